From an optimization exercise on the open Yosys and OpenROAD flow, aimed at small area, a short achievable clock period and few clock cycles; shortcuts taken in it are not production practice. Only simulation tests tie the RTL to the original design; equivalence was not proved. Order is by start time. A run may have started before the one above it ended, and the first run may already hold edits. The series may have gaps, and a smaller design here may also do less where the tests do not look. No activity file was given, so power comes from the tool's default toggle rates.

<file path="flow/run.sh">
#!/bin/bash
# synth_recipe.tcl (not shown) runs the flow's synth.tcl, then flattens the netlist and writes it again
# the make line also repeats each setting of config.mk as NAME=value (left out here)
make -C /OpenROAD-flow-scripts/flow DESIGN_CONFIG=/design/flow/config.mk WORK_HOME=/design/flow/orfs CLKGATE_MAP_FILE= SYNTH_SCRIPT=/design/flow/synth_recipe.tcl finish
</file>
<file path="flow/design.v">
module vu128_codec (
    input  wire         clk,
    input  wire         rst,
    input  wire         req_valid,
    output wire         req_ready,
    input  wire [7:0]   req_op,
    input  wire [127:0] req_a,
    input  wire [15:0]  req_off,
    input  wire [15:0]  req_len,
    output reg          rsp_valid,
    output reg  [2:0]   rsp_status,
    output reg          rsp_trunc,
    output reg  [127:0] rsp_r,
    output reg  [4:0]   rsp_n,
    output reg          mem_valid,
    output reg          mem_we,
    output reg  [15:0]  mem_addr,
    output reg  [7:0]   mem_wdata,
    input  wire         mem_ready,
    input  wire [7:0]   mem_rdata
);
    localparam [2:0] ST_OK       = 3'd0,
                     ST_CAPACITY = 3'd1,
                     ST_SHORT    = 3'd2,
                     ST_WIDTH    = 3'd3,
                     ST_ILLEGAL  = 3'd4;
    localparam [2:0] S_IDLE = 3'd0,
                     S_PREP = 3'd1,
                     S_ENC  = 3'd2,
                     S_RD0  = 3'd3,
                     S_RDN  = 3'd4,
                     S_FIN  = 3'd5;
    function [127:0] mask_w(input [127:0] x, input [2:0] wc);
        case (wc)
            3'd0:    mask_w = {120'd0, x[7:0]};
            3'd1:    mask_w = {112'd0, x[15:0]};
            3'd2:    mask_w = {96'd0,  x[31:0]};
            3'd3:    mask_w = {64'd0,  x[63:0]};
            default: mask_w = x;
        endcase
    endfunction
    function [127:0] zz_enc(input [127:0] x, input [2:0] wc);
        reg [127:0] xm;
        reg         sgn;
        begin
            xm = mask_w(x, wc);
            case (wc)
                3'd0:    sgn = xm[7];
                3'd1:    sgn = xm[15];
                3'd2:    sgn = xm[31];
                3'd3:    sgn = xm[63];
                default: sgn = xm[127];
            endcase
            zz_enc = mask_w((xm << 1) ^ {128{sgn}}, wc);
        end
    endfunction
    function [127:0] zz_dec(input [127:0] u, input [2:0] wc);
        reg [127:0] um;
        begin
            um = mask_w(u, wc);
            zz_dec = mask_w((um >> 1) ^ {128{um[0]}}, wc);
        end
    endfunction
    function [127:0] bitrev(input [127:0] x, input [2:0] wc);
        integer i;
        begin
            bitrev = 128'd0;
            if (wc == 3'd2) begin
                for (i = 0; i < 32; i = i + 1) bitrev[31 - i] = x[i];
            end else begin
                for (i = 0; i < 64; i = i + 1) bitrev[63 - i] = x[i];
            end
        end
    endfunction
    function [4:0] max_enc_len(input [2:0] wc);
        case (wc)
            3'd0:    max_enc_len = 5'd2;
            3'd1:    max_enc_len = 5'd3;
            3'd2:    max_enc_len = 5'd5;
            3'd3:    max_enc_len = 5'd9;
            default: max_enc_len = 5'd17;
        endcase
    endfunction
    function [4:0] total_len(input [7:0] b0);
        if (!b0[7])               total_len = 5'd1;
        else if (b0[7:6] == 2'b10) total_len = 5'd2;
        else if (b0[7:5] == 3'b110) total_len = 5'd3;
        else if (b0[7:4] == 4'b1110) total_len = 5'd4;
        else                      total_len = {1'b0, b0[3:0]} + 5'd2;
    endfunction
    function legal_op(input [7:0] op);
        case (op)
            8'h00, 8'h01, 8'h02, 8'h03, 8'h04,
            8'h08, 8'h09, 8'h0A, 8'h0B, 8'h0C,
            8'h40, 8'h41, 8'h42, 8'h43, 8'h44,
            8'h48, 8'h49, 8'h4A, 8'h4B, 8'h4C,
            8'h82, 8'h83, 8'h8A, 8'h8B,
            8'hC0, 8'hC1, 8'hC2, 8'hC3, 8'hC4,
            8'hC8, 8'hC9, 8'hCA, 8'hCB, 8'hCC,
            8'hD2, 8'hD3, 8'hDA, 8'hDB: legal_op = 1'b1;
            default: legal_op = 1'b0;
        endcase
    endfunction
    reg [2:0]   state;
    reg [7:0]   op_q;
    reg [127:0] a_q;
    reg [15:0]  off_q;
    reg [15:0]  len_q;
    reg [135:0] ebuf;     
    reg [4:0]   elen;     
    reg [4:0]   idx;      
    reg [135:0] dbuf;     
    assign req_ready = (state == S_IDLE);
    wire [1:0] cls = op_q[7:6];
    wire       dir = op_q[3];
    wire       map = op_q[4];
    wire [2:0] wc  = op_q[2:0];
    reg [127:0] enc_v;
    always @(*) begin
        case (cls)
            2'b01:   enc_v = zz_enc(a_q, wc);
            2'b10:   enc_v = bitrev(a_q, wc);
            default: enc_v = mask_w(a_q, wc);
        endcase
    end
    reg [135:0] enc_bytes;
    reg [4:0]   enc_n;
    reg [4:0]   nbytes;
    integer     k;
    always @(*) begin
        nbytes = 5'd1;
        for (k = 1; k < 16; k = k + 1)
            if (enc_v[8*k +: 8] != 8'd0) nbytes = k[4:0] + 5'd1;
        if (enc_v < 128'h80) begin
            enc_bytes = {128'd0, enc_v[7:0]};
            enc_n     = 5'd1;
        end else if (enc_v < 128'h4000) begin
            enc_bytes = {120'd0, enc_v[13:6], 2'b10, enc_v[5:0]};
            enc_n     = 5'd2;
        end else if (enc_v < 128'h200000) begin
            enc_bytes = {112'd0, enc_v[20:5], 3'b110, enc_v[4:0]};
            enc_n     = 5'd3;
        end else if (enc_v < 128'h10000000) begin
            enc_bytes = {104'd0, enc_v[27:4], 4'b1110, enc_v[3:0]};
            enc_n     = 5'd4;
        end else begin
            enc_bytes = {enc_v, 4'b1111, nbytes[3:0] - 4'd1};
            enc_n     = nbytes + 5'd1;
        end
    end
    reg [127:0] dec_v;
    always @(*) begin
        case (elen)
            5'd1:    dec_v = {121'd0, dbuf[6:0]};
            5'd2:    dec_v = {114'd0, dbuf[15:8], dbuf[5:0]};
            5'd3:    dec_v = {107'd0, dbuf[23:8], dbuf[4:0]};
            5'd4:    dec_v = {100'd0, dbuf[31:8], dbuf[3:0]};
            default: dec_v = dbuf[135:8];
        endcase
        if (elen >= 5'd2 && elen <= 5'd4 && dbuf[7:4] == 4'b1111)
            dec_v = dbuf[135:8];
    end
    reg dec_too_wide;
    always @(*) begin
        case (wc)
            3'd0:    dec_too_wide = |dec_v[127:8];
            3'd1:    dec_too_wide = |dec_v[127:16];
            3'd2:    dec_too_wide = |dec_v[127:32];
            3'd3:    dec_too_wide = |dec_v[127:64];
            default: dec_too_wide = 1'b0;
        endcase
    end
    reg [127:0] dec_r;
    always @(*) begin
        case (cls)
            2'b01:   dec_r = zz_dec(dec_v, wc);
            2'b10:   dec_r = bitrev(dec_v, wc);
            default: dec_r = mask_w(dec_v, wc);
        endcase
    end
    reg [127:0] map_r;
    always @(*) begin
        if (map)      map_r = bitrev(a_q, wc);
        else if (dir) map_r = zz_dec(a_q, wc);
        else          map_r = zz_enc(a_q, wc);
    end
    wire [16:0] room     = {1'b0, len_q} - {1'b0, off_q};
    wire        no_room  = (off_q > len_q) || (room < {12'd0, max_enc_len(wc)});
    wire        no_byte0 = (off_q >= len_q);
    wire [4:0]  rd_len   = total_len(mem_rdata);
    wire        short_l  = ({1'b0, off_q} + {12'd0, rd_len}) > {1'b0, len_q};
    task respond(input [2:0] st, input [127:0] r, input [4:0] n);
        begin
            rsp_valid  <= 1'b1;
            rsp_status <= st;
            rsp_trunc  <= 1'b0;
            rsp_r      <= r;
            rsp_n      <= n;
            mem_valid  <= 1'b0;
            state      <= S_IDLE;
        end
    endtask
    always @(posedge clk) begin
        if (rst) begin
            state     <= S_IDLE;
            rsp_valid <= 1'b0;
            mem_valid <= 1'b0;
            mem_we    <= 1'b0;
        end else begin
            rsp_valid <= 1'b0;
            case (state)
                S_IDLE: begin
                    if (req_valid) begin
                        op_q  <= req_op;
                        a_q   <= req_a;
                        off_q <= req_off;
                        len_q <= req_len;
                        state <= S_PREP;
                    end
                end
                S_PREP: begin
                    if (!legal_op(op_q)) begin
                        respond(ST_ILLEGAL, 128'd0, 5'd0);
                    end else if (cls == 2'b11) begin
                        respond(ST_OK, map_r, 5'd0);
                    end else if (!dir) begin
                        if (no_room) begin
                            respond(ST_CAPACITY, 128'd0, 5'd0);
                        end else begin
                            ebuf      <= enc_bytes;
                            elen      <= enc_n;
                            idx       <= 5'd0;
                            mem_valid <= 1'b1;
                            mem_we    <= 1'b1;
                            mem_addr  <= off_q;
                            mem_wdata <= enc_bytes[7:0];
                            state     <= S_ENC;
                        end
                    end else begin
                        if (no_byte0) begin
                            respond(ST_SHORT, 128'd0, 5'd0);
                        end else begin
                            dbuf      <= 136'd0;
                            mem_valid <= 1'b1;
                            mem_we    <= 1'b0;
                            mem_addr  <= off_q;
                            state     <= S_RD0;
                        end
                    end
                end
                S_ENC: begin
                    if (mem_ready) begin
                        if (idx + 5'd1 == elen) begin
                            respond(ST_OK, 128'd0, elen);
                        end else begin
                            idx       <= idx + 5'd1;
                            mem_addr  <= mem_addr + 16'd1;
                            mem_wdata <= ebuf[8*(idx + 5'd1) +: 8];
                        end
                    end
                end
                S_RD0: begin
                    if (mem_ready) begin
                        dbuf[7:0] <= mem_rdata;
                        elen      <= rd_len;
                        idx       <= 5'd1;
                        if (short_l) begin
                            respond(ST_SHORT, 128'd0, 5'd0);
                        end else if (rd_len == 5'd1) begin
                            mem_valid <= 1'b0;
                            state     <= S_FIN;
                        end else begin
                            mem_addr <= mem_addr + 16'd1;
                            state    <= S_RDN;
                        end
                    end
                end
                S_RDN: begin
                    if (mem_ready) begin
                        dbuf[8*idx +: 8] <= mem_rdata;
                        if (idx + 5'd1 == elen) begin
                            mem_valid <= 1'b0;
                            state     <= S_FIN;
                        end else begin
                            idx      <= idx + 5'd1;
                            mem_addr <= mem_addr + 16'd1;
                        end
                    end
                end
                S_FIN: begin
                    if (dec_too_wide)
                        respond(ST_WIDTH, 128'd0, elen);
                    else
                        respond(ST_OK, dec_r, elen);
                end
                default: state <= S_IDLE;
            endcase
        end
    end
endmodule
</file>
<file path="flow/config.mk">
export PLATFORM = sky130hd
export DESIGN_NAME = vu128_codec
export DESIGN_NICKNAME = vu128_codec
export VERILOG_FILES = /design/flow/design.v
export SDC_FILE = /design/flow/constraint.sdc
export NUM_CORES = 4
export LEC_CHECK = 0
export CAP_MARGIN = 20
export CORE_MARGIN = 2
export CORE_UTILIZATION = 40
export PLACE_DENSITY = 0.6
export SLEW_MARGIN = 20
</file>
<file path="flow/constraint.sdc">
create_clock -name core_clock -period 8.0 [get_ports {clk}]
set_input_delay 1.6000 -clock core_clock [delete_from_list [all_inputs] [get_ports {clk}]]
set_output_delay 1.6000 -clock core_clock [all_outputs]
set_load 0.01 [all_outputs]
</file>
==> flow_results.xml, run 1 <==
<?xml version="1.0" encoding="UTF-8"?>
<metrics>
  <group name="power_and_ir_drop">
    <metric name="post-layout-total-power" unit="mW">8.52</metric>
    <metric name="power_density" unit="nW/um^2">182</metric>
    <metric name="vdd.ir_drop.worst" unit="uV">157</metric>
    <metric name="power_leakage" unit="nW">16.5</metric>
  </group>
  <group name="timing">
    <metric name="final-max-slew-violation-count" unit="">0</metric>
    <metric name="final_hold_slack" unit="ns">0.535</metric>
    <metric name="setup_violations" unit="">0</metric>
    <metric name="rsz0062_at_grt" unit="">no</metric>
    <metric name="timing_worst_slew_pin_value" unit="ns">1.18</metric>
    <metric name="min_period" unit="ns">6.74</metric>
    <metric name="slew_headroom" unit="">0.204</metric>
    <metric name="fmax" unit="MHz">148</metric>
    <metric name="fin_worst_skew" unit="ns">0.0330</metric>
    <metric name="timing.setup.tns" unit="ns">0</metric>
    <metric name="fin_crit_sh" unit="">0.842</metric>
    <metric name="layout_setup_ws" unit="ns">1.26</metric>
    <metric name="hold_violations" unit="">0</metric>
  </group>
  <group name="critical_path">
    <metric name="worstSetupPathType" unit="">in2reg</metric>
    <metric name="crit_path_end_kind" unit="">flop</metric>
    <metric name="worst_setup_path_endpoint" unit="">rsp_r[126]</metric>
    <metric name="crit_path_start_kind" unit="">primary input</metric>
    <metric name="path_max_fanout" unit="">58</metric>
    <metric name="worstPathRequired" unit="ns">8.42</metric>
    <metric name="arrival" unit="ns">7.16</metric>
    <metric name="regToRegSetupSlack" unit="ns">1.69</metric>
    <metric name="r2r_cells" unit="">14</metric>
    <metric name="cp-startpoint" unit="">mem_rdata[4]</metric>
    <metric name="r2r-start" unit="">op_q[6]</metric>
    <metric name="r2r_endpoint" unit="">ebuf[12]</metric>
  </group>
  <group name="cts">
    <metric name="cts_tree" unit="">done</metric>
    <metric name="numClockSinks" unit="">608</metric>
    <metric name="ctsRootBufferMaster" unit="">clkbuf_16</metric>
    <metric name="clk_latency" unit="ns">0.69</metric>
    <metric name="cts_made_buffers" unit="">73</metric>
    <metric name="holdBufCountCts" unit="">0</metric>
    <metric name="postCtsSetupRepairBufs" unit="">0</metric>
    <metric name="clockBufferDepth" unit="">3</metric>
    <metric name="clkSlewWorstSetupHoldPaths" unit="ns">0.06</metric>
    <metric name="cts_repair_resize_count" unit="">0</metric>
    <metric name="clock_tree.htree_level_count" unit="">3</metric>
  </group>
  <group name="route">
    <metric name="ant_nets" unit="">0</metric>
    <metric name="router_iterations_before_antenna_repair" unit="">10</metric>
    <metric name="routed_wire_length_per_instance" unit="um">29.9</metric>
    <metric name="post_drt_via_cell_ratio" unit="">6.38</metric>
    <metric name="route.final.wire_length" unit="mm">167</metric>
    <metric name="drcViolationCount" unit="">0</metric>
    <metric name="vias" unit="">35800</metric>
    <metric name="first_iter_violations" unit="">5691</metric>
  </group>
  <group name="die">
    <metric name="core_area" unit="um^2">99700</metric>
    <metric name="dieArea" unit="um^2">103000</metric>
    <metric name="std_cell_rows" unit="">116</metric>
    <metric name="io_pins" unit="">345</metric>
    <metric name="fp.dieH" unit="um">320</metric>
    <metric name="floorplan.initialDensity" unit="">0.402</metric>
    <metric name="die_width" unit="um">320</metric>
  </group>
  <group name="worst_hold_path">
    <metric name="hp-class" unit="">reg2reg</metric>
  </group>
  <group name="global_route">
    <metric name="overflow" unit="">0</metric>
    <metric name="number_of_antenna_violations_at_the_first_check_in_global_routing" unit="">10</metric>
    <metric name="grt_first_pass_wirelength" unit="mm">237</metric>
    <metric name="grtUsageTotal" unit="">0.316</metric>
    <metric name="largest_net_degree_at_the_start_of_global_routing" unit="">142</metric>
    <metric name="grt_pass1_vias" unit="">32900</metric>
  </group>
  <group name="logic_synthesis">
    <metric name="yosysUniqueCellTypes" unit="">101</metric>
    <metric name="synth_area_per_cell" unit="um^2">9.60</metric>
    <metric name="synth.yosys.warnings" unit="">1</metric>
    <metric name="synth_fp_nets" unit="">4406</metric>
    <metric name="synthesis.area" unit="um^2">40000</metric>
    <metric name="synth_flop_cell" unit="">edfxtp_1</metric>
    <metric name="async_flop_share" unit="">0</metric>
    <metric name="synth_sequential_area_ratio" unit="">0.454</metric>
    <metric name="synth_enable_flop_cells" unit="">602</metric>
    <metric name="synth-seq-cells" unit="">608</metric>
    <metric name="syn-instance-count" unit="">4172</metric>
  </group>
  <group name="place">
    <metric name="gp_congestion" unit="">1.04</metric>
    <metric name="io_buffers" unit="">343</metric>
    <metric name="dp_slack" unit="ns">0.655</metric>
    <metric name="hpwl_after_dpl" unit="mm">118</metric>
  </group>
  <group name="cells_and_area">
    <metric name="final_common_cell" unit="">edfxtp_1</metric>
    <metric name="mostFrequentLayoutCells" unit="">602 x edfxtp_1, 397 x nand2_1, 357 x a21oi_1, 343 x clkdlybuf4s50_1, 339 x o21ai_0</metric>
    <metric name="postLayoutCoreUtil" unit="">0.469</metric>
    <metric name="final_nets" unit="">4480</metric>
    <metric name="syn_to_final_growth" unit="%">16.9</metric>
    <metric name="layout-drive-gt1-share" unit="">0.0713</metric>
    <metric name="n_fill_cell" unit="">9379</metric>
  </group>
  <group name="flow_run">
    <metric name="maxCapViolations" unit="">0</metric>
  </group>
  <group name="outcome">
    <metric name="outcome" unit="">finished clean</metric>
  </group>
</metrics>
==> metal layers <==
metal | up-vias | GRT usage | routed length, um
li1 | 15700 | - | -
met2 | 2311 | 0.481 | 73500
met3 | 410 | 0.0735 | 17600
met1 | 17300 | 0.415 | 65500
met5 | - | 0 | 55
met4 | 8 | 0.174 | 10800
==> worst min path at each step <==
stage / start / end / slack [ns] / cells after the start
after CTS: mem_we / mem_we / 0.53 / 2
after floorplan: mem_we / mem_we / 0.50 / 2
after global placement: mem_we / mem_we / 0.52 / 2
final: mem_we / mem_we / 0.53 / 2
after global routing: mem_we / mem_we / 0.56 / 2
after detailed placement: mem_we / mem_we / 0.52 / 2
==> flip-flops by register name, summed over array words and instances, names as in the netlist, 8 cells and up <==
name,count
dbuf,136
a_q,128
ebuf,128
rsp_r,128
len_q,16
mem_addr,16
off_q,16
mem_wdata,8
op_q,8
==> per-stage QoR <==
step	std cells	area, um^2
final	5604	46800
after global routing	5601	46800
after detailed placement	5469	44300
after floorplan	4172	40000
after global placement	5469	44300
after CTS	5601	46800
==> kinds of logic after synthesis <==
logic type | count (synthesis) | share of synthesized area
fa+ha+maj | 54 | 0.0172
other cells | 1 | 0.0000936
simple gates | 1126 | 0.128
flops | 608 | 0.454
mux | 223 | 0.0689
compound gates | 1308 | 0.205
buf+inv | 501 | 0.0494
xor+xnor | 351 | 0.0768
==> final cells by class <==
cell class	count	area, um^2	area share
Tap cell	1298	1620	0.0347
Multi-Input combinational cell	3063	20000	0.428
Antenna cell	3	7.51	0.000160
Clock buffer	79	1850	0.0395
Sequential cell	608	18200	0.389
Clock inverter	53	686	0.0147
Timing Repair Buffer	419	4090	0.0874
Inverter	81	307	0.00655
==> critical path, stage by stage <==
cell,delay (ns)
clkdlybuf4s50_1,0.52
buf_4,0.37
nand2b_1,0.10
a31oi_1,0.36
ha_1,0.31
a21o_1,0.15
a21oi_1,0.22
o21bai_1,0.11
a21oi_1,0.53
nor2_1,0.15
nand3_1,0.13
xnor2_1,0.14
ha_1,0.27
a21o_1,0.16
a21o_1,0.17
a21o_1,0.18
a221oi_1,0.29
a2bb2oi_1,0.37
nand2_1,0.15
o211a_4,0.45
buf_12,0.33
==> power breakdown <==
| part | switching [mW] | internal, mW | leakage [nW] | total (mW) |
|---|---|---|---|---|
| registers | 0.145 | 3.59 | 5.59 | 3.73 |
| clock network | 1.47 | 2.09 | 1.21 | 3.56 |
| logic | 0.756 | 0.475 | 9.74 | 1.23 |
==> cell usage after synthesis (16+ instances only) <==
cell      instances  area share
buf_1            52      0.0049
a221oi_1         18      0.0039
a21oi_1         359       0.045
nor3_1           51      0.0064
o22a_1           21      0.0046
or4_1            16      0.0030
a21o_1           28      0.0052
nor4_1           51      0.0080
clkbuf_1        337       0.032
inv_1            77      0.0072
a221o_1          19      0.0047
edfxtp_1        602        0.45
o21ai_0         341       0.043
a22oi_1         128       0.024
o22ai_1         163       0.025
xor2_1          190       0.042
nor2b_1          21      0.0033
a222oi_1         16      0.0040
or3_1            21      0.0033
nor2_1          335       0.031
nand4_1          30      0.0047
mux2i_1         166       0.041
mux4_2           40       0.022
nand2_1         400       0.037
nand3_1         122       0.015
ha_1             52       0.016
a22o_1           22      0.0048
xnor2_1         161       0.035
a211oi_1         17      0.0032
Testbench counts, summed over its fixed seeds: cycles 36,708.
==> inputs of run 2 (changes only) <==
==> flow/design.v (replaced) <==
module vu128_codec (
    input  wire         clk,
    input  wire         rst,
    input  wire         req_valid,
    output wire         req_ready,
    input  wire [7:0]   req_op,
    input  wire [127:0] req_a,
    input  wire [15:0]  req_off,
    input  wire [15:0]  req_len,
    output reg          rsp_valid,
    output reg  [2:0]   rsp_status,
    output wire         rsp_trunc,
    output wire [127:0] rsp_r,
    output reg  [4:0]   rsp_n,
    output reg          mem_valid,
    output reg          mem_we,
    output reg  [15:0]  mem_addr,
    output reg  [7:0]   mem_wdata,
    input  wire         mem_ready,
    input  wire [7:0]   mem_rdata
);
    localparam [2:0] ST_OK       = 3'd0,
                     ST_CAPACITY = 3'd1,
                     ST_SHORT    = 3'd2,
                     ST_WIDTH    = 3'd3,
                     ST_ILLEGAL  = 3'd4;
    assign rsp_trunc = 1'b0;
    reg         s_prep, s_enc, s_dec0, s_decn;
    wire        idle = ~(s_prep | s_enc | s_dec0 | s_decn);
    assign req_ready = idle;
    reg [127:0] R;
    reg [15:0]  len_q;
    reg [4:0]   wth;         
    reg [4:0]   en;          
    reg         fid, fze, fzd, fb32, fb64;
    reg         x_q;         
    reg [2:0]   wc_q;
    reg [4:0]   cnt;         
    reg [4:0]   nlen;        
    reg [1:0]   wsel;        
    reg [15:0]  islot;       
    reg [2:0]   imed;        
    reg         xfirst;      
    reg [8:0]   rem;        
    reg         tw;          
    wire [1:0] r_cls = req_op[7:6];
    wire [2:0] r_wc  = req_op[2:0];
    wire       r_w23 = (r_wc == 3'd2) || (r_wc == 3'd3);
    wire       r_wok = (r_wc <= 3'd4);
    wire       r_legal = ~req_op[5] & r_wok &
                         ((r_cls == 2'b00 || r_cls == 2'b01) ? ~req_op[4] :
                          (r_cls == 2'b10)                   ? (~req_op[4] & r_w23) :
                                                               (~req_op[4] | r_w23));
    wire       r_raw = (r_cls == 2'b11);
    wire       r_dec = req_op[3];
    wire [4:0] r_wth = {r_wc == 3'd4, r_wc >= 3'd3, r_wc >= 3'd2, r_wc >= 3'd1, 1'b1};
    reg        r_sgn;
    always @(*) begin
        case (r_wc)
            3'd0:    r_sgn = req_a[7];
            3'd1:    r_sgn = req_a[15];
            3'd2:    r_sgn = req_a[31];
            3'd3:    r_sgn = req_a[63];
            default: r_sgn = req_a[127];
        endcase
    end
    wire r_br  = (r_cls == 2'b10) || (r_raw && req_op[4]);
    wire r_ze  = (r_cls == 2'b01 && !r_dec) || (r_raw && !req_op[4] && !r_dec);
    wire r_zd  = (r_cls == 2'b01 &&  r_dec) || (r_raw && !req_op[4] &&  r_dec);
    wire r_id  = (r_cls == 2'b00);
    wire [127:0] enm = {{64{en[4]}}, {32{en[3]}}, {16{en[2]}}, {8{en[1]}}, {8{en[0]}}};
    reg  [127:0] M;
    integer i;
    always @(*) begin
        for (i = 0; i < 128; i = i + 1) begin
            M[i] = fid & R[i];
            if (i > 0)   M[i] = M[i] | (fze & R[i-1]);
            if (i < 127) M[i] = M[i] | (fzd & R[i+1] & enm[i+1]);
            if (i < 32)  M[i] = M[i] | (fb32 & R[31-i]);
            if (i < 64)  M[i] = M[i] | (fb64 & R[63-i]);
            M[i] = (M[i] ^ x_q) & enm[i];
        end
    end
    assign rsp_r = M;
    reg [15:0] nz;
    reg [4:0]  nbytes;
    integer k;
    always @(*) begin
        for (k = 0; k < 16; k = k + 1) nz[k] = |M[8*k +: 8];
        nbytes = 5'd1;
        for (k = 1; k < 16; k = k + 1) if (nz[k]) nbytes = k + 1;
    end
    wire lt7  = ~|M[127:7];
    wire lt14 = ~|M[127:14];
    wire lt21 = ~|M[127:21];
    wire lt28 = ~|M[127:28];
    reg [7:0] e_b0;
    reg [4:0] e_n;
    reg [1:0] e_sel;
    always @(*) begin
        if (lt7)       begin e_b0 = {1'b0, M[6:0]};           e_n = 5'd1; e_sel = 2'd0; end
        else if (lt14) begin e_b0 = {2'b10, M[5:0]};          e_n = 5'd2; e_sel = 2'd3; end
        else if (lt21) begin e_b0 = {3'b110, M[4:0]};         e_n = 5'd3; e_sel = 2'd2; end
        else if (lt28) begin e_b0 = {4'b1110, M[3:0]};        e_n = 5'd4; e_sel = 2'd1; end
        else           begin e_b0 = {4'b1111, nbytes[3:0] - 4'd1}; e_n = nbytes + 5'd1; e_sel = 2'd0; end
    end
    reg [4:0] maxlen;
    always @(*) begin
        case (wc_q)
            3'd0:    maxlen = 5'd2;
            3'd1:    maxlen = 5'd3;
            3'd2:    maxlen = 5'd5;
            3'd3:    maxlen = 5'd9;
            default: maxlen = 5'd17;
        endcase
    end
    wire [16:0] room = {1'b0, len_q} - {1'b0, mem_addr};
    wire        no_room = room[16] || (room[15:0] < {11'd0, maxlen});
    wire [7:0] b = mem_rdata;
    wire d_small = ~b[7];
    wire d_m2 = (b[7:6] == 2'b10);
    wire d_m3 = (b[7:5] == 3'b110);
    wire d_m4 = (b[7:4] == 4'b1110);
    wire d_lg = (b[7:4] == 4'b1111);
    wire [4:0] d_len = d_small ? 5'd1 : d_m2 ? 5'd2 : d_m3 ? 5'd3 : d_m4 ? 5'd4 : ({1'b0, b[3:0]} + 5'd2);
    wire d_short = (room[15:5] == 11'd0) && (room[4:0] < d_len);
    reg [8:0] d_wbits;    
    always @(*) begin
        case (wc_q)
            3'd0:    d_wbits = 9'd8;
            3'd1:    d_wbits = 9'd16;
            3'd2:    d_wbits = 9'd32;
            3'd3:    d_wbits = 9'd64;
            default: d_wbits = 9'd128;
        endcase
    end
    wire [127:0] d_b0ins = d_m2 ? ({122'd0, b[5:0]} << 8)  :
                           d_m3 ? ({123'd0, b[4:0]} << 16) :
                           d_m4 ? ({124'd0, b[3:0]} << 24) : 128'd0;
    reg [127:0] ins;
    integer j;
    always @(*) begin
        ins = 128'd0;
        for (j = 0; j < 16; j = j + 1) ins[8*j +: 8] = {8{islot[j]}} & b;
        ins = ins | ({128{imed[0]}} & ({120'd0, b} << 6))
                  | ({128{imed[1]}} & ({120'd0, b} << 13))
                  | ({128{imed[2]}} & ({120'd0, b} << 20));
    end
    reg [7:0] twmask;
    integer t;
    always @(*) begin
        for (t = 0; t < 8; t = t + 1) twmask[t] = rem[8] || ({1'b0, t[7:0]} >= rem);
    end
    wire tw_new = tw | |(b & twmask);
    reg [7:0] e_next;
    always @(*) begin
        case (wsel)
            2'd0: e_next = R[7:0];
            2'd1: e_next = R[11:4];
            2'd2: e_next = R[12:5];
            default: e_next = R[13:6];
        endcase
    end
    always @(posedge clk) begin
        if (rst) begin
            s_prep <= 1'b0; s_enc <= 1'b0; s_dec0 <= 1'b0; s_decn <= 1'b0;
            rsp_valid <= 1'b0;
            mem_valid <= 1'b0;
        end else begin
            rsp_valid <= 1'b0;
            if (idle) begin
                if (req_valid) begin
                    if (!r_legal) begin
                        rsp_valid <= 1'b1; rsp_status <= ST_ILLEGAL; rsp_n <= 5'd0;
                    end else if (r_raw) begin
                        rsp_valid <= 1'b1; rsp_status <= ST_OK; rsp_n <= 5'd0;
                    end else if (!r_dec) begin
                        s_prep <= 1'b1;
                    end else if (req_off >= req_len) begin
                        rsp_valid <= 1'b1; rsp_status <= ST_SHORT; rsp_n <= 5'd0;
                    end else begin
                        s_dec0 <= 1'b1;
                        mem_valid <= 1'b1;
                    end
                end
            end
            if (s_prep) begin
                s_prep <= 1'b0;
                if (no_room) begin
                    rsp_valid <= 1'b1; rsp_status <= ST_CAPACITY; rsp_n <= 5'd0;
                end else begin
                    s_enc <= 1'b1;
                    mem_valid <= 1'b1;
                end
            end
            if (s_enc && mem_ready && cnt == 5'd0) begin
                s_enc <= 1'b0;
                mem_valid <= 1'b0;
                rsp_valid <= 1'b1; rsp_status <= ST_OK; rsp_n <= nlen;
            end
            if (s_dec0 && mem_ready) begin
                s_dec0 <= 1'b0;
                if (d_short) begin
                    mem_valid <= 1'b0;
                    rsp_valid <= 1'b1; rsp_status <= ST_SHORT; rsp_n <= 5'd0;
                end else if (d_small) begin
                    mem_valid <= 1'b0;
                    rsp_valid <= 1'b1; rsp_status <= ST_OK; rsp_n <= 5'd1;
                end else begin
                    s_decn <= 1'b1;
                end
            end
            if (s_decn && mem_ready && cnt == 5'd1) begin
                s_decn <= 1'b0;
                mem_valid <= 1'b0;
                rsp_valid <= 1'b1; rsp_status <= tw_new ? ST_WIDTH : ST_OK; rsp_n <= nlen;
            end
        end
    end
    always @(posedge clk) begin
        if (idle) begin
            R      <= req_a;
            len_q  <= req_len;
            mem_addr <= req_off;
            wc_q   <= r_wc;
            wth    <= r_wth;
            fid    <= r_id;
            fze    <= r_ze;
            fzd    <= r_zd;
            fb32   <= r_br & (r_wc == 3'd2);
            fb64   <= r_br & (r_wc != 3'd2);
            x_q    <= r_ze ? r_sgn : (r_zd & req_a[0]);
            en     <= (r_legal && (r_raw || !r_dec)) ? r_wth : 5'd0;
            mem_we <= ~r_dec;
        end
        if (s_prep) begin
            R         <= M;
            mem_wdata <= e_b0;
            nlen      <= e_n;
            cnt       <= e_n - 5'd1;
            wsel      <= e_sel;
            en        <= 5'd0;
        end
        if (s_enc && mem_ready) begin
            mem_wdata <= e_next;
            R         <= R >> 8;
            mem_addr  <= mem_addr + 16'd1;
            cnt       <= cnt - 5'd1;
        end
        if (s_dec0 && mem_ready) begin
            R        <= d_b0ins | {121'd0, b[6:0] & {7{d_small}}};
            x_q      <= fzd & b[0];
            nlen     <= d_len;
            cnt      <= d_len - 5'd1;
            islot    <= d_lg ? (16'd1 << (b[3:0])) : 16'd0;
            imed     <= {d_m4, d_m3, d_m2};
            xfirst   <= d_lg;
            rem      <= d_wbits - (d_m2 ? 9'd6 : d_m3 ? 9'd5 : d_m4 ? 9'd4 : 9'd0);
            tw       <= 1'b0;
            mem_addr <= mem_addr + 16'd1;
            en       <= d_small ? wth : 5'd0;
        end
        if (s_decn && mem_ready) begin
            R        <= (R >> 8) | ins;
            if (xfirst) x_q <= fzd & b[0];
            xfirst   <= 1'b0;
            rem      <= rem - 9'd8;
            tw       <= tw_new;
            cnt      <= cnt - 5'd1;
            mem_addr <= mem_addr + 16'd1;
            en       <= (cnt == 5'd1 && !tw_new) ? wth : 5'd0;
        end
    end
endmodule
==> run 2 against run 1 <==
Against the previous run:
- critical endpoint is now rsp_n[3]
- core utilization up 3.0 points
- clock power down 62%
- final cell count down 46%
- highest routed layer unchanged
- maximum frequency up 21%
- power down 50%
- die area down 50%
- clock-buffer cell count down 44
- worst setup slack better by 1.1 ns
- still clean
- sequential share of layout area down 9.2 points
- synthesized cell count down 49%
- worst hold slack worse by 0.059 ns
- largest cell class unchanged
==> flow_results.xml, run 2 <==
<?xml version="1.0" encoding="UTF-8"?>
<metrics>
  <group name="cts">
    <metric name="cts_repair_resize_count" unit="">0</metric>
    <metric name="clkSlewWorstSetupHoldPaths" unit="ns">0.06</metric>
    <metric name="clk_latency" unit="ns">0.57</metric>
    <metric name="cts_tree" unit="">done</metric>
    <metric name="numClockSinks" unit="">243</metric>
    <metric name="clock_tree.htree_level_count" unit="">1</metric>
    <metric name="holdBufCountCts" unit="">0</metric>
    <metric name="postCtsSetupRepairBufs" unit="">0</metric>
    <metric name="cts_made_buffers" unit="">29</metric>
    <metric name="clockBufferDepth" unit="">3</metric>
    <metric name="ctsRootBufferMaster" unit="">clkbuf_16</metric>
  </group>
  <group name="logic_synthesis">
    <metric name="synth_enable_flop_cells" unit="">235</metric>
    <metric name="async_flop_share" unit="">0</metric>
    <metric name="yosys.area.top_type" unit="">edfxtp_1</metric>
    <metric name="synth.cells.most_frequent" unit="">235 x edfxtp_1, 179 x o21ai_0, 169 x a22oi_1</metric>
    <metric name="synth.yosys.warnings" unit="">1</metric>
    <metric name="most_common_cell_in_the_netlist" unit="">edfxtp_1</metric>
    <metric name="synth-seq-cells" unit="">243</metric>
    <metric name="synth_sequential_area_ratio" unit="">0.367</metric>
    <metric name="synth_area_per_cell" unit="um^2">9.20</metric>
    <metric name="synth_fp_nets" unit="">2367</metric>
    <metric name="synth_top_cells_by_area" unit="">edfxtp_1 36%, mux2i_1 7.4%, a22oi_1 6.5%, a222oi_1 6.3%, xnor2_1 5.0%</metric>
    <metric name="synth_flop_cell" unit="">edfxtp_1</metric>
    <metric name="syn-instance-count" unit="">2136</metric>
    <metric name="synth.top_cell.area_share" unit="">0.359</metric>
    <metric name="yosysUniqueCellTypes" unit="">89</metric>
    <metric name="synthesis.area" unit="um^2">19600</metric>
  </group>
  <group name="die">
    <metric name="std_cell_rows" unit="">81</metric>
    <metric name="die_width" unit="um">226</metric>
    <metric name="dieArea" unit="um^2">50900</metric>
    <metric name="core_area" unit="um^2">48700</metric>
    <metric name="fp.dieH" unit="um">226</metric>
    <metric name="io_pins" unit="">345</metric>
    <metric name="floorplan.initialDensity" unit="">0.403</metric>
  </group>
  <group name="place">
    <metric name="gp_congestion" unit="">0.964</metric>
    <metric name="hpwl_after_dpl" unit="mm">59.7</metric>
    <metric name="cell_count_after_placement" unit="">2981</metric>
    <metric name="io_buffers" unit="">343</metric>
    <metric name="placedInstanceArea" unit="um^2">23400</metric>
  </group>
  <group name="global_route">
    <metric name="grtUsageTotal" unit="">0.315</metric>
    <metric name="overflow" unit="">0</metric>
    <metric name="largest_net_degree_at_the_start_of_global_routing" unit="">129</metric>
    <metric name="number_of_antenna_violations_at_the_first_check_in_global_routing" unit="">2</metric>
    <metric name="grt_first_pass_wirelength" unit="mm">121</metric>
    <metric name="grt_pass1_vias" unit="">19100</metric>
  </group>
  <group name="timing">
    <metric name="hold_violations" unit="">0</metric>
    <metric name="setup_violations" unit="">0</metric>
    <metric name="rsz0062_at_grt" unit="">no</metric>
    <metric name="timing_worst_slew_pin_value" unit="ns">1.18</metric>
    <metric name="fin_worst_skew" unit="ns">0.0181</metric>
    <metric name="final-max-slew-violation-count" unit="">0</metric>
    <metric name="fin_crit_sh" unit="">0.699</metric>
    <metric name="min_period" unit="ns">5.59</metric>
    <metric name="fmax" unit="MHz">179</metric>
    <metric name="slew_headroom" unit="">0.210</metric>
    <metric name="timing.setup.tns" unit="ns">0</metric>
  </group>
  <group name="critical_path">
    <metric name="critical_path.top_delay_family" unit="">simple AND/OR/NAND/NOR gates</metric>
    <metric name="timing.critical_path.cells" unit="">clkdlybuf4s50_1 &gt; buf_4 &gt; nand3_1 &gt; nor2_1 &gt; nor3_1 &gt; nand4_1 &gt; ha_1 &gt; o21ai_0 &gt; nand2b_1 &gt; nor3_1 &gt; or2_2 &gt; nor4b_1 &gt; a22o_1</metric>
    <metric name="arrival" unit="ns">6.02</metric>
    <metric name="path_max_fanout" unit="">13</metric>
    <metric name="crit_path_start_kind" unit="">primary input</metric>
    <metric name="critical-path-top-cell-by-count" unit="">nor3_1</metric>
    <metric name="regToRegSetupSlack" unit="ns">2.47</metric>
    <metric name="r2r_cells" unit="">15</metric>
    <metric name="crit_path_end_kind" unit="">flop</metric>
    <metric name="worstPathRequired" unit="ns">8.43</metric>
    <metric name="crit_path_top_delay_cell" unit="">clkdlybuf4s50_1</metric>
    <metric name="worstSetupPathType" unit="">in2reg</metric>
    <metric name="count_of_buffer_and_inverter_cells_on_the_critical_path" unit="">2</metric>
    <metric name="r2r-start" unit="">fb64</metric>
    <metric name="slowest_delay" unit="ns">0.80</metric>
    <metric name="r2r_endpoint" unit="">cnt[4]</metric>
  </group>
  <group name="route">
    <metric name="ant_nets" unit="">0</metric>
    <metric name="routed_wire_length_per_instance" unit="um">27.3</metric>
    <metric name="vias" unit="">20000</metric>
    <metric name="router_iterations_before_antenna_repair" unit="">14</metric>
    <metric name="drcViolationCount" unit="">0</metric>
    <metric name="route.final.wire_length" unit="mm">82.8</metric>
    <metric name="post_drt_via_cell_ratio" unit="">6.59</metric>
    <metric name="first_iter_violations" unit="">3266</metric>
  </group>
  <group name="power_and_ir_drop">
    <metric name="power.share.combinational" unit="">0.293</metric>
    <metric name="power.internal" unit="mW">2.82</metric>
    <metric name="power_leakage" unit="nW">8.48</metric>
    <metric name="share_of_total_power_in_sequential_cells" unit="">0.389</metric>
    <metric name="vdd.ir_drop.worst" unit="uV">150</metric>
    <metric name="clockPowerShare" unit="">0.317</metric>
    <metric name="p_switching" unit="mW">1.42</metric>
    <metric name="netSwitchingFraction" unit="">0.334</metric>
    <metric name="power_density" unit="nW/um^2">174</metric>
  </group>
  <group name="cells_and_area">
    <metric name="layout-drive-gt1-share" unit="">0.0482</metric>
    <metric name="final_common_cell" unit="">clkdlybuf4s50_1</metric>
    <metric name="final_nets" unit="">2579</metric>
    <metric name="syn_to_final_growth" unit="%">24.0</metric>
    <metric name="area_of_the_multi_input_gates" unit="um^2">11400</metric>
    <metric name="mostFrequentLayoutCells" unit="">343 x clkdlybuf4s50_1, 235 x edfxtp_1, 179 x o21ai_0, 169 x a22oi_1, 162 x nand2_1</metric>
    <metric name="max_flop_register" unit="">R</metric>
    <metric name="layout.area.seq" unit="um^2">7220</metric>
    <metric name="final_cell_count_no_fill" unit="">3032</metric>
    <metric name="stdcell_area" unit="um^2">24400</metric>
    <metric name="n_fill_cell" unit="">4524</metric>
    <metric name="max_ffs_per_register" unit="">128</metric>
  </group>
  <group name="worst_hold_path">
    <metric name="min_from" unit="">xfirst</metric>
    <metric name="hold-path-cell-count" unit="">1</metric>
    <metric name="min_to" unit="">xfirst</metric>
    <metric name="hp-class" unit="">reg2reg</metric>
  </group>
  <group name="outcome">
    <metric name="outcome" unit="">finished clean</metric>
  </group>
  <group name="flow_run">
    <metric name="maxCapViolations" unit="">0</metric>
  </group>
</metrics>
run 2: changes by cell type in the layout (fill, tap and decap cells not counted), moves of 44 or more:
cell / previous run / this run
o22ai_1: 163 / 10
xnor2_1: 161 / 112
o21ai_0: 339 / 179
edfxtp_1: 602 / 235
clkbuf_16: 73 / 29
a222oi_1: 16 / 124
nand2_1: 397 / 162
a21oi_1: 357 / 62
nor2_1: 331 / 158
nand3_1: 122 / 57
xor2_1: 190 / 11
run 2: how the worst max path moves through the flow:
stage                       startpoint        to  slack (ns)  cells after the start
final                     mem_rdata[7]  rsp_n[3]        2.41                     13
after detailed placement  mem_rdata[7]  rsp_n[1]        1.94                     13
after global placement    mem_rdata[7]  rsp_n[2]        2.07                     13
after floorplan              mem_ready      R[0]        1.59                      8
after CTS                 mem_rdata[7]  rsp_n[3]        2.51                     13
after global routing      mem_rdata[7]  rsp_n[3]        2.07                     13
run 2: layout make-up:
| class | instances | share of cell area |
|---|---|---|
| Multi-Input combinational cell | 1625 | 0.467 |
| Sequential cell | 243 | 0.296 |
| Timing Repair Buffer | 374 | 0.153 |
| Tap cell | 664 | 0.0341 |
| Clock buffer | 35 | 0.0307 |
| Inverter | 75 | 0.0117 |
| Clock inverter | 14 | 0.00719 |
| Antenna cell | 2 | 0.000205 |
run 2: metrics by stage:
step | total power [mW] | utilization | hold WS (ns) | worst slack (ns)
2_1_floorplan | 2.39 | - | 0.442 | 1.59
3_3_place_gp | 2.86 | 0.481 | 0.461 | 2.07
3_5_place_dp | 2.88 | 0.481 | 0.460 | 1.94
4_1_cts | 4.21 | 0.500 | 0.473 | 2.51
5_1_grt | 4.38 | 0.500 | 0.494 | 2.07
6_report | 4.24 | 0.500 | 0.476 | 2.41
run 2: metal layers:
metal	vias to the layer above	GRT usage	routed length, um	part of all wire
met5	-	0	11	0.00013
met4	2	0.154	4140	0.050
met3	221	0.0652	9280	0.11
met2	1374	0.495	37200	0.45
met1	9611	0.412	32200	0.39
li1	8762	-	-	-
run 2: logic make-up (layout without fill, tap and decap cells):
logic type / Yosys count / after routing / synth area share
adders and majority gates: 52 / 52 / 0.0334
and+or+nand+nor: 615 / 615 / 0.155
xor gates and xnor gates: 123 / 123 / 0.0548
DFF: 243 / 243 / 0.367
buffers and inverters: 268 / 498 / 0.0548
muxes: 156 / 156 / 0.0853
other: 1 / 3 / 0.000191
AOI/OAI and AO/OA: 678 / 678 / 0.249
run 2: power groups by stage:
stage / Clock, mW / Sequential (mW) / Combinational (mW)
floorplan: 0 / 1.60 / 0.787
global placement: 0 / 1.67 / 1.20
detailed placement: 0 / 1.67 / 1.21
CTS: 1.35 / 1.64 / 1.22
global route: 1.39 / 1.65 / 1.34
finish: 1.35 / 1.65 / 1.24
Testbench counts for the RTL of run 2, summed over its fixed seeds: cycles 29,796.
==> inputs of run 3 (changes only) <==
==> flow/design.v (replaced) <==
module vu128_codec (
    input  wire         clk,
    input  wire         rst,
    input  wire         req_valid,
    output wire         req_ready,
    input  wire [7:0]   req_op,
    input  wire [127:0] req_a,
    input  wire [15:0]  req_off,
    input  wire [15:0]  req_len,
    output reg          rsp_valid,
    output reg  [2:0]   rsp_status,
    output wire         rsp_trunc,
    output wire [127:0] rsp_r,
    output reg  [4:0]   rsp_n,
    output reg          mem_valid,
    output reg          mem_we,
    output reg  [15:0]  mem_addr,
    output reg  [7:0]   mem_wdata,
    input  wire         mem_ready,
    input  wire [7:0]   mem_rdata
);
    localparam [2:0] ST_OK       = 3'd0,
                     ST_CAPACITY = 3'd1,
                     ST_SHORT    = 3'd2,
                     ST_WIDTH    = 3'd3,
                     ST_ILLEGAL  = 3'd4;
    assign rsp_trunc = 1'b0;
    reg         rdy;                     
    reg         s_prep, s_enc, s_dec0, s_decn, s_map, s_clr;
    reg [2:0]   pst;         
    reg [127:0] R;
    reg [16:0]  room;        
    reg [2:0]   wc_q;
    reg [4:0]   wth;         
    reg         fid, fze, fzd, fb32, fb64;
    reg         sgn_q;       
    reg         dmap;        
    reg [4:0]   cnt;         
    reg [4:0]   nlen;        
    reg [1:0]   wsel;        
    reg [15:0]  islot;       
    reg [2:0]   imed;        
    reg [8:0]   rem;         
    reg         tw;          
    assign req_ready = rdy;
    assign rsp_r     = R;
    wire [1:0] r_cls = req_op[7:6];
    wire [2:0] r_wc  = req_op[2:0];
    wire       r_w23 = (r_wc == 3'd2) || (r_wc == 3'd3);
    wire       r_legal = ~req_op[5] & (r_wc <= 3'd4) &
                         ((r_cls == 2'b00 || r_cls == 2'b01) ? ~req_op[4] :
                          (r_cls == 2'b10)                   ? (~req_op[4] & r_w23) :
                                                               (~req_op[4] | r_w23));
    wire       r_raw = (r_cls == 2'b11);
    wire       r_dec = req_op[3];
    wire [4:0] r_wth = {r_wc == 3'd4, r_wc >= 3'd3, r_wc >= 3'd2, r_wc >= 3'd1, 1'b1};
    reg        r_sgn;
    always @(*) begin
        case (r_wc)
            3'd0:    r_sgn = req_a[7];
            3'd1:    r_sgn = req_a[15];
            3'd2:    r_sgn = req_a[31];
            3'd3:    r_sgn = req_a[63];
            default: r_sgn = req_a[127];
        endcase
    end
    wire r_br = (r_cls == 2'b10) || (r_raw && req_op[4]);
    wire r_ze = (r_cls == 2'b01 && !r_dec) || (r_raw && !req_op[4] && !r_dec);
    wire r_zd = (r_cls == 2'b01 &&  r_dec) || (r_raw && !req_op[4] &&  r_dec);
    wire r_id = (r_cls == 2'b00);
    wire [127:0] Q   = rdy ? req_a : R;
    wire         r_mon = r_legal & (r_raw | ~r_dec);    
    wire         mid  = rdy ? (r_mon & r_id)  : fid;
    wire         mze  = rdy ? (r_mon & r_ze)  : fze;
    wire         mzd  = rdy ? (r_mon & r_zd)  : fzd;
    wire         mb32 = rdy ? (r_mon & r_br & (r_wc == 3'd2)) : fb32;
    wire         mb64 = rdy ? (r_mon & r_br & (r_wc == 3'd3)) : fb64;
    wire [4:0]   mwth = rdy ? r_wth : wth;
    wire [127:0] wm = {{64{mwth[4]}}, {32{mwth[3]}}, {16{mwth[2]}}, {8{mwth[1]}}, {8{mwth[0]}}};
    wire         x  = (mze & (rdy ? r_sgn : 1'b0)) | (mzd & Q[0]);
    reg  [127:0] mapv;
    integer i;
    always @(*) begin
        for (i = 0; i < 128; i = i + 1) begin
            mapv[i] = mid & Q[i];
            if (i > 0)   mapv[i] = mapv[i] | (mze & Q[i-1]);
            if (i < 127) mapv[i] = mapv[i] | (mzd & Q[i+1] & wm[i+1]);
            if (i < 32)  mapv[i] = mapv[i] | (mb32 & Q[31-i]);
            if (i < 64)  mapv[i] = mapv[i] | (mb64 & Q[63-i]);
            mapv[i] = (mapv[i] ^ x) & wm[i];
        end
    end
    reg [15:0] nz;
    reg [3:0]  hi;           
    reg [4:0]  e_cntl;       
    reg [4:0]  e_nl;         
    integer k;
    always @(*) begin
        for (k = 0; k < 16; k = k + 1) nz[k] = |R[8*k +: 8];
        hi = 4'd0; e_cntl = 5'd1; e_nl = 5'd2;
        for (k = 1; k < 16; k = k + 1) if (nz[k]) begin hi = k; e_cntl = k + 1; e_nl = k + 2; end
    end
    wire ge7  = R[7]  | (|nz[15:1]);
    wire ge14 = |R[15:14] | (|nz[15:2]);
    wire ge21 = |R[23:21] | (|nz[15:3]);
    wire ge28 = |R[31:28] | (|nz[15:4]);
    reg [7:0] e_b0;
    reg [4:0] e_cnt, e_n;
    reg [1:0] e_sel;
    always @(*) begin
        if (!ge7)       begin e_b0 = {1'b0, R[6:0]};    e_cnt = 5'd0; e_n = 5'd1; e_sel = 2'd0; end
        else if (!ge14) begin e_b0 = {2'b10, R[5:0]};   e_cnt = 5'd1; e_n = 5'd2; e_sel = 2'd3; end
        else if (!ge21) begin e_b0 = {3'b110, R[4:0]};  e_cnt = 5'd2; e_n = 5'd3; e_sel = 2'd2; end
        else if (!ge28) begin e_b0 = {4'b1110, R[3:0]}; e_cnt = 5'd3; e_n = 5'd4; e_sel = 2'd1; end
        else            begin e_b0 = {4'b1111, hi};     e_cnt = e_cntl; e_n = e_nl; e_sel = 2'd0; end
    end
    reg [4:0] maxlen;
    always @(*) begin
        case (wc_q)
            3'd0:    maxlen = 5'd2;
            3'd1:    maxlen = 5'd3;
            3'd2:    maxlen = 5'd5;
            3'd3:    maxlen = 5'd9;
            default: maxlen = 5'd17;
        endcase
    end
    wire        no_room = room[16] || (room[15:0] < {11'd0, maxlen});
    reg [7:0] e_next;
    always @(*) begin
        case (wsel)
            2'd0:    e_next = R[7:0];
            2'd1:    e_next = R[11:4];
            2'd2:    e_next = R[12:5];
            default: e_next = R[13:6];
        endcase
    end
    wire [7:0] b = mem_rdata;
    wire d_small = ~b[7];
    wire d_m2 = (b[7:6] == 2'b10);
    wire d_m3 = (b[7:5] == 3'b110);
    wire d_m4 = (b[7:4] == 4'b1110);
    wire d_lg = (b[7:4] == 4'b1111);
    reg  [4:0] d_len;
    always @(*) begin
        if (d_small)   d_len = 5'd1;
        else if (d_m2) d_len = 5'd2;
        else if (d_m3) d_len = 5'd3;
        else if (d_m4) d_len = 5'd4;
        else case (b[3:0])
            4'd0: d_len = 5'd2;   4'd1: d_len = 5'd3;   4'd2: d_len = 5'd4;   4'd3: d_len = 5'd5;
            4'd4: d_len = 5'd6;   4'd5: d_len = 5'd7;   4'd6: d_len = 5'd8;   4'd7: d_len = 5'd9;
            4'd8: d_len = 5'd10;  4'd9: d_len = 5'd11;  4'd10: d_len = 5'd12; 4'd11: d_len = 5'd13;
            4'd12: d_len = 5'd14; 4'd13: d_len = 5'd15; 4'd14: d_len = 5'd16; default: d_len = 5'd17;
        endcase
    end
    wire        rsmall = (room[15:5] == 11'd0);
    reg  [17:2] rlt;
    integer q;
    always @(*) for (q = 2; q <= 17; q = q + 1) rlt[q] = rsmall && (room[4:0] < q);
    wire d_short = ~d_small & (d_m2 ? rlt[2] : d_m3 ? rlt[3] : d_m4 ? rlt[4] : rlt[{1'b0, b[3:0]} + 5'd2]);
    reg [8:0] d_wbits;
    always @(*) begin
        case (wc_q)
            3'd0:    d_wbits = 9'd8;
            3'd1:    d_wbits = 9'd16;
            3'd2:    d_wbits = 9'd32;
            3'd3:    d_wbits = 9'd64;
            default: d_wbits = 9'd128;
        endcase
    end
    reg [7:0] twmask;
    integer t;
    always @(*) begin
        for (t = 0; t < 8; t = t + 1) twmask[t] = rem[8] || ({1'b0, t[7:0]} >= rem);
    end
    wire d_last = (cnt == 5'd1);
    wire tw_new = tw | |(b & twmask);
    reg [127:0] ins;
    integer j;
    always @(*) begin
        ins = 128'd0;
        if (s_dec0) begin
                ins = d_small ? {121'd0, b[6:0]} :
                      d_m2    ? ({122'd0, b[5:0]} << 8)  :
                      d_m3    ? ({123'd0, b[4:0]} << 16) :
                      d_m4    ? ({124'd0, b[3:0]} << 24) : 128'd0;
        end else if (s_decn) begin
            for (j = 0; j < 16; j = j + 1) ins[8*j +: 8] = {8{islot[j]}} & b;
            ins = ins | ({128{imed[0]}} & ({120'd0, b} << 6))
                      | ({128{imed[1]}} & ({120'd0, b} << 13))
                      | ({128{imed[2]}} & ({120'd0, b} << 20));
        end
    end
    wire xfer    = mem_valid & mem_ready;
    wire r_clr   = s_clr | (s_enc & (cnt == 5'd0));
    wire r_shift = (s_enc | s_dec0 | s_decn) & xfer;
    wire [127:0] r_sh = ((R >> 8) & {128{~s_dec0}}) | ins;
    always @(posedge clk) begin
        if (r_clr)
            R <= 128'd0;
        else if (rdy | s_map)
            R <= mapv;
        else if (r_shift)
            R <= r_sh;
    end
    always @(posedge clk) begin
        if (rst) begin
            rdy <= 1'b1;
            s_prep <= 1'b0; s_enc <= 1'b0; s_dec0 <= 1'b0; s_decn <= 1'b0;
            s_map <= 1'b0; s_clr <= 1'b0;
            rsp_valid <= 1'b0;
            mem_valid <= 1'b0;
        end else begin
            rsp_valid <= 1'b0;
            if (rdy && req_valid) begin
                rdy <= 1'b0;
                pst <= ST_OK;
                if (!r_legal) begin
                    rdy <= 1'b1;
                    rsp_valid <= 1'b1; rsp_status <= ST_ILLEGAL; rsp_n <= 5'd0;
                end else if (r_raw) begin
                    rdy <= 1'b1;
                    rsp_valid <= 1'b1; rsp_status <= ST_OK; rsp_n <= 5'd0;
                end else if (!r_dec) begin
                    s_prep <= 1'b1;
                end else if (req_off >= req_len) begin
                    rdy <= 1'b1;
                    rsp_valid <= 1'b1; rsp_status <= ST_SHORT; rsp_n <= 5'd0;
                end else begin
                    s_dec0 <= 1'b1;
                    mem_valid <= 1'b1;
                end
            end
            if (s_map | s_clr) begin
                s_map <= 1'b0; s_clr <= 1'b0;
                rdy <= 1'b1;
                rsp_valid <= 1'b1; rsp_status <= pst; rsp_n <= nlen;
            end
            if (s_prep) begin
                s_prep <= 1'b0;
                if (no_room) begin
                    s_clr <= 1'b1; pst <= ST_CAPACITY;
                end else begin
                    s_enc <= 1'b1;
                    mem_valid <= 1'b1;
                end
            end
            if (s_enc && mem_ready && cnt == 5'd0) begin
                s_enc <= 1'b0;
                mem_valid <= 1'b0;
                rdy <= 1'b1;
                rsp_valid <= 1'b1; rsp_status <= ST_OK; rsp_n <= nlen;
            end
            if (s_dec0 && mem_ready) begin
                s_dec0 <= 1'b0;
                if (d_short) begin
                    mem_valid <= 1'b0;
                    s_clr <= 1'b1; pst <= ST_SHORT;
                end else if (d_small) begin
                    mem_valid <= 1'b0;
                    if (dmap) begin
                        s_map <= 1'b1;
                    end else begin
                        rdy <= 1'b1;
                        rsp_valid <= 1'b1; rsp_status <= ST_OK; rsp_n <= 5'd1;
                    end
                end else begin
                    s_decn <= 1'b1;
                end
            end
            if (s_decn && mem_ready && d_last) begin
                s_decn <= 1'b0;
                mem_valid <= 1'b0;
                if (tw_new) begin
                    s_clr <= 1'b1; pst <= ST_WIDTH;
                end else if (dmap) begin
                    s_map <= 1'b1;
                end else begin
                    rdy <= 1'b1;
                    rsp_valid <= 1'b1; rsp_status <= ST_OK; rsp_n <= nlen;
                end
            end
        end
    end
    always @(posedge clk) begin
        if (rdy) begin
            room     <= {1'b0, req_len} - {1'b0, req_off};
            wc_q     <= r_wc;
            wth      <= r_wth;
            fid      <= r_id;
            fze      <= r_ze;
            fzd      <= r_zd;
            fb32     <= r_br & (r_wc == 3'd2);
            fb64     <= r_br & (r_wc != 3'd2);
            sgn_q    <= r_sgn;
            dmap     <= r_cls != 2'b00;
            mem_we   <= ~r_dec;
            nlen     <= 5'd0;
        end
        if (rdy)
            mem_addr <= req_off;
        else if (mem_valid & mem_ready)
            mem_addr <= mem_addr + 16'd1;
        if (s_prep) begin
            mem_wdata <= e_b0;
            nlen      <= no_room ? 5'd0 : e_n;
            cnt       <= e_cnt;
            wsel      <= e_sel;
        end
        if (s_enc && mem_ready) begin
            mem_wdata <= e_next;
            cnt       <= cnt - 5'd1;
        end
        if (s_dec0 && mem_ready) begin
            nlen     <= d_short ? 5'd0 : d_len;
            cnt      <= d_len - 5'd1;
            islot    <= d_lg ? (16'd1 << (b[3:0])) : 16'd0;
            imed     <= {d_m4, d_m3, d_m2};
            rem      <= d_wbits - (d_m2 ? 9'd6 : d_m3 ? 9'd5 : d_m4 ? 9'd4 : 9'd0);
            tw       <= 1'b0;
        end
        if (s_decn && mem_ready) begin
            rem      <= rem - 9'd8;
            tw       <= tw_new;
            cnt      <= cnt - 5'd1;
        end
    end
endmodule
--- a/flow/config.mk
+++ b/flow/config.mk
@@ -5,8 +5,10 @@
 export SDC_FILE = /design/flow/constraint.sdc
 export NUM_CORES = 4
 export LEC_CHECK = 0
+export ABC_CLOCK_PERIOD_IN_PS = 3000
 export CAP_MARGIN = 20
 export CORE_MARGIN = 2
 export CORE_UTILIZATION = 40
 export PLACE_DENSITY = 0.6
+export SETUP_SLACK_MARGIN = 5
 export SLEW_MARGIN = 20
==> run 3 against run 2 <==
Against the previous run:
- final cell count up 11%
- critical path depth down 3
- clock-buffer cell count grew 11
- maximum frequency is 64% higher
- flip-flop and latch count grew 2
- first-iteration DRC count grew 15%
- sequential power up 5%
==> flow_results.xml, run 3 <==
<?xml version="1.0" encoding="UTF-8"?>
<metrics>
  <group name="outcome">
    <metric name="outcome" unit="">finished clean</metric>
  </group>
  <group name="route">
    <metric name="ant_nets" unit="">0</metric>
    <metric name="route.final.wire_length" unit="mm">98.9</metric>
    <metric name="routed_wire_length_per_instance" unit="um">29.3</metric>
    <metric name="router_iterations_before_antenna_repair" unit="">10</metric>
    <metric name="first_iter_violations" unit="">3764</metric>
    <metric name="vias" unit="">22900</metric>
    <metric name="post_drt_via_cell_ratio" unit="">6.78</metric>
    <metric name="drcViolationCount" unit="">0</metric>
  </group>
  <group name="global_route">
    <metric name="largest_net_degree_at_the_start_of_global_routing" unit="">101</metric>
    <metric name="grt_pass1_vias" unit="">22100</metric>
    <metric name="grt_first_pass_wirelength" unit="mm">144</metric>
    <metric name="grtUsageTotal" unit="">0.383</metric>
    <metric name="overflow" unit="">0</metric>
    <metric name="number_of_antenna_violations_at_the_first_check_in_global_routing" unit="">5</metric>
  </group>
  <group name="cts">
    <metric name="clock_tree.htree_level_count" unit="">1</metric>
    <metric name="clockBufferDepth" unit="">3</metric>
    <metric name="clkSlewWorstSetupHoldPaths" unit="ns">0.06</metric>
    <metric name="clk_latency" unit="ns">0.60</metric>
    <metric name="holdBufCountCts" unit="">0</metric>
    <metric name="numClockSinks" unit="">245</metric>
    <metric name="ctsRootBufferMaster" unit="">clkbuf_16</metric>
    <metric name="cts_made_buffers" unit="">31</metric>
    <metric name="cts_tree" unit="">done</metric>
  </group>
  <group name="die">
    <metric name="fp.dieH" unit="um">221</metric>
    <metric name="core_area" unit="um^2">46500</metric>
    <metric name="floorplan.initialDensity" unit="">0.405</metric>
    <metric name="dieArea" unit="um^2">48800</metric>
    <metric name="std_cell_rows" unit="">79</metric>
    <metric name="die_width" unit="um">221</metric>
    <metric name="io_pins" unit="">345</metric>
  </group>
  <group name="logic_synthesis">
    <metric name="synth_enable_flop_cells" unit="">103</metric>
    <metric name="synth_sequential_area_ratio" unit="">0.315</metric>
    <metric name="yosys.area.top_type" unit="">edfxtp_1</metric>
    <metric name="syn-instance-count" unit="">2248</metric>
    <metric name="async_flop_share" unit="">0</metric>
    <metric name="synth_top_cells_by_area" unit="">edfxtp_1 16%, dfxtp_1 15%, mux2i_1 6.2%, xnor2_1 4.6%, nor2_1 4.4%</metric>
    <metric name="synth.top_cell.area_share" unit="">0.164</metric>
    <metric name="synth_fp_nets" unit="">2457</metric>
    <metric name="yosysUniqueCellTypes" unit="">90</metric>
    <metric name="synth_flop_cell" unit="">dfxtp_1</metric>
    <metric name="synth.yosys.warnings" unit="">1</metric>
    <metric name="synth.cells.most_frequent" unit="">223 x nor2_1, 164 x a21oi_1, 154 x clkbuf_1</metric>
    <metric name="most_common_cell_in_the_netlist" unit="">nor2_1</metric>
    <metric name="synth_area_per_cell" unit="um^2">8.37</metric>
    <metric name="synthesis.area" unit="um^2">18800</metric>
    <metric name="synth-seq-cells" unit="">245</metric>
  </group>
  <group name="flow_run">
    <metric name="maxCapViolations" unit="">0</metric>
  </group>
  <group name="critical_path">
    <metric name="worstSetupPathType" unit="">in2reg</metric>
    <metric name="crit_path_end_kind" unit="">flop</metric>
    <metric name="r2r-start" unit="">rdy</metric>
    <metric name="path_max_fanout" unit="">7</metric>
    <metric name="r2r_cells" unit="">8</metric>
    <metric name="worstPathRequired" unit="ns">8.35</metric>
    <metric name="arrival" unit="ns">3.75</metric>
    <metric name="r2r_endpoint" unit="">R[55]</metric>
    <metric name="regToRegSetupSlack" unit="ns">5.01</metric>
    <metric name="cp-startpoint" unit="">req_len[10]</metric>
    <metric name="crit_path_start_kind" unit="">primary input</metric>
  </group>
  <group name="worst_hold_path">
    <metric name="hold-path-cell-count" unit="">1</metric>
    <metric name="min_from" unit="">nlen[1]</metric>
    <metric name="min_to" unit="">rsp_n[1]</metric>
    <metric name="hp-class" unit="">reg2reg</metric>
  </group>
  <group name="cells_and_area">
    <metric name="postLayoutCoreUtil" unit="">0.646</metric>
    <metric name="biggestRegsByFlops" unit="">R (128), room (17)</metric>
    <metric name="final_common_cell" unit="">nor2_1</metric>
    <metric name="antenna_cells_inserted" unit="">0</metric>
    <metric name="max_ffs_per_register" unit="">128</metric>
    <metric name="layout-drive-gt1-share" unit="">0.345</metric>
    <metric name="mostFrequentLayoutCells" unit="">201 x nor2_1, 172 x dlygate4sd2_1, 155 x a21oi_1, 150 x buf_4, 126 x clkdlybuf4s50_1</metric>
    <metric name="syn_to_final_growth" unit="%">59.6</metric>
    <metric name="final_nets" unit="">2950</metric>
    <metric name="max_flop_register" unit="">R</metric>
    <metric name="stdcell_area" unit="um^2">30000</metric>
  </group>
  <group name="timing">
    <metric name="fin_crit_sh" unit="">0.425</metric>
    <metric name="slew_headroom" unit="">0.192</metric>
    <metric name="fin_worst_skew" unit="ns">0.0205</metric>
    <metric name="setup_violations" unit="">0</metric>
    <metric name="final-max-slew-violation-count" unit="">0</metric>
    <metric name="timing.setup.tns" unit="ns">0</metric>
    <metric name="timing_worst_slew_pin_value" unit="ns">1.18</metric>
    <metric name="layout_setup_ws" unit="ns">4.60</metric>
    <metric name="hold_violations" unit="">0</metric>
    <metric name="fmax" unit="MHz">294</metric>
    <metric name="min_period" unit="ns">3.40</metric>
    <metric name="rsz0062_at_grt" unit="">yes</metric>
  </group>
  <group name="place">
    <metric name="placedInstanceArea" unit="um^2">23200</metric>
    <metric name="hpwl_after_dpl" unit="mm">57.7</metric>
    <metric name="io_buffers" unit="">343</metric>
    <metric name="dp_slack" unit="ns">2.53</metric>
    <metric name="gp_congestion" unit="">0.978</metric>
  </group>
  <group name="power_and_ir_drop">
    <metric name="post-layout-total-power" unit="mW">4.97</metric>
    <metric name="power_leakage" unit="nW">11.9</metric>
    <metric name="power_density" unit="nW/um^2">166</metric>
    <metric name="vdd.ir_drop.worst" unit="uV">231</metric>
  </group>
</metrics>
run 3: cell count changes after synthesis, sizes merged, moves of 59 or more:
cell | previous run | this run
a222oi | 124 | 65
edfxtp | 235 | 103
o22ai | 10 | 111
dfxtp | 8 | 142
a22oi | 169 | 10
nor2 | 159 | 225
o221ai | 3 | 85
a21oi | 63 | 164
mux2 | 1 | 67
run 3: timing repair:
item	in CTS	in global routing
setup endpoints to repair	363	174
setup buffers	189	52
gates cloned	57	2
resized for setup	871	146
pin swaps	214	133
run 3: logic make-up (layout without fill, tap and decap cells):
group | count (synthesis) | after routing | share of synthesized area
AOI/OAI and AO/OA | 800 | 808 | 0.291
xor gates and xnor gates | 116 | 116 | 0.0540
adders and majority gates | 29 | 29 | 0.0197
buffers and inverters | 270 | 768 | 0.0584
DFF | 245 | 245 | 0.315
muxes | 193 | 193 | 0.113
other | 1 | 1 | 0.000199
and+or+nand+nor | 594 | 606 | 0.148
run 3: layout make-up:
cell class                      instances  area (um^2)
Timing Repair Buffer                  656         7360
Inverter                               54          238
Tap cell                              607          759
Clock inverter                         12         95.1
Sequential cell                       245         6160
Clock buffer                           46          925
Multi-Input combinational cell       1753        14500
Fill cell                            3761        16400
run 3: worst max path at each step:
stage,end,slack (ns),cells past startpoint
4_1_cts,rsp_n[2],4.59,11
3_5_place_dp,R[101],2.53,10
2_1_floorplan,room[16],4.24,11
6_report,rsp_n[2],4.60,10
3_3_place_gp,R[95],2.63,10
5_1_grt,rsp_n[2],4.55,11
run 3: critical path, cell delays in order:
cell     delay (ns)
buf_2          0.11
ha_4           0.26
a21oi_2        0.14
o21ai_2        0.08
nor2b_4        0.13
a211o_1        0.27
nor4_4         0.48
o21ai_2        0.12
a31o_4         0.29
a32o_1         0.25
run 3: where the power goes:
| part | switching [mW] | internal [mW] | total [mW] |
|---|---|---|---|
| logic | 0.966 | 0.836 | 1.80 |
| registers | 0.262 | 1.48 | 1.74 |
| clock network | 0.602 | 0.830 | 1.43 |
| total | 1.83 | 3.14 | 4.97 |
run 3: routing by layer:
metal	wire, um	GRT usage
met1	37200	0.490
met2	43100	0.585
met3	11900	0.103
met4	6680	0.212
met5	41	0
run 3: metrics by stage:
stage                     instances  hold WS, ns
after floorplan                2248        0.434
after global placement         3015        0.461
after detailed placement       3015        0.460
after CTS                      3319        0.552
after global routing           3373        0.575
final                          3373        0.553
Testbench counts for the RTL of run 3, summed over its fixed seeds: cycles 30,997.
==> inputs of run 4 (changes only) <==
--- a/flow/config.mk
+++ b/flow/config.mk
@@ -8,7 +8,7 @@
 export ABC_CLOCK_PERIOD_IN_PS = 3000
 export CAP_MARGIN = 20
 export CORE_MARGIN = 2
-export CORE_UTILIZATION = 40
-export PLACE_DENSITY = 0.6
+export CORE_UTILIZATION = 25
+export PLACE_DENSITY = 0.5
 export SETUP_SLACK_MARGIN = 5
 export SLEW_MARGIN = 20
==> run 4 against run 3 <==
Against the previous run:
- wire length rose by 7.6%
- critical path depth grew 2
- sequential power hardly changed
- design area fell by 0.51%
- sequential share of layout area is 0.050 points higher
- register-to-register slack lost 0.18 ns
- non-clock buffer count fell by 69
- final cell count grew 8.6%
- combinational power barely moved
- flip-flop and latch count unchanged
- die area grew 59%
- clock power grew 6%
==> flow_results.xml, run 4 <==
<?xml version="1.0" encoding="UTF-8"?>
<metrics>
  <group name="worst_hold_path">
    <metric name="min_from" unit="">R[88]</metric>
    <metric name="hold-path-cell-count" unit="">2</metric>
    <metric name="min_to" unit="">R[88]</metric>
    <metric name="hp-class" unit="">reg2reg</metric>
  </group>
  <group name="cells_and_area">
    <metric name="max_ffs_per_register" unit="">128</metric>
    <metric name="final_nets" unit="">2878</metric>
    <metric name="mostFrequentLayoutCells" unit="">200 x nor2_1, 175 x dlygate4sd2_1, 157 x a21oi_1, 126 x clkdlybuf4s50_1, 116 x buf_4</metric>
    <metric name="n_fill_cell" unit="">7232</metric>
    <metric name="max_flop_register" unit="">R</metric>
    <metric name="syn_to_final_growth" unit="%">58.8</metric>
    <metric name="final_common_cell" unit="">nor2_1</metric>
    <metric name="postLayoutCoreUtil" unit="">0.401</metric>
    <metric name="biggestRegsByFlops" unit="">R (128), room (17)</metric>
    <metric name="layout-drive-gt1-share" unit="">0.335</metric>
  </group>
  <group name="die">
    <metric name="core_area" unit="um^2">74400</metric>
    <metric name="io_pins" unit="">345</metric>
    <metric name="std_cell_rows" unit="">100</metric>
    <metric name="floorplan.initialDensity" unit="">0.253</metric>
    <metric name="fp.dieH" unit="um">278</metric>
    <metric name="die_width" unit="um">278</metric>
    <metric name="dieArea" unit="um^2">77500</metric>
  </group>
  <group name="critical_path">
    <metric name="worstSetupPathType" unit="">in2reg</metric>
    <metric name="path_max_fanout" unit="">3</metric>
    <metric name="arrival" unit="ns">3.69</metric>
    <metric name="crit_path_start_kind" unit="">primary input</metric>
    <metric name="timing.critical_path.cells" unit="">buf_8 &gt; inv_12 &gt; ha_4 &gt; fa_2 &gt; nor2b_2 &gt; o21ai_2 &gt; a21boi_2 &gt; o21ai_2 &gt; a211o_1 &gt; o311ai_4 &gt; o22a_1 &gt; a221oi_2</metric>
    <metric name="regToRegSetupSlack" unit="ns">4.83</metric>
    <metric name="crit_path_top_delay_cell" unit="">fa_2</metric>
    <metric name="slowest_delay" unit="ns">0.35</metric>
    <metric name="r2r_cells" unit="">9</metric>
    <metric name="worstPathRequired" unit="ns">8.29</metric>
    <metric name="critical-path-top-cell-by-count" unit="">o21ai_2</metric>
    <metric name="crit_path_end_kind" unit="">flop</metric>
    <metric name="r2r-start" unit="">rdy</metric>
    <metric name="r2r_endpoint" unit="">R[83]</metric>
  </group>
  <group name="logic_synthesis">
    <metric name="most_common_cell_in_the_netlist" unit="">nor2_1</metric>
    <metric name="synth_top_cells_by_area" unit="">edfxtp_1 16%, dfxtp_1 15%, mux2i_1 6.2%, xnor2_1 4.6%, nor2_1 4.4%</metric>
    <metric name="synth.cells.most_frequent" unit="">223 x nor2_1, 164 x a21oi_1, 154 x clkbuf_1</metric>
    <metric name="yosysUniqueCellTypes" unit="">90</metric>
    <metric name="synthesis.area" unit="um^2">18800</metric>
    <metric name="async_flop_share" unit="">0</metric>
    <metric name="synth_area_per_cell" unit="um^2">8.37</metric>
    <metric name="synth_enable_flop_cells" unit="">103</metric>
    <metric name="synth-seq-cells" unit="">245</metric>
    <metric name="synth_flop_cell" unit="">dfxtp_1</metric>
    <metric name="syn-instance-count" unit="">2248</metric>
    <metric name="yosys.area.top_type" unit="">edfxtp_1</metric>
    <metric name="synth_sequential_area_ratio" unit="">0.315</metric>
    <metric name="synth.yosys.warnings" unit="">1</metric>
    <metric name="synth.top_cell.area_share" unit="">0.164</metric>
    <metric name="synth_fp_nets" unit="">2457</metric>
  </group>
  <group name="cts">
    <metric name="ctsRootBufferMaster" unit="">clkbuf_16</metric>
    <metric name="numClockSinks" unit="">245</metric>
    <metric name="clockBufferDepth" unit="">3</metric>
    <metric name="cts_made_buffers" unit="">34</metric>
    <metric name="clkSlewWorstSetupHoldPaths" unit="ns">0.06</metric>
    <metric name="cts_tree" unit="">done</metric>
    <metric name="clk_latency" unit="ns">0.59</metric>
    <metric name="clock_tree.htree_level_count" unit="">2</metric>
  </group>
  <group name="outcome">
    <metric name="outcome" unit="">finished clean</metric>
  </group>
  <group name="timing">
    <metric name="slew_headroom" unit="">0.195</metric>
    <metric name="layout_setup_ws" unit="ns">4.61</metric>
    <metric name="timing.setup.tns" unit="ns">0</metric>
    <metric name="fin_crit_sh" unit="">0.424</metric>
    <metric name="rsz0062_at_grt" unit="">yes</metric>
    <metric name="fmax" unit="MHz">295</metric>
    <metric name="timing_worst_slew_pin_value" unit="ns">1.21</metric>
    <metric name="fin_worst_skew" unit="ns">0.0478</metric>
    <metric name="min_period" unit="ns">3.39</metric>
    <metric name="final-max-slew-violation-count" unit="">0</metric>
    <metric name="hold_violations" unit="">0</metric>
    <metric name="setup_violations" unit="">0</metric>
  </group>
  <group name="power_and_ir_drop">
    <metric name="post-layout-total-power" unit="mW">5.07</metric>
    <metric name="clockPowerShare" unit="">0.299</metric>
    <metric name="netSwitchingFraction" unit="">0.377</metric>
    <metric name="power_density" unit="nW/um^2">170</metric>
    <metric name="p_switching" unit="mW">1.91</metric>
    <metric name="power.internal" unit="mW">3.16</metric>
    <metric name="power_leakage" unit="nW">11.6</metric>
    <metric name="vdd.ir_drop.worst" unit="uV">108</metric>
    <metric name="power.share.combinational" unit="">0.356</metric>
    <metric name="share_of_total_power_in_sequential_cells" unit="">0.345</metric>
  </group>
  <group name="route">
    <metric name="first_iter_violations" unit="">3172</metric>
    <metric name="router_iterations_before_antenna_repair" unit="">10</metric>
    <metric name="drcViolationCount" unit="">0</metric>
    <metric name="ant_nets" unit="">0</metric>
    <metric name="post_drt_via_cell_ratio" unit="">6.09</metric>
    <metric name="route.final.wire_length" unit="mm">106</metric>
    <metric name="routed_wire_length_per_instance" unit="um">29.1</metric>
    <metric name="vias" unit="">22300</metric>
  </group>
  <group name="flow_run">
    <metric name="maxCapViolations" unit="">0</metric>
  </group>
  <group name="place">
    <metric name="gp_congestion" unit="">0.930</metric>
    <metric name="hpwl_after_dpl" unit="mm">64.9</metric>
    <metric name="dp_slack" unit="ns">2.44</metric>
    <metric name="io_buffers" unit="">343</metric>
  </group>
  <group name="global_route">
    <metric name="largest_net_degree_at_the_start_of_global_routing" unit="">97</metric>
    <metric name="grtUsageTotal" unit="">0.260</metric>
    <metric name="grt_first_pass_wirelength" unit="mm">152</metric>
    <metric name="grt_pass1_vias" unit="">21600</metric>
    <metric name="overflow" unit="">0</metric>
    <metric name="number_of_antenna_violations_at_the_first_check_in_global_routing" unit="">2</metric>
  </group>
</metrics>
## run 4: cell types whose count changed in the layout (fill, tap and decap cells not counted), moves of 10 or more
cell      previous run  this run
buf_4              150       116
xnor2_1             87        57
o22ai_4             27         3
xnor2_2             12        36
buf_6               69        47
o22ai_1             66        82
dfxtp_2             85        99
buf_16              38        26
buf_12              56        46
o221ai_1            57        47
## run 4: worst max path at each step
stage | start | end | slack (ns) | cells after the start
floorplan | req_len[0] | room[16] | 4.24 | 11
global placement | req_op[2] | R[71] | 2.54 | 10
detailed placement | req_op[0] | R[91] | 2.44 | 10
CTS | mem_rdata[1] | rsp_n[4] | 4.62 | 10
global route | req_len[0] | room[16] | 4.56 | 12
finish | req_len[0] | room[16] | 4.61 | 12
## run 4: critical path: cells and delay by family
kind                     cells  cell delay, ns
buffers and inverters        2            0.12
AO/OA/AOI/OAI                7            1.33
adder cells (fa/ha/maj)      2            0.50
AND/OR/NAND/NOR              1            0.14
## run 4: power groups by stage
stage               clock (mW)  sequential (mW)  combinational [mW]
CTS                       1.53             1.73                1.68
floorplan                    0             1.66               0.817
detailed placement           0             1.73                1.43
global route              1.57             1.76                1.89
global placement             0             1.73                1.41
finish                    1.51             1.75                1.81
## run 4: metrics by stage
step / hold slack (ns) / cell area, um^2 / std cells
after floorplan: 0.434 / 20000 / 2248
after global placement: 0.460 / 23700 / 3380
after detailed placement: 0.504 / 23700 / 3380
after CTS: 0.554 / 28800 / 3619
after global routing: 0.574 / 29900 / 3661
final: 0.553 / 29900 / 3662
## run 4: kinds of logic after synthesis
group           Yosys count  share of synthesized area
flops                   245                      0.315
buf+inv                 270                     0.0584
other cells               1                   0.000199
compound gates          800                      0.291
simple gates            594                      0.148
xor+xnor                116                     0.0540
fa+ha+maj                29                     0.0197
mux                     193                      0.113
## run 4: per-layer routing
layer | vias to the layer above | part of all wire | GRT usage
met5 | - | 0.000066 | 0
met4 | 2 | 0.055 | 0.123
met3 | 348 | 0.11 | 0.0627
met2 | 1582 | 0.45 | 0.409
met1 | 10800 | 0.39 | 0.333
li1 | 9573 | - | -
## run 4: timing repair
action,CTS,global route
setup endpoints to repair,386,171
gates resized for setup,838,154
hold buffers,0,0
setup buffers,135,38
pin swaps,184,107
cloned,45,4
## run 4: area by class of cell
cell class | count | area, um^2 | area share
inverters | 54 | 244 | 0.00817
diodes | 1 | 2.50 | 0.0000838
clock buffers | 41 | 887 | 0.0297
repair buffers | 587 | 6600 | 0.221
multi-input cells | 1747 | 14600 | 0.490
flip-flops and latches | 245 | 6150 | 0.206
clock inverters | 18 | 161 | 0.00540
well taps | 969 | 1210 | 0.0406
==> inputs of run 5 (changes only) <==
--- a/flow/design.v
+++ b/flow/design.v
@@ -31,15 +31,12 @@
     reg [127:0] R;
     reg [16:0]  room;        
     reg [2:0]   wc_q;
-    reg [4:0]   wth;         
     reg         fid, fze, fzd, fb32, fb64;
     reg         sgn_q;       
-    reg         dmap;        
     reg [4:0]   cnt;         
     reg [4:0]   nlen;        
     reg [1:0]   wsel;        
-    reg [15:0]  islot;       
-    reg [2:0]   imed;        
+    reg         dlg;         
     reg [8:0]   rem;         
     reg         tw;          
     assign req_ready = rdy;
@@ -64,20 +61,20 @@
             default: r_sgn = req_a[127];
         endcase
     end
-    wire r_br = (r_cls == 2'b10) || (r_raw && req_op[4]);
-    wire r_ze = (r_cls == 2'b01 && !r_dec) || (r_raw && !req_op[4] && !r_dec);
-    wire r_zd = (r_cls == 2'b01 &&  r_dec) || (r_raw && !req_op[4] &&  r_dec);
+    wire r_br = req_op[7] & (~req_op[6] | req_op[4]);
+    wire r_ze = req_op[6] & ~req_op[4] & ~r_dec;
+    wire r_zd = req_op[6] & ~req_op[4] &  r_dec;
     wire r_id = (r_cls == 2'b00);
-    wire [127:0] Q   = rdy ? req_a : R;
-    wire         r_mon = r_legal & (r_raw | ~r_dec);    
-    wire         mid  = rdy ? (r_mon & r_id)  : fid;
-    wire         mze  = rdy ? (r_mon & r_ze)  : fze;
-    wire         mzd  = rdy ? (r_mon & r_zd)  : fzd;
-    wire         mb32 = rdy ? (r_mon & r_br & (r_wc == 3'd2)) : fb32;
-    wire         mb64 = rdy ? (r_mon & r_br & (r_wc == 3'd3)) : fb64;
-    wire [4:0]   mwth = rdy ? r_wth : wth;
+    wire [127:0] Q   = s_map ? R : req_a;
+    wire         mid  = s_map ? fid  : r_id;
+    wire         mze  = s_map ? fze  : r_ze;
+    wire         mzd  = s_map ? fzd  : r_zd;
+    wire         mb32 = s_map ? fb32 : (r_br & (r_wc == 3'd2));
+    wire         mb64 = s_map ? fb64 : (r_br & (r_wc != 3'd2));
+    wire [4:0]   wth  = {wc_q == 3'd4, wc_q >= 3'd3, wc_q >= 3'd2, wc_q >= 3'd1, 1'b1};
+    wire [4:0]   mwth = s_map ? wth  : r_wth;
     wire [127:0] wm = {{64{mwth[4]}}, {32{mwth[3]}}, {16{mwth[2]}}, {8{mwth[1]}}, {8{mwth[0]}}};
-    wire         x  = (mze & (rdy ? r_sgn : 1'b0)) | (mzd & Q[0]);
+    wire         x  = (mze & r_sgn) | (mzd & Q[0]);
     reg  [127:0] mapv;
     integer i;
     always @(*) begin
@@ -90,28 +87,56 @@
             mapv[i] = (mapv[i] ^ x) & wm[i];
         end
     end
-    reg [15:0] nz;
+    reg [15:1] pnz;          
+    reg        pb7, pb14, pb21, pb28;
+    reg        pcap;         
+    reg        pk;
+    reg [4:0]  r_maxlen;
+    always @(*) begin
+        case (r_wc)
+            3'd0:    r_maxlen = 5'd2;
+            3'd1:    r_maxlen = 5'd3;
+            3'd2:    r_maxlen = 5'd5;
+            3'd3:    r_maxlen = 5'd9;
+            default: r_maxlen = 5'd17;
+        endcase
+    end
+    wire [16:0] r_room = {1'b0, req_len} - {1'b0, req_off};
+    integer k;
+    always @(posedge clk) begin
+        if (!s_map) begin
+            for (k = 1; k < 16; k = k + 1) pnz[k] <= |mapv[8*k +: 8];
+            pb7  <= mapv[7];
+            pb14 <= |mapv[15:14];
+            pb21 <= |mapv[23:21];
+            pb28 <= |mapv[31:28];
+            pcap <= r_room[16] || (r_room[15:0] < {11'd0, r_maxlen});
+        end
+    end
+    always @(posedge clk) begin
+        if (rst) pk <= 1'b0;
+        else if (!s_map) pk <= req_valid & ~rdy;
+    end
     reg [3:0]  hi;           
     reg [4:0]  e_cntl;       
     reg [4:0]  e_nl;         
-    integer k;
     always @(*) begin
-        for (k = 0; k < 16; k = k + 1) nz[k] = |R[8*k +: 8];
         hi = 4'd0; e_cntl = 5'd1; e_nl = 5'd2;
-        for (k = 1; k < 16; k = k + 1) if (nz[k]) begin hi = k; e_cntl = k + 1; e_nl = k + 2; end
+        for (k = 1; k < 16; k = k + 1) if (pnz[k]) begin hi = k; e_cntl = k + 1; e_nl = k + 2; end
     end
-    wire ge7  = R[7]  | (|nz[15:1]);
-    wire ge14 = |R[15:14] | (|nz[15:2]);
-    wire ge21 = |R[23:21] | (|nz[15:3]);
-    wire ge28 = |R[31:28] | (|nz[15:4]);
+    wire ge7  = pb7  | (|pnz[15:1]);
+    wire ge14 = pb14 | (|pnz[15:2]);
+    wire ge21 = pb21 | (|pnz[15:3]);
+    wire ge28 = pb28 | (|pnz[15:4]);
+    wire [6:0] lo7 = rdy ? mapv[6:0] : R[6:0];
     reg [7:0] e_b0;
     reg [4:0] e_cnt, e_n;
     reg [1:0] e_sel;
     always @(*) begin
-        if (!ge7)       begin e_b0 = {1'b0, R[6:0]};    e_cnt = 5'd0; e_n = 5'd1; e_sel = 2'd0; end
-        else if (!ge14) begin e_b0 = {2'b10, R[5:0]};   e_cnt = 5'd1; e_n = 5'd2; e_sel = 2'd3; end
-        else if (!ge21) begin e_b0 = {3'b110, R[4:0]};  e_cnt = 5'd2; e_n = 5'd3; e_sel = 2'd2; end
-        else if (!ge28) begin e_b0 = {4'b1110, R[3:0]}; e_cnt = 5'd3; e_n = 5'd4; e_sel = 2'd1; end
+        if (!ge7)       begin e_b0 = {1'b0, lo7[6:0]};    e_cnt = 5'd0; e_n = 5'd1; e_sel = 2'd0; end
+        else if (!ge14) begin e_b0 = {2'b10, lo7[5:0]};   e_cnt = 5'd1; e_n = 5'd2; e_sel = 2'd3; end
+        else if (!ge21) begin e_b0 = {3'b110, lo7[4:0]};  e_cnt = 5'd2; e_n = 5'd3; e_sel = 2'd2; end
+        else if (!ge28) begin e_b0 = {4'b1110, lo7[3:0]}; e_cnt = 5'd3; e_n = 5'd4; e_sel = 2'd1; end
         else            begin e_b0 = {4'b1111, hi};     e_cnt = e_cntl; e_n = e_nl; e_sel = 2'd0; end
     end
     reg [4:0] maxlen;
@@ -185,14 +210,14 @@
                       d_m3    ? ({123'd0, b[4:0]} << 16) :
                       d_m4    ? ({124'd0, b[3:0]} << 24) : 128'd0;
         end else if (s_decn) begin
-            for (j = 0; j < 16; j = j + 1) ins[8*j +: 8] = {8{islot[j]}} & b;
-            ins = ins | ({128{imed[0]}} & ({120'd0, b} << 6))
-                      | ({128{imed[1]}} & ({120'd0, b} << 13))
-                      | ({128{imed[2]}} & ({120'd0, b} << 20));
+            for (j = 0; j < 16; j = j + 1) ins[8*j +: 8] = {8{dlg && nlen == j + 2}} & b;
+            ins = ins | ({128{!dlg && nlen == 5'd2}} & ({120'd0, b} << 6))
+                      | ({128{!dlg && nlen == 5'd3}} & ({120'd0, b} << 13))
+                      | ({128{!dlg && nlen == 5'd4}} & ({120'd0, b} << 20));
         end
     end
     wire xfer    = mem_valid & mem_ready;
-    wire r_clr   = s_clr | (s_enc & (cnt == 5'd0));
+    wire r_clr   = (rdy & ~r_legal) | s_clr | (s_enc & (cnt == 5'd0));
     wire r_shift = (s_enc | s_dec0 | s_decn) & xfer;
     wire [127:0] r_sh = ((R >> 8) & {128{~s_dec0}}) | ins;
     always @(posedge clk) begin
@@ -212,20 +237,25 @@
             mem_valid <= 1'b0;
         end else begin
             rsp_valid <= 1'b0;
+            rsp_status <= s_clr ? pst : (rdy && !r_legal) ? ST_ILLEGAL : ST_OK;
+            rsp_n <= s_dec0 ? 5'd1 : (rdy || (s_clr && pst != ST_WIDTH)) ? 5'd0 : nlen;
             if (rdy && req_valid) begin
                 rdy <= 1'b0;
                 pst <= ST_OK;
-                if (!r_legal) begin
-                    rdy <= 1'b1;
-                    rsp_valid <= 1'b1; rsp_status <= ST_ILLEGAL; rsp_n <= 5'd0;
-                end else if (r_raw) begin
+                if (!r_legal || r_raw) begin
                     rdy <= 1'b1;
-                    rsp_valid <= 1'b1; rsp_status <= ST_OK; rsp_n <= 5'd0;
+                    rsp_valid <= 1'b1;
                 end else if (!r_dec) begin
-                    s_prep <= 1'b1;
+                    if (!pk) begin
+                        s_prep <= 1'b1;
+                    end else if (pcap) begin
+                        s_clr <= 1'b1; pst <= ST_CAPACITY;
+                    end else begin
+                        s_enc <= 1'b1;
+                        mem_valid <= 1'b1;
+                    end
                 end else if (req_off >= req_len) begin
-                    rdy <= 1'b1;
-                    rsp_valid <= 1'b1; rsp_status <= ST_SHORT; rsp_n <= 5'd0;
+                    s_clr <= 1'b1; pst <= ST_SHORT;
                 end else begin
                     s_dec0 <= 1'b1;
                     mem_valid <= 1'b1;
@@ -234,7 +264,7 @@
             if (s_map | s_clr) begin
                 s_map <= 1'b0; s_clr <= 1'b0;
                 rdy <= 1'b1;
-                rsp_valid <= 1'b1; rsp_status <= pst; rsp_n <= nlen;
+                rsp_valid <= 1'b1;
             end
             if (s_prep) begin
                 s_prep <= 1'b0;
@@ -249,7 +279,7 @@
                 s_enc <= 1'b0;
                 mem_valid <= 1'b0;
                 rdy <= 1'b1;
-                rsp_valid <= 1'b1; rsp_status <= ST_OK; rsp_n <= nlen;
+                rsp_valid <= 1'b1;
             end
             if (s_dec0 && mem_ready) begin
                 s_dec0 <= 1'b0;
@@ -258,11 +288,11 @@
                     s_clr <= 1'b1; pst <= ST_SHORT;
                 end else if (d_small) begin
                     mem_valid <= 1'b0;
-                    if (dmap) begin
+                    if (!fid) begin
                         s_map <= 1'b1;
                     end else begin
                         rdy <= 1'b1;
-                        rsp_valid <= 1'b1; rsp_status <= ST_OK; rsp_n <= 5'd1;
+                        rsp_valid <= 1'b1;
                     end
                 end else begin
                     s_decn <= 1'b1;
@@ -273,11 +303,11 @@
                 mem_valid <= 1'b0;
                 if (tw_new) begin
                     s_clr <= 1'b1; pst <= ST_WIDTH;
-                end else if (dmap) begin
+                end else if (!fid) begin
                     s_map <= 1'b1;
                 end else begin
                     rdy <= 1'b1;
-                    rsp_valid <= 1'b1; rsp_status <= ST_OK; rsp_n <= nlen;
+                    rsp_valid <= 1'b1;
                 end
             end
         end
@@ -286,24 +316,21 @@
         if (rdy) begin
             room     <= {1'b0, req_len} - {1'b0, req_off};
             wc_q     <= r_wc;
-            wth      <= r_wth;
             fid      <= r_id;
             fze      <= r_ze;
             fzd      <= r_zd;
             fb32     <= r_br & (r_wc == 3'd2);
             fb64     <= r_br & (r_wc != 3'd2);
             sgn_q    <= r_sgn;
-            dmap     <= r_cls != 2'b00;
             mem_we   <= ~r_dec;
-            nlen     <= 5'd0;
         end
         if (rdy)
             mem_addr <= req_off;
         else if (mem_valid & mem_ready)
             mem_addr <= mem_addr + 16'd1;
-        if (s_prep) begin
+        if (s_prep | (rdy & pk)) begin
             mem_wdata <= e_b0;
-            nlen      <= no_room ? 5'd0 : e_n;
+            nlen      <= (s_prep ? no_room : pcap) ? 5'd0 : e_n;
             cnt       <= e_cnt;
             wsel      <= e_sel;
         end
@@ -314,8 +341,7 @@
         if (s_dec0 && mem_ready) begin
             nlen     <= d_short ? 5'd0 : d_len;
             cnt      <= d_len - 5'd1;
-            islot    <= d_lg ? (16'd1 << (b[3:0])) : 16'd0;
-            imed     <= {d_m4, d_m3, d_m2};
+            dlg      <= d_lg;
             rem      <= d_wbits - (d_m2 ? 9'd6 : d_m3 ? 9'd5 : d_m4 ? 9'd4 : 9'd0);
             tw       <= 1'b0;
         end
==> flow/config.mk (replaced) <==
export PLATFORM = sky130hd
export DESIGN_NAME = vu128_codec
export DESIGN_NICKNAME = vu128_codec
export VERILOG_FILES = /design/flow/design.v
export SDC_FILE = /design/flow/constraint.sdc
export NUM_CORES = 4
export LEC_CHECK = 0
export ABC_CLOCK_PERIOD_IN_PS = 3500
export CAP_MARGIN = 20
export CORE_MARGIN = 2
export CORE_UTILIZATION = 40
export PLACE_DENSITY = 0.6
export SETUP_SLACK_MARGIN = 4.4
export SLEW_MARGIN = 20
==> run 5 against run 4 <==
Against the previous run:
- design area fell by 6.8%
- combinational power down 23%
- area after synthesis up 4.4%
- global-route usage increased by 11 points
- worst setup slack lost 0.48 ns
- clock power shrank 5%
- core utilization rose by 17 points
- largest cell class unchanged
- critical endpoint is now pcap
- highest routed layer unchanged
- die area decreased by 34%
- wire length shrank 4.0%
- sequential share of layout area up 0.59 points
- via count up 5.2%
- clock-buffer cell count is 3 lower
==> flow_results.xml, run 5 <==
<?xml version="1.0" encoding="UTF-8"?>
<metrics>
  <group name="die">
    <metric name="io_pins" unit="">345</metric>
    <metric name="std_cell_rows" unit="">81</metric>
    <metric name="dieArea" unit="um^2">50900</metric>
    <metric name="die_width" unit="um">226</metric>
    <metric name="core_area" unit="um^2">48700</metric>
    <metric name="fp.dieH" unit="um">226</metric>
    <metric name="floorplan.initialDensity" unit="">0.403</metric>
  </group>
  <group name="cts">
    <metric name="numClockSinks" unit="">242</metric>
    <metric name="clkSlewWorstSetupHoldPaths" unit="ns">0.07</metric>
    <metric name="holdBufCountCts" unit="">0</metric>
    <metric name="cts_tree" unit="">done</metric>
    <metric name="clockBufferDepth" unit="">3</metric>
    <metric name="cts_made_buffers" unit="">30</metric>
    <metric name="ctsRootBufferMaster" unit="">clkbuf_16</metric>
    <metric name="clock_tree.htree_level_count" unit="">1</metric>
    <metric name="clk_latency" unit="ns">0.60</metric>
  </group>
  <group name="critical_path">
    <metric name="worstPathRequired" unit="ns">8.41</metric>
    <metric name="worstSetupPathType" unit="">in2reg</metric>
    <metric name="crit_path_end_kind" unit="">flop</metric>
    <metric name="r2r-start" unit="">fid</metric>
    <metric name="slowest_delay" unit="ns">0.53</metric>
    <metric name="arrival" unit="ns">4.28</metric>
    <metric name="r2r_cells" unit="">8</metric>
    <metric name="timing.critical_path.cells" unit="">buf_6 &gt; inv_4 &gt; ha_4 &gt; inv_2 &gt; fa_2 &gt; a211oi_4 &gt; nor2_1 &gt; xor2_1 &gt; ha_1 &gt; a221oi_2 &gt; o2111ai_1 &gt; or4_4 &gt; o41ai_4</metric>
    <metric name="path_max_fanout" unit="">2</metric>
    <metric name="crit_path_top_delay_cell" unit="">or4_4</metric>
    <metric name="r2r_endpoint" unit="">pnz[8]</metric>
    <metric name="cp-startpoint" unit="">req_len[0]</metric>
    <metric name="regToRegSetupSlack" unit="ns">4.48</metric>
    <metric name="crit_path_start_kind" unit="">primary input</metric>
  </group>
  <group name="logic_synthesis">
    <metric name="most_common_cell_in_the_netlist" unit="">nor2_1</metric>
    <metric name="synth_fp_nets" unit="">2649</metric>
    <metric name="synth.top_cell.area_share" unit="">0.159</metric>
    <metric name="synth_sequential_area_ratio" unit="">0.299</metric>
    <metric name="synth-seq-cells" unit="">242</metric>
    <metric name="synth_area_per_cell" unit="um^2">8.07</metric>
    <metric name="synthesis.area" unit="um^2">19700</metric>
    <metric name="synth_flop_cell" unit="">dfxtp_1</metric>
    <metric name="synth_top_cells_by_area" unit="">edfxtp_1 16%, dfxtp_1 14%, a21oi_1 6.2%, nor2_1 5.7%, xnor2_1 5.6%</metric>
    <metric name="synth.yosys.warnings" unit="">1</metric>
    <metric name="synth.cells.most_frequent" unit="">298 x nor2_1, 244 x a21oi_1, 149 x clkbuf_1</metric>
    <metric name="yosysUniqueCellTypes" unit="">82</metric>
    <metric name="synth_enable_flop_cells" unit="">104</metric>
    <metric name="yosys.area.top_type" unit="">edfxtp_1</metric>
    <metric name="async_flop_share" unit="">0</metric>
    <metric name="syn-instance-count" unit="">2436</metric>
  </group>
  <group name="global_route">
    <metric name="grtUsageTotal" unit="">0.369</metric>
    <metric name="grt_first_pass_wirelength" unit="mm">142</metric>
    <metric name="number_of_antenna_violations_at_the_first_check_in_global_routing" unit="">5</metric>
    <metric name="grt_pass1_vias" unit="">21300</metric>
    <metric name="largest_net_degree_at_the_start_of_global_routing" unit="">79</metric>
    <metric name="overflow" unit="">0</metric>
  </group>
  <group name="cells_and_area">
    <metric name="max_flop_register" unit="">R</metric>
    <metric name="syn_to_final_growth" unit="%">41.7</metric>
    <metric name="stdcell_area" unit="um^2">27800</metric>
    <metric name="final_nets" unit="">2989</metric>
    <metric name="max_ffs_per_register" unit="">128</metric>
    <metric name="layout-drive-gt1-share" unit="">0.210</metric>
    <metric name="mostFrequentLayoutCells" unit="">306 x clkdlybuf4s50_1, 290 x nor2_1, 224 x a21oi_1, 136 x dfxtp_1, 125 x o21ai_0</metric>
    <metric name="final_common_cell" unit="">clkdlybuf4s50_1</metric>
    <metric name="biggestRegsByFlops" unit="">R (128), room (17), mem_addr (16)</metric>
    <metric name="final_cell_count_no_fill" unit="">3467</metric>
  </group>
  <group name="timing">
    <metric name="fin_worst_skew" unit="ns">0.0191</metric>
    <metric name="fin_crit_sh" unit="">0.485</metric>
    <metric name="fmax" unit="MHz">258</metric>
    <metric name="layout_setup_ws" unit="ns">4.12</metric>
    <metric name="slew_headroom" unit="">0.157</metric>
    <metric name="setup_violations" unit="">0</metric>
    <metric name="timing_worst_slew_pin_value" unit="ns">1.26</metric>
    <metric name="timing.setup.tns" unit="ns">0</metric>
    <metric name="rsz0062_at_grt" unit="">yes</metric>
    <metric name="min_period" unit="ns">3.88</metric>
    <metric name="hold_violations" unit="">0</metric>
    <metric name="final-max-slew-violation-count" unit="">0</metric>
  </group>
  <group name="power_and_ir_drop">
    <metric name="power_density" unit="nW/um^2">158</metric>
    <metric name="power_leakage" unit="nW">9.82</metric>
    <metric name="vdd.ir_drop.worst" unit="uV">159</metric>
  </group>
  <group name="place">
    <metric name="io_buffers" unit="">343</metric>
    <metric name="cell_count_after_placement" unit="">3272</metric>
    <metric name="dp_slack" unit="ns">2.10</metric>
    <metric name="hpwl_after_dpl" unit="mm">69.3</metric>
    <metric name="placedInstanceArea" unit="um^2">23800</metric>
    <metric name="gp_congestion" unit="">1.01</metric>
  </group>
  <group name="route">
    <metric name="vias" unit="">23500</metric>
    <metric name="first_iter_violations" unit="">4024</metric>
    <metric name="routed_wire_length_per_instance" unit="um">29.5</metric>
    <metric name="post_drt_via_cell_ratio" unit="">6.77</metric>
    <metric name="router_iterations_before_antenna_repair" unit="">13</metric>
    <metric name="route.final.wire_length" unit="mm">102</metric>
    <metric name="ant_nets" unit="">0</metric>
    <metric name="drcViolationCount" unit="">0</metric>
  </group>
  <group name="worst_hold_path">
    <metric name="hp-class" unit="">reg2reg</metric>
    <metric name="min_from" unit="">s_prep</metric>
    <metric name="min_to" unit="">s_prep</metric>
    <metric name="hold-path-cell-count" unit="">1</metric>
  </group>
  <group name="outcome">
    <metric name="outcome" unit="">finished clean</metric>
  </group>
  <group name="flow_run">
    <metric name="maxCapViolations" unit="">0</metric>
  </group>
</metrics>
==> run 5: critical path: cells and delay by family <==
family / cells / cell delay [ns]
adder cells (fa/ha/maj): 3 / 0.79
AND/OR/NAND/NOR: 2 / 0.62
buffers and inverters: 3 / 0.18
XOR/XNOR: 1 / 0.22
AO/OA/AOI/OAI: 4 / 0.89
==> run 5: worst max-delay path by stage <==
stage	to	slack, ns	cells past startpoint
2_1_floorplan	pnz[2]	3.88	11
3_3_place_gp	pnz[2]	2.22	8
3_5_place_dp	pnz[2]	2.10	8
4_1_cts	pcap	4.05	13
5_1_grt	pcap	4.06	13
6_report	pcap	4.12	13
==> run 5: timing repair <==
| item | CTS | global route |
|---|---|---|
| pin swaps | 35 | 81 |
| resized for setup | 232 | 208 |
| setup buffers | 38 | 74 |
| setup endpoints to repair | 169 | 108 |
| cloned | 11 | 13 |
==> run 5: metal layers <==
metal / routed length [um] / share of wire / GRT usage / vias up
met3: 11200 / 0.11 / 0.0647 / 342
li1: - / - / - / 10100
met4: 5790 / 0.057 / 0.155 / 4
met5: 25 / 0.00024 / 0 / -
met2: 44700 / 0.44 / 0.575 / 1734
met1: 40500 / 0.40 / 0.503 / 11300
==> run 5: layout make-up <==
type | instances | area [um^2]
Antenna cell | 3 | 7.51
Clock buffer | 38 | 853
Clock inverter | 18 | 155
Fill cell | 4469 | 20900
Inverter | 63 | 243
Multi-Input combinational cell | 1938 | 14700
Sequential cell | 242 | 5890
Tap cell | 664 | 831
Timing Repair Buffer | 501 | 5170
==> run 5: power by group <==
part / switching (mW) / internal, mW
clock: 0.612 / 0.818
sequential: 0.171 / 1.40
combinational: 0.741 / 0.647
total: 1.52 / 2.86
==> run 5: cells by family (layout without fill, tap and decap cells) <==
kind of cell / count (synthesis) / count (layout) / synth area share
fa+ha+maj: 33 / 33 / 0.0214
compound gates: 849 / 854 / 0.289
simple gates: 734 / 743 / 0.175
mux: 162 / 162 / 0.0935
other cells: 1 / 4 / 0.000191
flops: 242 / 242 / 0.299
xor+xnor: 145 / 145 / 0.0646
buf+inv: 270 / 620 / 0.0570
==> run 5: stage by stage <==
| step | total power [mW] | hold WS [ns] | util |
|---|---|---|---|
| after global placement | 2.70 | 0.483 | 0.489 |
| after floorplan | 2.22 | 0.469 | - |
| final | 4.39 | 0.513 | 0.571 |
| after CTS | 4.23 | 0.505 | 0.537 |
| after global routing | 4.52 | 0.544 | 0.571 |
| after detailed placement | 2.71 | 0.496 | 0.489 |
Testbench counts for the RTL of run 5, summed over its fixed seeds: cycles 28,309.
==> inputs of run 6 (changes only) <==
--- a/flow/design.v
+++ b/flow/design.v
@@ -103,13 +103,39 @@
     end
     wire [16:0] r_room = {1'b0, req_len} - {1'b0, req_off};
     integer k;
+    wire [127:0] ra = req_a;
+    reg  [15:0]  nzA;        
+    reg  [15:1]  nzZ;        
+    reg  [15:1]  f_nz;
+    reg          f7, f14, f21, f28;
+    wire [4:0]   rb = r_wth;
+    integer kk;
+    always @(*) begin
+        for (kk = 0; kk < 16; kk = kk + 1) nzA[kk] = |ra[8*kk +: 8];
+        for (kk = 1; kk < 16; kk = kk + 1)
+            nzZ[kk] = r_sgn ? ~&ra[8*kk-1 +: 8] : |ra[8*kk-1 +: 8];
+        for (kk = 1; kk < 16; kk = kk + 1) begin
+            f_nz[kk] = (r_id & nzA[kk]) | (r_ze & nzZ[kk]);
+            if (kk < 4) f_nz[kk] = f_nz[kk] | (r_br & (r_wc == 3'd2) & nzA[3-kk]);
+            if (kk < 8) f_nz[kk] = f_nz[kk] | (r_br & (r_wc != 3'd2) & nzA[7-kk]);
+            f_nz[kk] = f_nz[kk] & rb[(kk >= 8) ? 4 : (kk >= 4) ? 3 : (kk >= 2) ? 2 : 1];
+        end
+        f7  = (r_id & ra[7]) | (r_ze & (ra[6] ^ r_sgn)) |
+              (r_br & (r_wc == 3'd2) & ra[24]) | (r_br & (r_wc != 3'd2) & ra[56]);
+        f14 = ((r_id & |ra[15:14]) | (r_ze & |(ra[14:13] ^ {2{r_sgn}})) |
+               (r_br & (r_wc == 3'd2) & |ra[17:16]) | (r_br & (r_wc != 3'd2) & |ra[49:48])) & rb[1];
+        f21 = ((r_id & |ra[23:21]) | (r_ze & |(ra[22:20] ^ {3{r_sgn}})) |
+               (r_br & (r_wc == 3'd2) & |ra[10:8]) | (r_br & (r_wc != 3'd2) & |ra[42:40])) & rb[2];
+        f28 = ((r_id & |ra[31:28]) | (r_ze & |(ra[30:27] ^ {4{r_sgn}})) |
+               (r_br & (r_wc == 3'd2) & |ra[3:0]) | (r_br & (r_wc != 3'd2) & |ra[35:32])) & rb[2];
+    end
     always @(posedge clk) begin
         if (!s_map) begin
-            for (k = 1; k < 16; k = k + 1) pnz[k] <= |mapv[8*k +: 8];
-            pb7  <= mapv[7];
-            pb14 <= |mapv[15:14];
-            pb21 <= |mapv[23:21];
-            pb28 <= |mapv[31:28];
+            pnz  <= f_nz;
+            pb7  <= f7;
+            pb14 <= f14;
+            pb21 <= f21;
+            pb28 <= f28;
             pcap <= r_room[16] || (r_room[15:0] < {11'd0, r_maxlen});
         end
     end
==> flow/flow/run.sh (new file) <==
#!/bin/bash
# The standard layout (standard.sh, its synthesis unchanged), with the
# ports buffered by plain buffers instead of the delay cells buffer_ports
# picks by default. make's output, which holds every tool's output, goes to
# standard_flow.log; ORFS keeps each step's own log under orfs/logs/.
set -euo pipefail
bash standard.sh 'BUFFER_PORTS_ARGS=-buffer_cell sky130_fd_sc_hd__buf_1' finish > standard_flow.log 2>&1
==> flow/standard.sh (new file) <==
#!/bin/bash
# synth_recipe.tcl (not shown) runs the flow's synth.tcl, then flattens the netlist and writes it again
# the make line also repeats each setting of config.mk as NAME=value (left out here)
make -C /OpenROAD-flow-scripts/flow DESIGN_CONFIG=/design/flow/config.mk WORK_HOME=/design/flow/orfs CLKGATE_MAP_FILE= SYNTH_SCRIPT=/design/flow/synth_recipe.tcl "${@:-finish}"
removed: flow/run.sh
==> run 6 against run 5 <==
Against the previous run:
- design area decreased by 16%
- largest power group unchanged
- core utilization decreased by 10 points
- maximum frequency decreased by 4.6%
- first-iteration DRC count decreased by 5.7%
- sequential share of layout area increased by 4.0 points
- highest routed layer unchanged
- clock power increased by 4%
- global-route usage decreased by 2.1 points
- flip-flop and latch count unchanged
- worst hold slack got worse by 0.00081 ns
- clock-buffer cell count increased by 2
- wire length decreased by 4.7%
- combinational power decreased by 22%
- still clean on timing, DRC and antenna
==> flow_results.xml, run 6 <==
<?xml version="1.0" encoding="UTF-8"?>
<metrics>
  <group name="outcome">
    <metric name="outcome" unit="">finished clean</metric>
  </group>
  <group name="place">
    <metric name="io_buffers" unit="">343</metric>
    <metric name="gp_congestion" unit="">1.03</metric>
    <metric name="hpwl_after_dpl" unit="mm">66.9</metric>
  </group>
  <group name="critical_path">
    <metric name="count_of_buffer_and_inverter_cells_on_the_critical_path" unit="">3</metric>
    <metric name="timing.critical_path.cells" unit="">buf_12 &gt; inv_12 &gt; ha_4 &gt; inv_2 &gt; fa_2 &gt; a21o_1 &gt; a21oi_2 &gt; xnor2_2 &gt; ha_4 &gt; a21oi_2 &gt; o21ai_1 &gt; or3_1 &gt; or4_4 &gt; o41ai_4</metric>
    <metric name="arrival" unit="ns">4.43</metric>
    <metric name="critical_path.top_delay_family" unit="">compound AO/OA/AOI/OAI gates</metric>
    <metric name="crit_path_start_kind" unit="">primary input</metric>
    <metric name="worstPathRequired" unit="ns">8.36</metric>
    <metric name="r2r_cells" unit="">7</metric>
    <metric name="slowest_delay" unit="ns">0.44</metric>
    <metric name="path_max_fanout" unit="">2</metric>
    <metric name="crit_path_end_kind" unit="">flop</metric>
    <metric name="worstSetupPathType" unit="">in2reg</metric>
    <metric name="crit_path_top_delay_cell" unit="">or4_4</metric>
    <metric name="timing.critical_path.depth" unit="">14</metric>
  </group>
  <group name="cts">
    <metric name="clock_tree.htree_level_count" unit="">1</metric>
    <metric name="holdBufCountCts" unit="">0</metric>
    <metric name="clockBufferDepth" unit="">3</metric>
    <metric name="clkSlewWorstSetupHoldPaths" unit="ns">0.06</metric>
    <metric name="ctsRootBufferMaster" unit="">clkbuf_16</metric>
    <metric name="numClockSinks" unit="">242</metric>
    <metric name="cts_made_buffers" unit="">31</metric>
    <metric name="clk_latency" unit="ns">0.59</metric>
    <metric name="cts_tree" unit="">done</metric>
  </group>
  <group name="global_route">
    <metric name="grt_pass1_vias" unit="">20800</metric>
    <metric name="grt_first_pass_wirelength" unit="mm">139</metric>
    <metric name="grtUsageTotal" unit="">0.348</metric>
    <metric name="overflow" unit="">0</metric>
    <metric name="number_of_antenna_violations_at_the_first_check_in_global_routing" unit="">5</metric>
    <metric name="largest_net_degree_at_the_start_of_global_routing" unit="">116</metric>
  </group>
  <group name="route">
    <metric name="first_iter_violations" unit="">3794</metric>
    <metric name="ant_nets" unit="">0</metric>
    <metric name="post_drt_via_cell_ratio" unit="">6.77</metric>
    <metric name="routed_wire_length_per_instance" unit="um">28.5</metric>
    <metric name="vias" unit="">23100</metric>
    <metric name="route.final.wire_length" unit="mm">97.5</metric>
    <metric name="drcViolationCount" unit="">0</metric>
    <metric name="router_iterations_before_antenna_repair" unit="">9</metric>
  </group>
  <group name="logic_synthesis">
    <metric name="synth_enable_flop_cells" unit="">104</metric>
    <metric name="yosys.area.top_type" unit="">edfxtp_1</metric>
    <metric name="synth_top_cells_by_area" unit="">edfxtp_1 16%, dfxtp_1 14%, nor2_1 5.5%, o21ai_0 5.3%, xnor2_1 5.2%</metric>
    <metric name="synth_fp_nets" unit="">2687</metric>
    <metric name="synth_area_per_cell" unit="um^2">8.10</metric>
    <metric name="synth_sequential_area_ratio" unit="">0.294</metric>
    <metric name="async_flop_share" unit="">0</metric>
    <metric name="synth-seq-cells" unit="">242</metric>
    <metric name="synth.yosys.warnings" unit="">1</metric>
    <metric name="syn-instance-count" unit="">2474</metric>
    <metric name="synth.cells.most_frequent" unit="">294 x nor2_1, 214 x o21ai_0, 183 x a21oi_1</metric>
    <metric name="synthesis.area" unit="um^2">20000</metric>
    <metric name="synth_flop_cell" unit="">dfxtp_1</metric>
    <metric name="yosysUniqueCellTypes" unit="">96</metric>
    <metric name="most_common_cell_in_the_netlist" unit="">nor2_1</metric>
    <metric name="synth.top_cell.area_share" unit="">0.156</metric>
  </group>
  <group name="timing">
    <metric name="timing.setup.tns" unit="ns">0</metric>
    <metric name="hold_violations" unit="">0</metric>
    <metric name="fin_crit_sh" unit="">0.508</metric>
    <metric name="fin_worst_skew" unit="ns">0.0223</metric>
    <metric name="slew_headroom" unit="">0.240</metric>
    <metric name="timing_worst_slew_pin_value" unit="ns">1.14</metric>
    <metric name="setup_violations" unit="">0</metric>
    <metric name="min_period" unit="ns">4.06</metric>
    <metric name="final-max-slew-violation-count" unit="">0</metric>
    <metric name="rsz0062_at_grt" unit="">yes</metric>
    <metric name="fmax" unit="MHz">246</metric>
  </group>
  <group name="die">
    <metric name="std_cell_rows" unit="">82</metric>
    <metric name="dieArea" unit="um^2">51900</metric>
    <metric name="fp.dieH" unit="um">228</metric>
    <metric name="core_area" unit="um^2">49800</metric>
    <metric name="floorplan.initialDensity" unit="">0.403</metric>
    <metric name="io_pins" unit="">345</metric>
    <metric name="die_width" unit="um">228</metric>
  </group>
  <group name="cells_and_area">
    <metric name="final_common_cell" unit="">buf_1</metric>
    <metric name="max_flop_register" unit="">R</metric>
    <metric name="syn_to_final_growth" unit="%">17.0</metric>
    <metric name="max_ffs_per_register" unit="">128</metric>
    <metric name="biggestRegsByFlops" unit="">R (128), room (17), mem_addr (16)</metric>
    <metric name="mostFrequentLayoutCells" unit="">335 x buf_1, 290 x nor2_1, 212 x o21ai_0, 178 x a21oi_1, 136 x dfxtp_1</metric>
    <metric name="n_fill_cell" unit="">4970</metric>
    <metric name="layout-drive-gt1-share" unit="">0.106</metric>
    <metric name="final_nets" unit="">2933</metric>
  </group>
  <group name="power_and_ir_drop">
    <metric name="power_density" unit="nW/um^2">175</metric>
    <metric name="power_leakage" unit="nW">7.74</metric>
    <metric name="post-layout-total-power" unit="mW">4.10</metric>
    <metric name="vdd.ir_drop.worst" unit="uV">153</metric>
  </group>
  <group name="worst_hold_path">
    <metric name="hold-path-cell-count" unit="">1</metric>
    <metric name="hp-class" unit="">reg2reg</metric>
  </group>
  <group name="flow_run">
    <metric name="maxCapViolations" unit="">0</metric>
  </group>
</metrics>
[run 6: cell types whose count changed in the layout (fill, tap and decap cells not counted), moves of 27 or more]
cell             delta
a21oi_1            -46
xnor2_2            -56
xor2_1             +27
buf_4              -68
clkdlybuf4s50_1   -306
xnor2_1            +61
o21ai_0            +87
buf_1             +335
o211ai_1           +42
o221ai_1           +37
o22ai_1            -51
[run 6: cell type report]
| class | instances | area [um^2] | area share |
|---|---|---|---|
| Multi-Input combinational cell | 1976 | 13300 | 0.567 |
| Sequential cell | 242 | 5890 | 0.251 |
| Timing Repair Buffer | 405 | 2110 | 0.0902 |
| Tap cell | 672 | 841 | 0.0359 |
| Clock buffer | 40 | 830 | 0.0354 |
| Inverter | 64 | 256 | 0.0109 |
| Clock inverter | 17 | 213 | 0.00907 |
| Antenna cell | 3 | 7.51 | 0.000320 |
[run 6: report_power, final]
group / leakage (nW) / internal [mW] / switching [mW] / total [mW]
registers: 2.18 / 1.39 / 0.134 / 1.53
clock network: 0.519 / 0.888 / 0.607 / 1.49
logic: 5.04 / 0.398 / 0.677 / 1.08
total: 7.74 / 2.68 / 1.42 / 4.10
[run 6: worst paths after layout]
check / endpoint / slack (ns) / startpoint
max reg2reg: mem_wdata[6] / 4.41 / s_map
min reg2reg: s_prep / 0.51 / pk
min: s_prep / 0.51 / pk
max: pcap / 3.94 / req_len[0]
[run 6: through the flow]
step | cells | hold slack [ns] | worst slack (ns) | utilization | instance area (um^2)
2_1_floorplan | 2474 | 0.458 | 3.81 | - | 20100
3_3_place_gp | 3328 | 0.484 | 2.72 | 0.435 | 21600
3_5_place_dp | 3328 | 0.491 | 2.65 | 0.435 | 21600
4_1_cts | 3401 | 0.505 | 3.76 | 0.464 | 23100
5_1_grt | 3418 | 0.531 | 3.88 | 0.471 | 23400
6_report | 3419 | 0.512 | 3.94 | 0.471 | 23400
[run 6: layer usage]
metal,track usage,part of all wire,vias to the layer above
li1,-,-,10000
met1,0.471,0.40,11100
met2,0.534,0.43,1730
met3,0.0769,0.12,348
met4,0.145,0.055,4
met5,0,0.00027,-
[run 6: cell families (layout without fill, tap and decap cells)]
group	count (synthesis)	count (layout)	share of synthesized area
mux	153	154	0.0876
simple gates	748	749	0.174
fa+ha+maj	33	33	0.0210
flops	242	242	0.294
other cells	1	4	0.000187
xor+xnor	166	166	0.0726
compound gates	872	873	0.293
buf+inv	259	526	0.0573
[run 6: timing repair]
action / CTS / global route
setup endpoints to repair: 141 / 139
gates cloned: 5 / 5
setup buffers: 11 / 9
pin swaps: 13 / 10
gates resized for setup: 47 / 30
Testbench counts for the RTL of run 6, summed over its fixed seeds: cycles 28,309.
==> inputs of run 7 (changes only) <==
--- a/flow/design.v
+++ b/flow/design.v
@@ -29,7 +29,8 @@
     reg         s_prep, s_enc, s_dec0, s_decn, s_map, s_clr;
     reg [2:0]   pst;         
     reg [127:0] R;
-    reg [16:0]  room;        
+    reg [5:0]   room;        
+    reg         rneg;        
     reg [2:0]   wc_q;
     reg         fid, fze, fzd, fb32, fb64;
     reg         sgn_q;       
@@ -101,7 +102,26 @@
             default: r_maxlen = 5'd17;
         endcase
     end
-    wire [16:0] r_room = {1'b0, req_len} - {1'b0, req_off};
+    wire [10:0] r_lh = req_len[15:5];
+    wire [10:0] r_oh = req_off[15:5];
+    wire [5:0]  r_ld = {1'b0, req_len[4:0]} - {1'b0, req_off[4:0]};    
+    wire        r_heq = (r_lh == r_oh);
+    wire        r_hp1 = (r_lh == r_oh + 11'd1);
+    wire        r_neg = (r_lh < r_oh) || (r_heq && r_ld[5]);
+    wire [5:0]  r_sat = r_neg ? 6'd0 :
+                        r_heq ? r_ld :
+                        r_hp1 ? {~r_ld[5], r_ld[4:0]} : 6'd63;
+    wire        r_empty = (r_lh < r_oh) || (r_heq && (req_len[4:0] <= req_off[4:0]));    
+    reg  [4:0]  r_ceq, r_chp;
+    integer w;
+    always @(*) begin
+        for (w = 0; w < 5; w = w + 1) begin
+            r_ceq[w] = ({2'b00, req_len[4:0]} < {2'b00, req_off[4:0]} + ((w == 0) ? 7'd2 : (w == 1) ? 7'd3 : (w == 2) ? 7'd5 : (w == 3) ? 7'd9 : 7'd17));
+            r_chp[w] = ({2'b01, req_len[4:0]} < {2'b00, req_off[4:0]} + ((w == 0) ? 7'd2 : (w == 1) ? 7'd3 : (w == 2) ? 7'd5 : (w == 3) ? 7'd9 : 7'd17));
+        end
+    end
+    wire [2:0]  r_wi = (r_wc > 3'd4) ? 3'd4 : r_wc;
+    wire        r_cap = (r_lh < r_oh) || (r_heq && r_ceq[r_wi]) || (r_hp1 && r_chp[r_wi]);
     integer k;
     wire [127:0] ra = req_a;
     reg  [15:0]  nzA;        
@@ -136,7 +156,7 @@
             pb14 <= f14;
             pb21 <= f21;
             pb28 <= f28;
-            pcap <= r_room[16] || (r_room[15:0] < {11'd0, r_maxlen});
+            pcap <= r_cap;
         end
     end
     always @(posedge clk) begin
@@ -175,7 +195,7 @@
             default: maxlen = 5'd17;
         endcase
     end
-    wire        no_room = room[16] || (room[15:0] < {11'd0, maxlen});
+    wire        no_room = rneg || (room < {1'b0, maxlen});
     reg [7:0] e_next;
     always @(*) begin
         case (wsel)
@@ -204,10 +224,9 @@
             4'd12: d_len = 5'd14; 4'd13: d_len = 5'd15; 4'd14: d_len = 5'd16; default: d_len = 5'd17;
         endcase
     end
-    wire        rsmall = (room[15:5] == 11'd0);
     reg  [17:2] rlt;
     integer q;
-    always @(*) for (q = 2; q <= 17; q = q + 1) rlt[q] = rsmall && (room[4:0] < q);
+    always @(*) for (q = 2; q <= 17; q = q + 1) rlt[q] = (room < q);
     wire d_short = ~d_small & (d_m2 ? rlt[2] : d_m3 ? rlt[3] : d_m4 ? rlt[4] : rlt[{1'b0, b[3:0]} + 5'd2]);
     reg [8:0] d_wbits;
     always @(*) begin
@@ -280,7 +299,7 @@
                         s_enc <= 1'b1;
                         mem_valid <= 1'b1;
                     end
-                end else if (req_off >= req_len) begin
+                end else if (r_empty) begin
                     s_clr <= 1'b1; pst <= ST_SHORT;
                 end else begin
                     s_dec0 <= 1'b1;
@@ -340,7 +359,8 @@
     end
     always @(posedge clk) begin
         if (rdy) begin
-            room     <= {1'b0, req_len} - {1'b0, req_off};
+            room     <= r_sat;
+            rneg     <= r_neg;
             wc_q     <= r_wc;
             fid      <= r_id;
             fze      <= r_ze;
==> run 7 against run 6 <==
Against the previous run:
- sequential power shrank 9%
- still clean
- power shrank 7.7%
- register-to-register slack gained 0.08 ns
- critical path type unchanged
- worst setup slack gained 0.40 ns
==> flow_results.xml, run 7 <==
<?xml version="1.0" encoding="UTF-8"?>
<metrics>
  <group name="die">
    <metric name="floorplan.initialDensity" unit="">0.406</metric>
    <metric name="std_cell_rows" unit="">82</metric>
    <metric name="fp.dieH" unit="um">230</metric>
    <metric name="die_width" unit="um">230</metric>
    <metric name="core_area" unit="um^2">50400</metric>
    <metric name="io_pins" unit="">345</metric>
    <metric name="dieArea" unit="um^2">53000</metric>
  </group>
  <group name="power_and_ir_drop">
    <metric name="power_leakage" unit="nW">7.61</metric>
    <metric name="vdd.ir_drop.worst" unit="uV">111</metric>
    <metric name="power_density" unit="nW/um^2">161</metric>
  </group>
  <group name="logic_synthesis">
    <metric name="synth.cells.most_frequent" unit="">250 x nor2_1, 202 x o21ai_0, 179 x a21oi_1</metric>
    <metric name="synth.top_cell.area_share" unit="">0.138</metric>
    <metric name="synth_flop_cell" unit="">dfxtp_1</metric>
    <metric name="synthesis.area" unit="um^2">20500</metric>
    <metric name="yosysUniqueCellTypes" unit="">97</metric>
    <metric name="most_common_cell_in_the_netlist" unit="">nor2_1</metric>
    <metric name="async_flop_share" unit="">0</metric>
    <metric name="syn-instance-count" unit="">2525</metric>
    <metric name="synth-seq-cells" unit="">232</metric>
    <metric name="synth_enable_flop_cells" unit="">94</metric>
    <metric name="yosys.area.top_type" unit="">edfxtp_1</metric>
    <metric name="synth_sequential_area_ratio" unit="">0.273</metric>
    <metric name="synth.yosys.warnings" unit="">1</metric>
    <metric name="synth_fp_nets" unit="">2759</metric>
    <metric name="synth_top_cells_by_area" unit="">edfxtp_1 14%, dfxtp_1 14%, mux2_2 5.3%, o21ai_0 4.9%, xnor2_1 4.8%</metric>
    <metric name="synth_area_per_cell" unit="um^2">8.10</metric>
  </group>
  <group name="cts">
    <metric name="clockBufferDepth" unit="">3</metric>
    <metric name="numClockSinks" unit="">232</metric>
    <metric name="cts_tree" unit="">done</metric>
    <metric name="cts_made_buffers" unit="">30</metric>
    <metric name="clk_latency" unit="ns">0.60</metric>
    <metric name="ctsRootBufferMaster" unit="">clkbuf_16</metric>
    <metric name="holdBufCountCts" unit="">0</metric>
    <metric name="clkSlewWorstSetupHoldPaths" unit="ns">0.06</metric>
    <metric name="clock_tree.htree_level_count" unit="">1</metric>
  </group>
  <group name="place">
    <metric name="gp_congestion" unit="">0.979</metric>
    <metric name="io_buffers" unit="">343</metric>
    <metric name="cell_count_after_placement" unit="">3359</metric>
    <metric name="hpwl_after_dpl" unit="mm">69.0</metric>
    <metric name="dp_slack" unit="ns">2.34</metric>
  </group>
  <group name="timing">
    <metric name="hold_violations" unit="">0</metric>
    <metric name="final-max-slew-violation-count" unit="">0</metric>
    <metric name="slew_headroom" unit="">0.175</metric>
    <metric name="fmax" unit="MHz">273</metric>
    <metric name="setup_violations" unit="">0</metric>
    <metric name="min_period" unit="ns">3.66</metric>
    <metric name="timing_worst_slew_pin_value" unit="ns">1.24</metric>
    <metric name="fin_crit_sh" unit="">0.458</metric>
    <metric name="rsz0062_at_grt" unit="">yes</metric>
    <metric name="layout_setup_ws" unit="ns">4.34</metric>
    <metric name="fin_worst_skew" unit="ns">0.0350</metric>
    <metric name="timing.setup.tns" unit="ns">0</metric>
  </group>
  <group name="route">
    <metric name="route.final.wire_length" unit="mm">96.9</metric>
    <metric name="drcViolationCount" unit="">0</metric>
    <metric name="router_iterations_before_antenna_repair" unit="">11</metric>
    <metric name="routed_wire_length_per_instance" unit="um">28.2</metric>
    <metric name="first_iter_violations" unit="">3691</metric>
    <metric name="post_drt_via_cell_ratio" unit="">6.80</metric>
    <metric name="ant_nets" unit="">0</metric>
    <metric name="vias" unit="">23300</metric>
  </group>
  <group name="critical_path">
    <metric name="worstPathRequired" unit="ns">8.27</metric>
    <metric name="r2r_endpoint" unit="">R[11]</metric>
    <metric name="arrival" unit="ns">3.93</metric>
    <metric name="r2r_cells" unit="">6</metric>
    <metric name="regToRegSetupSlack" unit="ns">4.49</metric>
    <metric name="crit_path_end_kind" unit="">flop</metric>
    <metric name="path_max_fanout" unit="">18</metric>
    <metric name="r2r-start" unit="">s_map</metric>
    <metric name="worstSetupPathType" unit="">in2reg</metric>
    <metric name="crit_path_start_kind" unit="">primary input</metric>
  </group>
  <group name="global_route">
    <metric name="number_of_antenna_violations_at_the_first_check_in_global_routing" unit="">1</metric>
    <metric name="overflow" unit="">0</metric>
    <metric name="grt_pass1_vias" unit="">21600</metric>
    <metric name="grt_first_pass_wirelength" unit="mm">141</metric>
    <metric name="grtUsageTotal" unit="">0.344</metric>
    <metric name="largest_net_degree_at_the_start_of_global_routing" unit="">118</metric>
  </group>
  <group name="flow_run">
    <metric name="maxCapViolations" unit="">0</metric>
  </group>
  <group name="cells_and_area">
    <metric name="layout-drive-gt1-share" unit="">0.105</metric>
    <metric name="biggestRegsByFlops" unit="">R (128), mem_addr (16), pnz (15)</metric>
    <metric name="final_nets" unit="">2971</metric>
    <metric name="final_cell_count_no_fill" unit="">3434</metric>
    <metric name="mostFrequentLayoutCells" unit="">331 x buf_1, 247 x nor2_1, 200 x o21ai_0, 178 x a21oi_1, 143 x nand2_1</metric>
    <metric name="max_flop_register" unit="">R</metric>
    <metric name="max_ffs_per_register" unit="">128</metric>
    <metric name="final_common_cell" unit="">buf_1</metric>
    <metric name="syn_to_final_growth" unit="%">14.8</metric>
  </group>
  <group name="outcome">
    <metric name="outcome" unit="">finished clean</metric>
  </group>
  <group name="worst_hold_path">
    <metric name="hp-class" unit="">reg2reg</metric>
    <metric name="hold-path-cell-count" unit="">2</metric>
    <metric name="min_from" unit="">R[89]</metric>
    <metric name="min_to" unit="">R[89]</metric>
  </group>
</metrics>
## run 7: cell count changes in the layout (fill, tap and decap cells not counted), sizes merged, moves of 18 or more
cell    before  now
nor3       112   60
a31oi       14   58
nor2       294  251
o211ai      48   10
o221ai      49   87
o21ai      239  270
xor2        47   17
mux2i       59   88
o22ai       70   41
a22oi        7   28
ha          32   52
nand2      131  149
## run 7: stage by stage
step	cell area, um^2	util	hold WS (ns)	total power [mW]
after global routing	23500	0.466	0.585	3.90
after detailed placement	21900	0.435	0.540	2.26
after global placement	21900	0.435	0.537	2.25
after CTS	23300	0.462	0.552	3.74
after floorplan	20500	-	0.499	1.95
final	23500	0.467	0.558	3.78
## run 7: power by group
part | switching (mW) | internal, mW | total [mW]
logic | 0.579 | 0.344 | 0.923
registers | 0.0968 | 1.29 | 1.39
clock network | 0.582 | 0.886 | 1.47
## run 7: timing repair
item                       in CTS  in global routing
resized for setup              48                 32
pin swaps                       6                  6
setup endpoints to repair     136                113
cloned                          2                  3
setup buffers                   9                  4
## run 7: how the worst max path moves through the flow
stage | start | endpoint | slack, ns
2_1_floorplan | req_off[1] | pcap | 4.41
6_report | req_op[2] | mem_wdata[3] | 4.34
5_1_grt | req_op[2] | mem_wdata[5] | 4.34
3_5_place_dp | req_op[0] | R[110] | 2.34
4_1_cts | req_op[6] | mem_wdata[0] | 4.35
3_3_place_gp | req_op[0] | R[122] | 2.47
## run 7: logic make-up (layout without fill, tap and decap cells)
family | count (synthesis) | count (layout) | synth area share
AO/OA/AOI/OAI | 931 | 931 | 0.306
adder cells (fa/ha/maj) | 56 | 56 | 0.0347
multiplexers | 195 | 195 | 0.107
XOR/XNOR | 129 | 129 | 0.0552
other | 1 | 2 | 0.000183
buffers and inverters | 289 | 524 | 0.0636
AND/OR/NAND/NOR | 692 | 693 | 0.161
flip-flops | 232 | 232 | 0.273
## run 7: per-layer routing
layer  global-route usage  vias up  routed length [um]
li1                     -    10200                   -
met1                0.461    11200               38500
met2                0.532     1564               42500
met3               0.0641      302               10400
met4                0.167        2                5530
met5                    0        -                  13
## run 7: worst max-delay path: stages
cell,delay (ns)
buf_2,0.20
or3b_1,0.47
nor3_4,0.32
mux2i_2,0.11
buf_4,0.23
o22ai_1,0.27
a211oi_2,0.07
xnor2_1,0.42
o221ai_2,0.23
## run 7: layout make-up
| class | count | area (um^2) |
|---|---|---|
| Antenna cell | 1 | 2.50 |
| Clock buffer | 45 | 920 |
| Clock inverter | 11 | 138 |
| Fill cell | 4971 | 26900 |
| Inverter | 79 | 308 |
| Multi-Input combinational cell | 2005 | 13900 |
| Sequential cell | 232 | 5590 |
| Tap cell | 672 | 841 |
| Timing Repair Buffer | 389 | 1840 |
Testbench counts for the RTL of run 7, summed over its fixed seeds: cycles 28,309.
==> inputs of run 8 (changes only) <==
--- a/flow/config.mk
+++ b/flow/config.mk
@@ -8,7 +8,7 @@
 export ABC_CLOCK_PERIOD_IN_PS = 3500
 export CAP_MARGIN = 20
 export CORE_MARGIN = 2
-export CORE_UTILIZATION = 40
-export PLACE_DENSITY = 0.6
+export CORE_UTILIZATION = 50
+export PLACE_DENSITY = 0.7
 export SETUP_SLACK_MARGIN = 4.4
 export SLEW_MARGIN = 20
==> run 8 against run 7 <==
Against the previous run:
- core utilization grew 10 points
- register-to-register slack lost 0.08 ns
- via count is 1.6% higher
==> flow_results.xml, run 8 <==
<?xml version="1.0" encoding="UTF-8"?>
<metrics>
  <group name="timing">
    <metric name="min_period" unit="ns">3.61</metric>
    <metric name="timing_worst_slew_pin_value" unit="ns">1.06</metric>
    <metric name="final-max-slew-violation-count" unit="">0</metric>
    <metric name="timing.setup.tns" unit="ns">0</metric>
    <metric name="slew_headroom" unit="">0.290</metric>
    <metric name="fin_crit_sh" unit="">0.451</metric>
    <metric name="fin_worst_skew" unit="ns">0.0345</metric>
    <metric name="setup_violations" unit="">0</metric>
    <metric name="fmax" unit="MHz">277</metric>
    <metric name="layout_setup_ws" unit="ns">4.39</metric>
    <metric name="hold_violations" unit="">0</metric>
    <metric name="rsz0062_at_grt" unit="">yes</metric>
  </group>
  <group name="route">
    <metric name="post_drt_via_cell_ratio" unit="">7.20</metric>
    <metric name="routed_wire_length_per_instance" unit="um">27.5</metric>
    <metric name="first_iter_violations" unit="">3750</metric>
    <metric name="route.final.wire_length" unit="mm">90.7</metric>
    <metric name="router_iterations_before_antenna_repair" unit="">17</metric>
    <metric name="ant_nets" unit="">0</metric>
    <metric name="vias" unit="">23700</metric>
    <metric name="drcViolationCount" unit="">0</metric>
  </group>
  <group name="cells_and_area">
    <metric name="layout-drive-gt1-share" unit="">0.104</metric>
    <metric name="max_ffs_per_register" unit="">128</metric>
    <metric name="final_nets" unit="">2972</metric>
    <metric name="final_cell_count_no_fill" unit="">3294</metric>
    <metric name="biggestRegsByFlops" unit="">R (128), mem_addr (16), pnz (15)</metric>
    <metric name="max_flop_register" unit="">R</metric>
    <metric name="syn_to_final_growth" unit="%">13.5</metric>
    <metric name="final_common_cell" unit="">buf_1</metric>
    <metric name="mostFrequentLayoutCells" unit="">333 x buf_1, 248 x nor2_1, 199 x o21ai_0, 178 x a21oi_1, 143 x nand2_1</metric>
  </group>
  <group name="cts">
    <metric name="holdBufCountCts" unit="">0</metric>
    <metric name="clkSlewWorstSetupHoldPaths" unit="ns">0.07</metric>
    <metric name="ctsRootBufferMaster" unit="">clkbuf_16</metric>
    <metric name="cts_made_buffers" unit="">28</metric>
    <metric name="clk_latency" unit="ns">0.62</metric>
    <metric name="cts_tree" unit="">done</metric>
    <metric name="numClockSinks" unit="">232</metric>
    <metric name="clockBufferDepth" unit="">3</metric>
    <metric name="clock_tree.htree_level_count" unit="">1</metric>
  </group>
  <group name="logic_synthesis">
    <metric name="synth_enable_flop_cells" unit="">94</metric>
    <metric name="yosys.area_share.xor_xnor" unit="">0.0552</metric>
    <metric name="synth.top_cell.area_share" unit="">0.138</metric>
    <metric name="synth_compound_area_frac" unit="">0.306</metric>
    <metric name="synth.yosys.warnings" unit="">1</metric>
    <metric name="synth_top_cells_by_area" unit="">edfxtp_1 14%, dfxtp_1 14%, mux2_2 5.3%, o21ai_0 4.9%, xnor2_1 4.8%</metric>
    <metric name="synthMuxAreaShare" unit="">0.107</metric>
    <metric name="synth_area_per_cell" unit="um^2">8.10</metric>
    <metric name="synth_flop_cell" unit="">dfxtp_1</metric>
    <metric name="synth_sequential_area_ratio" unit="">0.273</metric>
    <metric name="syn-instance-count" unit="">2525</metric>
    <metric name="yosys.area.top_type" unit="">edfxtp_1</metric>
    <metric name="synthesized_area_fraction_occupied_by_and_or_nand_nor_cells" unit="">0.161</metric>
    <metric name="synthesis.area" unit="um^2">20500</metric>
    <metric name="synth_fp_nets" unit="">2759</metric>
    <metric name="async_flop_share" unit="">0</metric>
    <metric name="area_share_of_fa_ha_maj_cells_after_synthesis" unit="">0.0347</metric>
    <metric name="synth.cells.most_frequent" unit="">250 x nor2_1, 202 x o21ai_0, 179 x a21oi_1</metric>
    <metric name="most_common_cell_in_the_netlist" unit="">nor2_1</metric>
    <metric name="synth-seq-cells" unit="">232</metric>
    <metric name="synth_comb_area_leader" unit="">compound AO/OA/AOI/OAI gates</metric>
    <metric name="yosysUniqueCellTypes" unit="">97</metric>
  </group>
  <group name="place">
    <metric name="gp_congestion" unit="">1.02</metric>
    <metric name="hpwl_after_dpl" unit="mm">63.3</metric>
    <metric name="cell_count_after_placement" unit="">3221</metric>
    <metric name="dp_slack" unit="ns">2.46</metric>
    <metric name="io_buffers" unit="">343</metric>
  </group>
  <group name="critical_path">
    <metric name="arrival" unit="ns">3.98</metric>
    <metric name="crit_path_start_kind" unit="">primary input</metric>
    <metric name="crit_path_end_kind" unit="">flop</metric>
    <metric name="path_max_fanout" unit="">85</metric>
    <metric name="cp-startpoint" unit="">req_op[6]</metric>
    <metric name="worstPathRequired" unit="ns">8.37</metric>
    <metric name="r2r-start" unit="">s_map</metric>
    <metric name="worstSetupPathType" unit="">in2reg</metric>
  </group>
  <group name="global_route">
    <metric name="grt_pass1_vias" unit="">21100</metric>
    <metric name="number_of_antenna_violations_at_the_first_check_in_global_routing" unit="">1</metric>
    <metric name="grt_first_pass_wirelength" unit="mm">131</metric>
    <metric name="grtUsageTotal" unit="">0.403</metric>
    <metric name="overflow" unit="">0</metric>
    <metric name="largest_net_degree_at_the_start_of_global_routing" unit="">86</metric>
  </group>
  <group name="die">
    <metric name="std_cell_rows" unit="">74</metric>
    <metric name="io_pins" unit="">345</metric>
    <metric name="fp.dieH" unit="um">206</metric>
    <metric name="dieArea" unit="um^2">42600</metric>
    <metric name="floorplan.initialDensity" unit="">0.503</metric>
    <metric name="core_area" unit="um^2">40600</metric>
    <metric name="die_width" unit="um">206</metric>
  </group>
  <group name="power_and_ir_drop">
    <metric name="vdd.ir_drop.worst" unit="uV">206</metric>
    <metric name="power_density" unit="nW/um^2">156</metric>
    <metric name="post-layout-total-power" unit="mW">3.63</metric>
    <metric name="power_leakage" unit="nW">7.58</metric>
  </group>
  <group name="worst_hold_path">
    <metric name="min_from" unit="">R[79]</metric>
    <metric name="hp-class" unit="">reg2reg</metric>
  </group>
  <group name="flow_run">
    <metric name="maxCapViolations" unit="">0</metric>
  </group>
  <group name="outcome">
    <metric name="outcome" unit="">finished clean</metric>
  </group>
</metrics>
-- run 8: layer usage --
| layer | up-vias | part of all wire | wire (um) | track usage |
|---|---|---|---|---|
| met2 | 1943 | 0.41 | 37400 | 0.585 |
| met4 | 0 | 0.055 | 4950 | 0.184 |
| met1 | 11200 | 0.39 | 35300 | 0.547 |
| li1 | 10200 | - | - | - |
| met5 | - | 0 | 0 | 0 |
| met3 | 317 | 0.14 | 13000 | 0.121 |
-- run 8: cell families (layout without fill, tap and decap cells) --
group / after synthesis / after routing
AOI/OAI and AO/OA: 931 / 932
buffers and inverters: 289 / 521
xor gates and xnor gates: 129 / 129
other: 1 / 3
DFF: 232 / 232
muxes: 195 / 196
and+or+nand+nor: 692 / 693
adders and majority gates: 56 / 56
-- run 8: stage by stage --
stage / hold WS [ns] / util / instance area [um^2]
finish: 0.553 / 0.571 / 23200
global route: 0.579 / 0.571 / 23200
CTS: 0.548 / 0.564 / 22900
detailed placement: 0.538 / 0.535 / 21700
global placement: 0.535 / 0.535 / 21700
floorplan: 0.499 / - / 20500
-- run 8: final timing paths --
path                  endpoint  slack, ns  cells past startpoint
setup reg to reg  mem_wdata[0]       4.41                      9
hold reg to reg          R[79]       0.55                      2
hold / removal           R[79]       0.55                      2
setup / recovery  mem_wdata[0]       4.39                     10
-- run 8: worst max-delay path: stages --
cell and delay, ns:
buf_2 0.18, nor3_2 0.06, buf_4 0.21, or2_2 0.42, buf_12 0.25, o2bb2ai_1 0.18, a221o_1 0.35, xnor2_2 0.28
a211oi_1 0.16, a211o_1 0.27
-- run 8: power breakdown --
part	internal [mW]	leakage (nW)	switching, mW	total (mW)
clock network	0.750	0.462	0.582	1.33
registers	1.29	2.08	0.0887	1.38
logic	0.342	5.05	0.573	0.915
total	2.38	7.58	1.24	3.63
-- run 8: what timing repair did --
action,in CTS,in global routing
pin swaps,5,4
endpoints found under the setup margin,137,104
gates resized for setup,33,37
cloned,4,4
setup buffers,6,5
-- run 8: cell type report --
| class | instances | area [um^2] |
|---|---|---|
| Antenna cell | 2 | 5.00 |
| Clock buffer | 38 | 820 |
| Clock inverter | 14 | 121 |
| Fill cell | 3837 | 17400 |
| Inverter | 79 | 303 |
| Multi-Input combinational cell | 2007 | 13900 |
| Sequential cell | 232 | 5590 |
| Tap cell | 532 | 666 |
| Timing Repair Buffer | 390 | 1860 |

[static timing again, ports no longer ideal]
The results above use ideal ports. As a check the final layouts listed here were re-extracted and re-timed, cells and wires unchanged. Step 1 sets driving cells, clkbuf_16 on the clock port and buf_2 on the other inputs (assumed; they add their load-dependent delay and slew). Step 2 also shifts input and output timing later by t, the mid clock arrival at the registers, as if the neighbouring blocks saw the same clock. Three values: no drivers, after step 1, after step 2; two values: the first two.
| run | t (ns) | setup slack, ns | hold WS [ns] |
|---|---|---|---|
| run 1 | 0.743 | 1.261 / 1.307 / 0.564 | 0.535 / 0.535 / 0.535 |
| run 2 | 0.623 | 2.410 / 2.449 / 1.826 | 0.476 / 0.476 / 0.476 |
| run 3 | 0.653 | 4.599 / 4.626 / 3.974 | 0.553 / 0.553 / 0.553 |
| run 4 | 0.627 | 4.608 / 4.571 / 3.944 | 0.553 / 0.553 / 0.553 |
| run 5 | 0.653 | 4.124 / 4.130 / 3.477 | 0.513 / 0.513 / 0.513 |
| run 6 | 0.642 | 3.936 / 3.946 / 3.304 | 0.512 / 0.512 / 0.512 |
| run 7 | 0.647 | 4.337 / 4.379 / 3.731 | 0.558 / 0.558 / 0.558 |
| run 8 | 0.663 | 4.395 / 4.396 / 3.733 | 0.553 / 0.553 / 0.553 |
After both steps every run listed still meets setup and hold. The setup slack of run 1, which loses most, moves by +0.046 ns with the drivers and by -0.697 ns with both steps.
